What follows belongs to an exercise in optimizing a design on an open flow for small area, a short achievable clock period and few clock cycles per item; a production flow would make more cautious choices. At most, simulation tests tie the RTL to the original design; equivalence was not proved. Order is by start time. A run may have started before the one above it ended, and the first run may already hold edits. The series may have gaps, and a smaller design here may also do less where the tests do not look. Only the layout flow was run in run 2; the RTL was not checked for function there. Power is estimated from default activity; no workload was simulated.

==> flow/design.v <==
module bsc_fxu (
    input  wire        clk,
    input  wire        rst,         
    input  wire        cmd_valid,
    output wire        cmd_ready,
    input  wire [31:0] cmd,
    input  wire [31:0] arg0,
    input  wire [31:0] arg1,
    output reg         done,
    output reg  [3:0]  err,
    output reg  [31:0] res0,
    output reg  [31:0] res1,
    output reg  [31:0] res2
);
    localparam [7:0] OP_NOP        = 8'h00;
    localparam [7:0] OP_FX_TOFIX   = 8'h10;
    localparam [7:0] OP_FX_TOFLT   = 8'h11;
    localparam [7:0] OP_FX_FROMINT = 8'h12;
    localparam [7:0] OP_FX_ADD     = 8'h13;
    localparam [7:0] OP_FX_SUB     = 8'h14;
    localparam [7:0] OP_FX_MUL     = 8'h15;
    localparam [7:0] OP_FX_DIV     = 8'h16;
    localparam [7:0] OP_FX_INT     = 8'h17;
    localparam [7:0] OP_FX_FRAC    = 8'h18;
    localparam [7:0] OP_MAP_STEP   = 8'h20;
    localparam [7:0] OP_MAP_CENTER = 8'h21;
    localparam [7:0] OP_MAP_ORIGIN = 8'h22;
    localparam [7:0] OP_CLAMP      = 8'h23;
    localparam [7:0] OP_MAP_NEIGH  = 8'h24;
    localparam [3:0] E_NONE     = 4'd0;
    localparam [3:0] E_INVALID  = 4'd1;
    localparam [3:0] E_DIV0     = 4'd3;
    localparam [3:0] E_OVERFLOW = 4'd4;
    localparam [3:0] E_ILLEGAL  = 4'd5;
    localparam [1:0] S_IDLE = 2'd0;
    localparam [1:0] S_EXEC = 2'd1;
    localparam [1:0] S_DIV  = 2'd2;
    reg  [1:0]  state;
    reg  [7:0]  op_q;
    reg         illegal_q;
    reg  [31:0] a_q;
    reg  [31:0] b_q;
    assign cmd_ready = (state == S_IDLE);
    reg known_op;
    always @* begin
        case (cmd[7:0])
            OP_NOP, OP_FX_TOFIX, OP_FX_TOFLT, OP_FX_FROMINT, OP_FX_ADD,
            OP_FX_SUB, OP_FX_MUL, OP_FX_DIV, OP_FX_INT, OP_FX_FRAC,
            OP_MAP_STEP, OP_MAP_CENTER, OP_MAP_ORIGIN, OP_CLAMP,
            OP_MAP_NEIGH: known_op = 1'b1;
            default:      known_op = 1'b0;
        endcase
    end
    wire signed [31:0] sa = a_q;
    wire signed [31:0] sb = b_q;
    wire a_is_size = (sa >= 32'sd1) && (sa <= 32'sd32767);
    wire b_is_size = (sb >= 32'sd1) && (sb <= 32'sd32767);
    wire map_args_ok = (sa >= 32'sd0) && (sa <= 32'sd32766) && (sb >= 32'sd1);
    reg  signed [31:0] mul_x;
    always @* begin
        case (op_q)
            OP_MAP_CENTER: mul_x = {a_q[15:0], 16'h8000};    
            OP_MAP_ORIGIN: mul_x = a_q;
            default:       mul_x = a_q;
        endcase
    end
    wire signed [63:0] prod     = mul_x * sb;
    wire signed [63:0] prod_sh  = prod >>> 16;
    wire prod_sh_fits = (prod_sh >= -64'sd2147483648) && (prod_sh <= 64'sd2147483647);
    wire prod_fits    = (prod    >= -64'sd2147483648) && (prod    <= 64'sd2147483647);
    wire signed [32:0] add_r = {sa[31], sa} + {sb[31], sb};
    wire signed [32:0] sub_r = {sa[31], sa} - {sb[31], sb};
    wire add_ovf = (add_r[32] != add_r[31]);
    wire sub_ovf = (sub_r[32] != sub_r[31]);
    wire        f_s = a_q[31];
    wire [7:0]  f_e = a_q[30:23];
    wire [22:0] f_m = a_q[22:0];
    wire        f_nan = (f_e == 8'hFF) && (f_m != 23'd0);
    wire        f_inf = (f_e == 8'hFF) && (f_m == 23'd0);
    wire [23:0] f_mant = (f_e == 8'd0) ? {1'b0, f_m} : {1'b1, f_m};
    wire signed [9:0] f_sh = (f_e == 8'd0) ? -10'sd133 : ($signed({2'b00, f_e}) - 10'sd134);
    reg  [31:0] tofix_mag;
    reg         tofix_lost;
    reg         tofix_big;
    reg  [9:0]  rsh;
    always @* begin
        tofix_mag  = 32'd0;
        tofix_lost = 1'b0;
        tofix_big  = 1'b0;
        rsh        = 10'd0;
        if (f_sh >= 10'sd8) begin
            tofix_big = 1'b1;
            tofix_mag = 32'h8000_0000;
        end else if (f_sh >= 10'sd0) begin
            tofix_mag = {8'd0, f_mant} << f_sh[2:0];
        end else begin
            rsh = -f_sh;
            if (rsh >= 10'd32) begin
                tofix_mag  = 32'd0;
                tofix_lost = (f_mant != 24'd0);
            end else begin
                tofix_mag  = {8'd0, f_mant} >> rsh[4:0];
                tofix_lost = (({8'd0, f_mant} << (6'd32 - {1'b0, rsh[4:0]})) != 32'd0);
            end
        end
    end
    wire tofix_ovf = tofix_big && !(f_s && (f_sh == 10'sd8) && (f_mant == 24'h800000));
    wire [31:0] tofix_r = f_s ? (32'd0 - (tofix_mag + {31'd0, tofix_lost})) : tofix_mag;
    wire        t_s   = a_q[31];
    wire [31:0] t_mag = t_s ? (32'd0 - a_q) : a_q;
    reg  [4:0]  t_msb;
    integer     i;
    always @* begin
        t_msb = 5'd0;
        for (i = 0; i < 32; i = i + 1)
            if (t_mag[i]) t_msb = i[4:0];
    end
    wire [31:0] t_norm = t_mag << (5'd31 - t_msb);           
    wire        t_rest = (t_norm[7:0] != 8'd0);              
    wire [7:0]  t_exp  = {3'd0, t_msb} + 8'd111;             
    wire [30:0] t_body = {t_exp, t_norm[30:8]} + {30'd0, t_s & t_rest};
    wire [31:0] toflt_r = (a_q == 32'd0) ? 32'd0 : {t_s, t_body};
    function [31:0] clampidx;
        input signed [31:0] idx;
        input signed [31:0] n;
        begin
            if (idx < 32'sd0)
                clampidx = 32'd0;
            else if (idx > n - 32'sd1)
                clampidx = n - 32'sd1;
            else
                clampidx = idx;
        end
    endfunction
    wire signed [31:0] neigh_i  = {{16{a_q[31]}}, a_q[31:16]};
    wire signed [31:0] neigh_i1 = neigh_i + 32'sd1;
    reg  [47:0] dv_q;       
    reg  [31:0] dv_rem;
    reg  [31:0] dv_den;
    reg         dv_neg;
    reg  [5:0]  dv_cnt;
    wire [32:0] dv_trial = {dv_rem, dv_q[47]} - {1'b0, dv_den};
    wire        dv_ge    = !dv_trial[32];
    wire [31:0] dv_rem_n = dv_ge ? dv_trial[31:0] : {dv_rem[30:0], dv_q[47]};
    wire [47:0] dv_q_n   = {dv_q[46:0], dv_ge};
    wire [31:0] abs_a = sa[31] ? (32'd0 - a_q) : a_q;
    wire [31:0] abs_b = sb[31] ? (32'd0 - b_q) : b_q;
    wire        q_fits = dv_neg ? (dv_q <= 48'h0000_8000_0000) : (dv_q <= 48'h0000_7FFF_FFFF);
    wire [31:0] q_res  = dv_neg ? (32'd0 - dv_q[31:0]) : dv_q[31:0];
    reg  [3:0]  x_err;
    reg  [31:0] x_r0, x_r1, x_r2;
    reg         x_div;        
    reg  [47:0] x_num;
    reg  [31:0] x_den;
    reg         x_neg;
    always @* begin
        x_err = E_NONE;
        x_r0  = 32'd0;
        x_r1  = 32'd0;
        x_r2  = 32'd0;
        x_div = 1'b0;
        x_num = 48'd0;
        x_den = 32'd0;
        x_neg = 1'b0;
        if (illegal_q) begin
            x_err = E_ILLEGAL;
        end else begin
            case (op_q)
                OP_NOP: ;
                OP_FX_TOFIX: begin
                    if (f_nan)                   x_err = E_INVALID;
                    else if (f_inf || tofix_ovf) x_err = E_OVERFLOW;
                    else                         x_r0  = tofix_r;
                end
                OP_FX_TOFLT: x_r0 = toflt_r;
                OP_FX_FROMINT: begin
                    if (sa < -32'sd32768 || sa > 32'sd32767) x_err = E_OVERFLOW;
                    else                                     x_r0  = {a_q[15:0], 16'd0};
                end
                OP_FX_ADD: begin
                    if (add_ovf) x_err = E_OVERFLOW;
                    else         x_r0  = add_r[31:0];
                end
                OP_FX_SUB: begin
                    if (sub_ovf) x_err = E_OVERFLOW;
                    else         x_r0  = sub_r[31:0];
                end
                OP_FX_MUL: begin
                    if (!prod_sh_fits) x_err = E_OVERFLOW;
                    else               x_r0  = prod_sh[31:0];
                end
                OP_FX_DIV: begin
                    if (b_q == 32'd0) begin
                        x_err = E_DIV0;
                    end else begin
                        x_div = 1'b1;
                        x_num = {abs_a, 16'd0};
                        x_den = abs_b;
                        x_neg = sa[31] ^ sb[31];
                    end
                end
                OP_FX_INT:  x_r0 = {{16{a_q[31]}}, a_q[31:16]};
                OP_FX_FRAC: x_r0 = {16'd0, a_q[15:0]};
                OP_MAP_STEP: begin
                    if (!a_is_size || !b_is_size) begin
                        x_err = E_INVALID;
                    end else begin
                        x_div = 1'b1;
                        x_num = {a_q, 16'd0};
                        x_den = b_q;
                        x_neg = 1'b0;
                    end
                end
                OP_MAP_CENTER: begin
                    if (!map_args_ok)       x_err = E_INVALID;
                    else if (!prod_sh_fits) x_err = E_OVERFLOW;
                    else                    x_r0  = prod_sh[31:0] - 32'd32768;
                end
                OP_MAP_ORIGIN: begin
                    if (!map_args_ok)    x_err = E_INVALID;
                    else if (!prod_fits) x_err = E_OVERFLOW;
                    else                 x_r0  = prod[31:0];
                end
                OP_CLAMP: begin
                    if (!b_is_size) x_err = E_INVALID;
                    else            x_r0  = clampidx(sa, sb);
                end
                OP_MAP_NEIGH: begin
                    if (!b_is_size) begin
                        x_err = E_INVALID;
                    end else begin
                        x_r0 = clampidx(neigh_i, sb);
                        x_r1 = clampidx(neigh_i1, sb);
                        x_r2 = {16'd0, a_q[15:0]};
                    end
                end
                default: x_err = E_ILLEGAL;
            endcase
        end
    end
    always @(posedge clk) begin
        if (rst) begin
            state  <= S_IDLE;
            done   <= 1'b0;
            err    <= 4'd0;
            res0   <= 32'd0;
            res1   <= 32'd0;
            res2   <= 32'd0;
            dv_cnt <= 6'd0;
        end else begin
            done <= 1'b0;
            case (state)
                S_IDLE: begin
                    if (cmd_valid) begin
                        op_q      <= cmd[7:0];
                        illegal_q <= (cmd[31:8] != 24'd0) || !known_op;
                        a_q       <= arg0;
                        b_q       <= arg1;
                        state     <= S_EXEC;
                    end
                end
                S_EXEC: begin
                    if (x_div) begin
                        dv_q   <= x_num;
                        dv_rem <= 32'd0;
                        dv_den <= x_den;
                        dv_neg <= x_neg;
                        dv_cnt <= 6'd48;
                        state  <= S_DIV;
                    end else begin
                        done  <= 1'b1;
                        err   <= x_err;
                        res0  <= x_r0;
                        res1  <= x_r1;
                        res2  <= x_r2;
                        state <= S_IDLE;
                    end
                end
                S_DIV: begin
                    if (dv_cnt != 6'd0) begin
                        dv_q   <= dv_q_n;
                        dv_rem <= dv_rem_n;
                        dv_cnt <= dv_cnt - 6'd1;
                    end else begin
                        done  <= 1'b1;
                        res1  <= 32'd0;
                        res2  <= 32'd0;
                        if (q_fits) begin
                            err  <= E_NONE;
                            res0 <= q_res;
                        end else begin
                            err  <= E_OVERFLOW;
                            res0 <= 32'd0;
                        end
                        state <= S_IDLE;
                    end
                end
                default: state <= S_IDLE;
            endcase
        end
    end
endmodule
==> flow/run.sh <==
#!/bin/bash
# synth_recipe.tcl (not shown) runs the flow's synth.tcl, then flattens the netlist and writes it again
# the make line also repeats each setting of config.mk as NAME=value (left out here)
make -C /OpenROAD-flow-scripts/flow DESIGN_CONFIG=/design/flow/config.mk WORK_HOME=/design/flow/orfs CLKGATE_MAP_FILE= SYNTH_SCRIPT=/design/flow/synth_recipe.tcl finish
==> flow/config.mk <==
export PLATFORM = sky130hd
export DESIGN_NAME = bsc_fxu
export DESIGN_NICKNAME = bsc_fxu
export VERILOG_FILES = /design/flow/design.v
export SDC_FILE = /design/flow/constraint.sdc
export NUM_CORES = 4
export LEC_CHECK = 0
export CAP_MARGIN = 20
export CORE_MARGIN = 2
export CORE_UTILIZATION = 40
export SLEW_MARGIN = 20
==> flow/constraint.sdc <==
create_clock -name core_clock -period 13.0 [get_ports {clk}]
set_input_delay 2.6000 -clock core_clock [delete_from_list [all_inputs] [get_ports {clk}]]
set_output_delay 2.6000 -clock core_clock [all_outputs]
set_load 0.01 [all_outputs]
==> results of run 1 <==
flip-flops by register name, indices dropped and copies added, names as in the netlist, 6 cells and up:
name / count
a_q: 32
b_q: 32
dv_cnt: 6
dv_den: 32
dv_q: 48
dv_rem: 32
op_q: 8
res0: 32
res1: 32
res2: 16
stage by stage:
step	std cells	util	hold slack (ps)	area [sq um]	worst slack [ps]
3_3_place_gp	10700	0.435	440	74800	495
5_1_grt	10800	0.443	472	76300	137
4_1_cts	10800	0.442	453	76100	282
2_1_floorplan	8456	-	463	69500	1.99
6_report	10800	0.443	451	76300	465
3_5_place_dp	10700	0.435	445	74900	356
worst min-delay path, cell delays in order (launching register included):
cell and delay [ps]:
dfxtp_1 310, nand2_1 50, a21oi_1 50
synth_stat cells, types with 48 or more instances:
cell type | count | share of area
a22oi_1 | 82 | 0.0089
and2_1 | 61 | 0.0055
fa_1 | 1085 | 0.31
nor2_1 | 806 | 0.044
clkbuf_1 | 455 | 0.025
xnor2_1 | 177 | 0.022
o21a_1 | 53 | 0.0057
o21ai_0 | 336 | 0.024
nand3_1 | 163 | 0.012
o31ai_1 | 50 | 0.0054
nand2b_1 | 57 | 0.0051
edfxtp_1 | 186 | 0.080
inv_1 | 1176 | 0.064
nand4_1 | 112 | 0.010
o211ai_1 | 68 | 0.0073
a21oi_1 | 379 | 0.027
nor2b_1 | 51 | 0.0046
nor4_1 | 60 | 0.0054
ha_1 | 435 | 0.078
nand2_1 | 936 | 0.051
mux2i_1 | 122 | 0.018
or3_1 | 56 | 0.0050
a21o_1 | 108 | 0.012
dfxtp_1 | 92 | 0.027
a211oi_1 | 76 | 0.0082
a31oi_1 | 48 | 0.0043
xor2_1 | 91 | 0.011
nor3_1 | 256 | 0.018
and3_1 | 192 | 0.017
routing by layer:
layer	global-route usage	vias to the layer above	routed length, um
li1	-	28300	-
met1	0.492	33800	132000
met2	0.574	4044	147000
met3	0.0826	947	34900
met4	0.247	24	27200
met5	0	-	167
cell families (layout without fill, tap and decap cells):
logic type | count (synthesis) | count (layout) | share of synthesized area
xor gates and xnor gates | 271 | 271 | 0.0346
muxes | 142 | 142 | 0.0217
AOI/OAI and AO/OA | 1597 | 1597 | 0.154
and+or+nand+nor | 2890 | 2892 | 0.195
other | 1 | 28 | 0.0000540
DFF | 278 | 278 | 0.107
buffers and inverters | 1740 | 1791 | 0.0967
adders and majority gates | 1521 | 1521 | 0.391
worst min-delay path by stage:
stage	from	to	slack, ps	depth (start not counted)
after floorplan	dv_cnt[3]	dv_cnt[3]	460	2
after global placement	res2[14]	res2[14]	440	2
after detailed placement	res2[2]	res2[2]	450	2
after CTS	res2[2]	res2[2]	450	2
after global routing	res2[5]	res2[5]	470	2
final	res2[2]	res2[2]	450	2
repair_timing:
item / CTS / global route
hold buffers: 0 / 0
endpoints found under the setup margin: 0 / 30
hold endpoints to repair: 0 / 0
setup buffers: 0 / 5
gates resized for setup: 0 / 16
layout by cell type, fill, tap and decap left out, types with 33 or more instances in the layout:
cell type / netlist / routed
a21oi_1: 379 / 374
and2_1: 61 / 60
nor4_1: 60 / 58
nor2_1: 806 / 798
fa_1: 1085 / 1084
o21ai_0: 336 / 333
inv_1: 1176 / 1175
xor2_1: 91 / 90
clkdlybuf4s50_1: 0 / 182
mux2i_1: 122 / 122
nor3_1: 256 / 252
o22ai_1: 46 / 46
nand2b_1: 57 / 57
o31ai_1: 50 / 50
o211ai_1: 68 / 68
a21o_1: 108 / 108
buf_4: 26 / 332
xnor2_1: 177 / 172
edfxtp_1: 186 / 186
dfxtp_1: 92 / 92
and3_1: 192 / 189
a211oi_1: 76 / 75
o221ai_1: 34 / 33
ha_1: 435 / 434
clkbuf_16: 0 / 37
a31oi_1: 48 / 47
nand3_1: 163 / 160
o21a_1: 53 / 53
or3_1: 56 / 56
a22oi_1: 82 / 82
nand4_1: 112 / 112
nand2_1: 936 / 934
nor2b_1: 51 / 49
layout make-up:
cell class / instances / area [sq um] / area share
clock buffers: 38 / 930 / 0.0122
repair buffers: 525 / 4510 / 0.0592
well taps: 2310 / 2890 / 0.0379
multi-input cells: 6440 / 55700 / 0.730
clock inverters: 26 / 335 / 0.00440
flip-flops and latches: 278 / 7430 / 0.0973
inverters: 1202 / 4510 / 0.0592
diodes: 11 / 27.5 / 0.000361
==> qor.yml, run 1 <==
overflow: 0
fillers: 17200
cts_sinks: 278
setup_violations: 0
gp_congestion: 1.07
tritoncts: "done"
reg2reg_to: "res0[0]"
wl_per_cell_um: 31.5
grt_pass1_wl_mm: 483
synth-seq-cells: 278
clk_latency_ps: 620
cpMaxStageDelayCell: "fa_1"
routed_via_density: 6.20
hold_class: "flip-flop to flip-flop"
netlist_instances: 8440
ios: 201
crit_start: "op_q[7]"
end_kind: "flip-flop"
clock_skew_ps: 36.0
tns_ps: 0
async_flop_share: 0
start_kind: "flip-flop"
crit_buf_inv: 5
cp.arrival_ps: 13060
path_max_fanout: 12
cts_root_buf: "clkbuf_16"
grt_pass1_vias: 66400
required_ps: 13530
r2r_slack_ps: 460
grt_max_degree: 69
endpoint: "res0[0]"
maxCapViolCount: 0
rsz0062_at_grt: "no"
nNetsFinal: 10100
routed_wl_mm: 341
num_rows: 152
worst_pin_slew_ps: 1200
drc: 0
synth.cell_area_sq_mm: 0.0695
clockBufferDepth: 3
grtUsageTotal: 0.380
seq_area_frac_synth: 0.107
cts_buffers: 35
die_y_um: 421
synth.distinct_cells: 127
dieArea_sq_mm: 0.177
criticalPathCategory: "flip-flop to flip-flop"
antenna_left: 0
maxSlewViolCount: 0
crit_family: "simple AND/OR/NAND/NOR gates"
min_period_ps: 12540
path_clk_slew_ps: 70
crit_cells: 40
dr.pass1.iters: 9
r2r_cells: 40
htree_levels: 2
vias: 67100
status: "no timing/DRC/antenna violations"
finalHoldViolCount: 0
slew_headroom: 0.197
fin_crit_sh: 0.964
portBuffers: 183
rr_startpoint: "op_q[7]"
dp_hpwl_mm: 270
drive_above_1_share: 0.0682
first_iter_violations: 7991
avgSynthCellArea_sq_um: 8.23
die_w_um: 421
crit_top_cell: "fa_1"
slowest_delay_ps: 600
antenna_found_initial: 23
synth_flop_cell: "edfxtp_1"
coreArea_sq_mm: 0.172
synth_edf_count: 186
syn_to_final_growth_pct: 9.81
start_util: 0.404
yosysWarnings: 1
fmax_mhz: 79.8
Testbench counts, summed over its fixed seeds: cycles 70,797, items 9,600.
Power of run 1 is not shown: default switching activity piles up to over one toggle a cycle in this logic, so the estimate is an artifact.
==> run 2: changes to the inputs <==
==> flow/design.v (replaced) <==
module bsc_fxu (
    input  wire        clk,
    input  wire        rst,         
    input  wire        cmd_valid,
    output wire        cmd_ready,
    input  wire [31:0] cmd,
    input  wire [31:0] arg0,
    input  wire [31:0] arg1,
    output reg         done,
    output reg  [3:0]  err,
    output reg  [31:0] res0,
    output reg  [31:0] res1,
    output reg  [31:0] res2
);
    localparam integer R_MUL  = 4;                   
    localparam integer R_DIV  = 3;                   
    localparam integer DSTEPS = ((33 + R_DIV - 1) / R_DIV) * R_DIV;   
    localparam integer XW     = (DSTEPS > 33) ? DSTEPS : 33;
    localparam integer MW     = 34 + R_MUL;          
    localparam [2:0] E_NONE     = 3'd0;
    localparam [2:0] E_INVALID  = 3'd1;
    localparam [2:0] E_DIV0     = 3'd3;
    localparam [2:0] E_OVERFLOW = 3'd4;
    localparam [2:0] E_ILLEGAL  = 3'd5;
    reg          busy;           
    reg          ph_exec;        
    reg          ph_mul;         
    reg          ph_div;         
    reg          ph_fin;         
    reg          ph_flt;         
    reg  [4:0]   cnt;            
    reg          o_tofix, o_toflt, o_fromi, o_add, o_sub, o_mul, o_div, o_int;
    reg          o_frac, o_step, o_center, o_origin, o_clamp, o_neigh, o_nop;
    reg  [2:0]   err_q;
    reg          k_mres;         
    reg          k_cen;          
    reg          sgn;
    reg  [32:0]  R;              
    reg  [XW-1:0] X;             
    reg  [31:0]  Y;              
    assign cmd_ready = !busy;
    wire [31:0] a = X[31:0];
    wire [31:0] b = Y;
    wire b_size = !b[31] && (b[30:15] == 16'd0) && (b[14:0] != 15'd0);
    wire a_size = !a[31] && (a[30:15] == 16'd0) && (a[14:0] != 15'd0);
    wire map_ok = !a[31] && (a[30:15] == 16'd0) && (a[14:0] != 15'h7FFF) &&
                  !b[31] && (b != 32'd0);
    wire [32:0] as_r   = {a[31], a} + ({b[31], b} ^ {33{o_sub}}) + {32'd0, o_sub};
    wire        as_ovf = as_r[32] ^ as_r[31];
    wire fromi_ok = (a[31:15] == 17'd0) || (a[31:15] == 17'h1FFFF);
    wire [14:0] bm1     = b[14:0] - 15'd1;
    wire        a_ge_b  = (a[30:15] != 16'd0) || (a[14:0] >= b[14:0]);
    wire [31:0] clamp_r = a[31] ? 32'd0 : (a_ge_b ? {17'd0, bm1} : a);
    wire        ni_ge_n  = (a[30:16] >= b[14:0]);
    wire        ni_ge_n1 = (a[30:16] >= bm1);
    wire [14:0] ni_p1    = a[30:16] + 15'd1;
    wire [14:0] neigh_r0 = a[31] ? 15'd0 : (ni_ge_n  ? bm1 : a[30:16]);
    wire [14:0] neigh_r1 = a[31] ? 15'd0 : (ni_ge_n1 ? bm1 : ni_p1);
    wire        f_s = a[31];
    wire [7:0]  f_e = a[30:23];
    wire [22:0] f_m = a[22:0];
    wire        f_nan = (f_e == 8'hFF) && (f_m != 23'd0);
    wire        f_inf = (f_e == 8'hFF) && (f_m == 23'd0);
    wire [23:0] f_mant = (f_e == 8'd0) ? {1'b0, f_m} : {1'b1, f_m};
    wire signed [9:0] f_sh = (f_e == 8'd0) ? -10'sd133 : ($signed({2'b00, f_e}) - 10'sd134);
    reg  [31:0] tofix_mag;
    reg         tofix_lost;
    reg         tofix_big;
    reg  [9:0]  rsh;
    always @* begin
        tofix_mag  = 32'd0;
        tofix_lost = 1'b0;
        tofix_big  = 1'b0;
        rsh        = 10'd0;
        if (f_sh >= 10'sd8) begin
            tofix_big = 1'b1;
            tofix_mag = 32'h8000_0000;
        end else if (f_sh >= 10'sd0) begin
            tofix_mag = {8'd0, f_mant} << f_sh[2:0];
        end else begin
            rsh = -f_sh;
            if (rsh >= 10'd32) begin
                tofix_mag  = 32'd0;
                tofix_lost = (f_mant != 24'd0);
            end else begin
                tofix_mag  = {8'd0, f_mant} >> rsh[4:0];
                tofix_lost = (({8'd0, f_mant} << (6'd32 - {1'b0, rsh[4:0]})) != 32'd0);
            end
        end
    end
    wire        tofix_ovf = tofix_big && !(f_s && (f_sh == 10'sd8) && (f_mant == 24'h800000));
    wire [31:0] tofix_r = f_s ? ((~tofix_mag) + {31'd0, !tofix_lost}) : tofix_mag;
    wire [31:0] abs_a = a[31] ? (32'd0 - a) : a;
    wire [31:0] abs_b = b[31] ? (32'd0 - b) : b;
    reg  [4:0]  t_lz;
    integer     i;
    always @* begin
        t_lz = 5'd0;
        for (i = 0; i < 32; i = i + 1)
            if (abs_a[i]) t_lz = 5'd31 - i[4:0];
    end
    wire [31:0] t_norm = X[31:0] << Y[4:0];
    wire        t_rest = (t_norm[7:0] != 8'd0);
    wire [7:0]  t_exp  = 8'd142 - {3'd0, Y[4:0]};
    wire [30:0] t_body = {t_exp, t_norm[30:8]} + {30'd0, sgn & t_rest};
    wire [31:0] toflt_r = (X[31:0] == 32'd0) ? 32'd0 : {sgn, t_body};
    wire        m_last = ph_mul && (cnt == 5'd0);
    wire signed [MW-1:0] m_r  = {{(MW-33){R[32]}}, R};
    wire signed [MW-1:0] m_k  = (ph_exec && o_center) ? -32768 : 0;
    wire signed [MW-1:0] m_y  = {{(MW-32){Y[31]}}, Y};
    wire        m_neg = m_last & X[R_MUL-1];
    wire signed [MW-1:0] m_pp0 = X[0] ? (m_y <<< 0) : {MW{1'b0}};
    wire signed [MW-1:0] m_pp1 = X[1] ? (m_y <<< 1) : {MW{1'b0}};
    wire signed [MW-1:0] m_pp2 = X[2] ? (m_y <<< 2) : {MW{1'b0}};
    wire signed [MW-1:0] m_pp3 = X[3] ? ((m_y ^ {MW{m_neg}}) <<< 3) : {MW{1'b0}};
    integer j;
    wire signed [MW-1:0] m_ci = m_neg ? (1 <<< (R_MUL - 1)) : 0;
    wire signed [MW-1:0] m_sum = m_r + m_k + m_ci + m_pp0 + m_pp1 + m_pp2 + m_pp3;
    reg [31:0]   d_rem;
    reg [XW-1:0] d_x;
    reg [32:0]   d_t;
    always @* begin
        d_rem = R[31:0];
        d_x   = X;
        for (j = 0; j < R_DIV; j = j + 1) begin
            d_t = {d_rem, d_x[DSTEPS-1]} - {1'b0, Y};
            if (!d_t[32]) d_rem = d_t[31:0];
            else          d_rem = {d_rem[30:0], d_x[DSTEPS-1]};
            d_x = {d_x[XW-2:0], !d_t[32]};
        end
    end
    wire [DSTEPS-1:0] q = X[DSTEPS-1:0];
    wire        div_ovf = (q[DSTEPS-1:32] != 0) || (q[31] && (!sgn || (q[30:0] != 31'd0)));
    wire [31:0] div_r   = sgn ? (32'd0 - q[31:0]) : q[31:0];
    wire [7:0] opc = cmd[7:0];
    wire       hz  = (cmd[31:8] == 24'd0);
    always @(posedge clk) begin
        if (rst) begin
            busy    <= 1'b0;
            done    <= 1'b0;
            ph_exec <= 1'b0;
            ph_mul  <= 1'b0;
            ph_div  <= 1'b0;
            ph_fin  <= 1'b0;
            ph_flt  <= 1'b0;
        end else begin
            done    <= 1'b0;
            ph_exec <= 1'b0;
            if (!busy) begin
                if (cmd_valid) begin
                    busy    <= 1'b1;
                    ph_exec <= 1'b1;
                end
            end else if (ph_exec) begin
                if (o_mul || ((o_center || o_origin) && map_ok)) begin
                    ph_mul <= 1'b1;
                end else if (o_div && (b != 32'd0) || o_step && a_size && b_size) begin
                    ph_div <= 1'b1;
                end else if (o_toflt) begin
                    ph_flt <= 1'b1;
                end else begin
                    busy <= 1'b0;
                    done <= 1'b1;
                end
            end else if (ph_mul || ph_div) begin
                if (cnt == 5'd0) begin
                    ph_mul <= 1'b0;
                    ph_div <= 1'b0;
                    if (ph_div) begin
                        ph_fin <= 1'b1;
                    end else begin
                        busy <= 1'b0;
                        done <= 1'b1;
                    end
                end
            end else begin  
                ph_fin <= 1'b0;
                ph_flt <= 1'b0;
                busy   <= 1'b0;
                done   <= 1'b1;
            end
        end
    end
    always @(posedge clk) begin
        if (!busy) begin
            if (cmd_valid) begin
                o_nop    <= hz && (opc == 8'h00);
                o_tofix  <= hz && (opc == 8'h10);
                o_toflt  <= hz && (opc == 8'h11);
                o_fromi  <= hz && (opc == 8'h12);
                o_add    <= hz && (opc == 8'h13);
                o_sub    <= hz && (opc == 8'h14);
                o_mul    <= hz && (opc == 8'h15);
                o_div    <= hz && (opc == 8'h16);
                o_int    <= hz && (opc == 8'h17);
                o_frac   <= hz && (opc == 8'h18);
                o_step   <= hz && (opc == 8'h20);
                o_center <= hz && (opc == 8'h21);
                o_origin <= hz && (opc == 8'h22);
                o_clamp  <= hz && (opc == 8'h23);
                o_neigh  <= hz && (opc == 8'h24);
                X        <= {{(XW-32){1'b0}}, arg0};
                Y        <= arg1;
                R        <= (hz && (opc == 8'h21)) ? {2'b00, arg1[31:1]} : 33'd0;
                k_mres   <= 1'b0;
            end
        end else if (ph_exec) begin
            err_q <= E_NONE;
            cnt   <= o_mul ? (32 / R_MUL - 2) : (16 / R_MUL - 2);
            sgn   <= a[31] ^ b[31];
            k_cen <= o_center;
            if (o_mul || ((o_center || o_origin) && map_ok)) begin
                R      <= m_sum[MW-1:R_MUL];
                X      <= {{(XW-32){1'b0}}, m_sum[R_MUL-1:0], X[31:R_MUL]};
                k_mres <= (16 / R_MUL == 1) && !o_mul;
            end else if (o_div && (b != 32'd0) || o_step && a_size && b_size) begin
                R   <= {1'b0, abs_a >> (DSTEPS - 16)};
                X   <= {abs_a[DSTEPS-17:0], 16'd0};
                Y   <= abs_b;
                cnt <= DSTEPS / R_DIV - 1;
            end else if (o_toflt) begin
                X      <= {{(XW-32){1'b0}}, abs_a};
                Y      <= {27'd0, t_lz};
                sgn    <= a[31];
            end else begin
                X <= {XW{1'b0}};
                Y <= 32'd0;
                if (o_tofix) begin
                    if (f_nan)                   err_q <= E_INVALID;
                    else if (f_inf || tofix_ovf) err_q <= E_OVERFLOW;
                    else                         X[31:0] <= tofix_r;
                end else if (o_fromi) begin
                    if (fromi_ok) X[31:0] <= {a[15:0], 16'd0};
                    else          err_q   <= E_OVERFLOW;
                end else if (o_add || o_sub) begin
                    if (!as_ovf) X[31:0] <= as_r[31:0];
                    else         err_q   <= E_OVERFLOW;
                end else if (o_int) begin
                    X[31:0] <= {{16{a[31]}}, a[31:16]};
                end else if (o_frac) begin
                    X[31:0] <= {16'd0, a[15:0]};
                end else if (o_clamp) begin
                    if (b_size) X[31:0] <= clamp_r;
                    else        err_q   <= E_INVALID;
                end else if (o_neigh) begin
                    if (b_size) begin
                        X[31:0] <= {17'd0, neigh_r0};
                        Y       <= {1'b0, neigh_r1, a[15:0]};
                    end else begin
                        err_q <= E_INVALID;
                    end
                end else if (o_center || o_origin || o_step) begin
                    err_q <= E_INVALID;
                end else if (o_div) begin
                    err_q <= E_DIV0;
                end else if (!o_nop) begin
                    err_q <= E_ILLEGAL;
                end
            end
        end else if (ph_mul) begin
            cnt    <= cnt - 5'd1;
            R      <= m_sum[MW-1:R_MUL];
            X      <= {{(XW-32){1'b0}}, m_sum[R_MUL-1:0], X[31:R_MUL]};
            k_mres <= (cnt == 5'd0);
        end else if (ph_div) begin
            cnt <= cnt - 5'd1;
            R   <= {1'b0, d_rem};
            X   <= d_x;
        end else if (ph_fin) begin
            Y <= 32'd0;
            X <= {XW{1'b0}};
            if (div_ovf) err_q   <= E_OVERFLOW;
            else         X[31:0] <= div_r;
        end else if (ph_flt) begin
            X <= {{(XW-32){1'b0}}, toflt_r};
            Y <= 32'd0;
        end
    end
    wire mul_ovf = k_cen ? (!R[32] && ((R[31:15] != 17'd0) || ((&R[14:0]) && X[31])))
                         : !((R[32:15] == 18'd0) || (&R[32:15]));
    always @* begin
        if (k_mres) begin
            err  = mul_ovf ? {1'b0, E_OVERFLOW} : 4'd0;
            res0 = mul_ovf ? 32'd0 : {R[15:0], X[31:16]};
            res1 = 32'd0;
            res2 = 32'd0;
        end else begin
            err  = {1'b0, err_q};
            res0 = X[31:0];
            res1 = {17'd0, Y[30:16]};
            res2 = {16'd0, Y[15:0]};
        end
    end
endmodule
==> qor.yml, run 2 <==
status: "no timing/DRC/antenna violations"
seq_area_frac_synth: 0.117  # +0.0103
cts_setup_buffers: 0  # unchanged
async_flop_share: 0  # unchanged
stdcell_area_sq_mm: 0.0361  # -53%
clockBufferDepth: 2  # -1
maxSlewViolCount: 0  # unchanged
vias: 37200  # -45%
coreArea_sq_mm: 0.0818  # -52%
routed_via_density: 6.83  # +10%
antenna_found_initial: 13  # -43%
yosys.area.top_type_share: 0.113  # -0.200
gp_congestion: 1.06  # -0.63%
die_y_um: 291  # -31%
cts_sinks: 131  # -53%
cts_root_buf: "clkbuf_16"
avgSynthCellArea_sq_um: 7.55  # -8.3%
num_rows: 105  # -31%
post_dp_cell_area_sq_mm: 0.0355  # -53%
end_kind: "flip-flop"
worst_pin_slew_ps: 1280  # +81.3 ps
cp.arrival_ps: 12150  # -910 ps
yosysWarnings: 1  # unchanged
yosysTopAreaCell: "edfxtp_1"
crit_buf_inv: 4  # -1
synthTopCellsByCount: "412 x nor2_1, 401 x nand2_1, 325 x a21oi_1"
fin_crit_sh: 0.919  # -0.0450
reg_top3: "R: 33 flops, X: 33 flops, Y: 32 flops"
path_max_fanout: 30  # +18
die_w_um: 291  # -31%
synth-seq-cells: 131  # -53%
synth_edf_count: 124  # -33%
slew_headroom: 0.126  # -0.0713
routed_wl_mm: 169  # -50%
criticalPathCategory: "flip-flop to flip-flop"
finalHoldViolCount: 0  # unchanged
htree_levels: 4  # +2
nNetsFinal: 4831  # -52%
layout_common_cells: "409 x nor2_1, 399 x nand2_1, 325 x a21oi_1, 290 x inv_1, 267 x o21ai_0"
min_period_ps: 11950  # -584 ps
setup_violations: 0  # unchanged
maxCapViolCount: 0  # unchanged
dp_slack_ps: 1260  # +904 ps
synth_flop_cell: "edfxtp_1"
grt_max_degree: 72  # +4.3%
netlist_instances: 4369  # -48%
hold_class: "flip-flop to flip-flop"
synth.most_common_cell: "nor2_1"
cpMaxStageDelayCell: "edfxtp_1"
portBuffers: 166  # -9.3%
drive_above_1_share: 0.0717  # +0.00356
tns_ps: 0  # unchanged
start_kind: "flip-flop"
grtUsageTotal: 0.385  # +0.00496
synth.distinct_cells: 111  # -13%
clock_skew_ps: 25.2  # -10.8 ps
clk_latency_ps: 510  # -110 ps
synthTopCellsByArea: "edfxtp_1 11%, ha_1 9.2%, fa_1 7.5%, xnor2_1 7.0%, a21oi_1 4.9%"
slowest_delay_ps: 880  # +280 ps
start_util: 0.403  # -0.000782
rsz0062_at_grt: "no"
crit_family: "compound AO/OA/AOI/OAI gates"
dieArea_sq_mm: 0.0848  # -52%
fin_ws_ps: 1050  # +584 ps
grt_pass1_vias: 34100  # -49%
cts_hold_buf: 0  # unchanged
synth.cell_area_sq_mm: 0.0330  # -53%
ios: 201  # unchanged
syn_to_final_growth_pct: 9.58
tritoncts: "done"
cts_buffers: 17  # -51%
path_clk_slew_ps: 70  # about the same
antenna_left: 0  # unchanged
overflow: 0  # unchanged
dr.pass1.iters: 9  # unchanged
fmax_mhz: 83.7  # +4.9%
wl_per_cell_um: 31.0  # -1.6%
grt_pass1_wl_mm: 241  # -50%
drc: 0  # unchanged
dp_hpwl_mm: 129  # -52%
final_common_cell: "nor2_1"
first_iter_violations: 6049  # -24%
required_ps: 13200  # -330 ps
fillers: 8465  # -51%
ctsResizeCount: 0  # unchanged
## run 2: layout make-up
cell class	count	area [sq um]	share of cell area
diodes	4	10.0	0.000277
clock buffers	20	437	0.0121
clock inverters	10	159	0.00440
inverters	308	1160	0.0320
multi-input cells	3631	26700	0.738
flip-flops and latches	131	3870	0.107
well taps	1070	1340	0.0370
repair buffers	278	2500	0.0693
## run 2: worst min-delay path, stage by stage, from the launching register on
cell and delay (ps):
dfxtp_1 330, a41oi_1 50, nor3_1 110
## run 2: logic make-up after synthesis
logic type	after synthesis	synth area share
AOI/OAI and AO/OA	1295	0.261
xor gates and xnor gates	370	0.0991
adders and majority gates	365	0.166
buffers and inverters	640	0.0808
DFF	131	0.117
muxes	190	0.0771
other	1	0.000114
and+or+nand+nor	1377	0.198
## run 2: final timing paths
| path | startpoint | end | slack [ps] | cells past startpoint |
|---|---|---|---|---|
| hold / removal | ph_flt | ph_flt | 530 | 2 |
| setup reg to reg | Y[2] | R[25] | 1050 | 35 |
| setup / recovery | Y[2] | R[25] | 1050 | 35 |
| hold reg to reg | ph_flt | ph_flt | 530 | 2 |
## run 2: routing by layer
metal / track usage / vias to the layer above / share of wire
li1: - / 15800 / -
met1: 0.535 / 18000 / 0.41
met2: 0.548 / 2827 / 0.40
met3: 0.111 / 558 / 0.14
met4: 0.172 / 18 / 0.055
met5: 0.00170 / - / 0.00075
## run 2: per-stage QoR
step / utilization / hold WS [ps] / cells
after floorplan: - / 443 / 4402
after global placement: 0.434 / 507 / 5418
after detailed placement: 0.434 / 525 / 5418
after CTS: 0.441 / 539 / 5448
after global routing: 0.441 / 580 / 5449
final: 0.441 / 533 / 5452
Power of run 2 is not shown: the default activity estimate is doubtful for this run.
==> run 3: changes to the inputs <==
--- a/flow/design.v
+++ b/flow/design.v
@@ -14,5 +14,5 @@
 );
     localparam integer R_MUL  = 4;                   
-    localparam integer R_DIV  = 3;                   
+    localparam integer R_DIV  = 2;                   
     localparam integer DSTEPS = ((33 + R_DIV - 1) / R_DIV) * R_DIV;   
     localparam integer XW     = (DSTEPS > 33) ? DSTEPS : 33;
@@ -46,12 +46,27 @@
     wire map_ok = !a[31] && (a[30:15] == 16'd0) && (a[14:0] != 15'h7FFF) &&
                   !b[31] && (b != 32'd0);
-    wire [32:0] as_r   = {a[31], a} + ({b[31], b} ^ {33{o_sub}}) + {32'd0, o_sub};
+    reg  [32:0] as_x;
+    reg         as_s;
+    always @* begin
+        as_x = {a[31], a};
+        as_s = o_sub | o_clamp;
+        if (o_neigh) begin
+            as_x = {{17{a[31]}}, a[31:16]};
+            as_s = 1'b1;
+        end
+        if (o_div | o_step) begin
+            as_x = 33'd0;
+            as_s = b[31];
+        end
+    end
+    wire [32:0] as_r   = as_x + ({b[31], b} ^ {33{as_s}}) + {32'd0, as_s};
     wire        as_ovf = as_r[32] ^ as_r[31];
+    wire [31:0] abs_b  = as_r[31:0];
     wire fromi_ok = (a[31:15] == 17'd0) || (a[31:15] == 17'h1FFFF);
     wire [14:0] bm1     = b[14:0] - 15'd1;
-    wire        a_ge_b  = (a[30:15] != 16'd0) || (a[14:0] >= b[14:0]);
+    wire        a_ge_b  = !as_r[32];
     wire [31:0] clamp_r = a[31] ? 32'd0 : (a_ge_b ? {17'd0, bm1} : a);
-    wire        ni_ge_n  = (a[30:16] >= b[14:0]);
-    wire        ni_ge_n1 = (a[30:16] >= bm1);
+    wire        ni_ge_n  = !as_r[32];
+    wire        ni_ge_n1 = !as_r[32] || (&as_r);
     wire [14:0] ni_p1    = a[30:16] + 15'd1;
     wire [14:0] neigh_r0 = a[31] ? 15'd0 : (ni_ge_n  ? bm1 : a[30:16]);
@@ -85,12 +100,30 @@
             end else begin
                 tofix_mag  = {8'd0, f_mant} >> rsh[4:0];
-                tofix_lost = (({8'd0, f_mant} << (6'd32 - {1'b0, rsh[4:0]})) != 32'd0);
+                tofix_lost = ((f_mant & ~({24{1'b1}} << rsh[4:0])) != 24'd0);
             end
         end
     end
     wire        tofix_ovf = tofix_big && !(f_s && (f_sh == 10'sd8) && (f_mant == 24'h800000));
-    wire [31:0] tofix_r = f_s ? ((~tofix_mag) + {31'd0, !tofix_lost}) : tofix_mag;
-    wire [31:0] abs_a = a[31] ? (32'd0 - a) : a;
-    wire [31:0] abs_b = b[31] ? (32'd0 - b) : b;
+    wire [31:0] t_norm = X[31:0] << Y[4:0];
+    wire        t_rest = (t_norm[7:0] != 8'd0);
+    wire [7:0]  t_exp  = 8'd142 - {3'd0, Y[4:0]};
+    wire [DSTEPS-1:0] q = X[DSTEPS-1:0];
+    wire        div_ovf = (q[DSTEPS-1:32] != 0) || (q[31] && (!sgn || (q[30:0] != 31'd0)));
+    reg  [31:0] u_v;
+    reg         u_inv;
+    reg         u_cin;
+    always @* begin
+        if (ph_fin) begin
+            u_v = q[31:0]; u_inv = sgn; u_cin = sgn;
+        end else if (ph_flt) begin
+            u_v = {1'b0, t_exp, t_norm[30:8]}; u_inv = 1'b0; u_cin = sgn & t_rest;
+        end else if (o_tofix) begin
+            u_v = tofix_mag; u_inv = f_s; u_cin = f_s & !tofix_lost;
+        end else begin
+            u_v = a; u_inv = a[31]; u_cin = a[31];
+        end
+    end
+    wire [31:0] u_out = (u_v ^ {32{u_inv}}) + {31'd0, u_cin};
+    wire [31:0] abs_a = u_out;
     reg  [4:0]  t_lz;
     integer     i;
@@ -100,9 +133,4 @@
             if (abs_a[i]) t_lz = 5'd31 - i[4:0];
     end
-    wire [31:0] t_norm = X[31:0] << Y[4:0];
-    wire        t_rest = (t_norm[7:0] != 8'd0);
-    wire [7:0]  t_exp  = 8'd142 - {3'd0, Y[4:0]};
-    wire [30:0] t_body = {t_exp, t_norm[30:8]} + {30'd0, sgn & t_rest};
-    wire [31:0] toflt_r = (X[31:0] == 32'd0) ? 32'd0 : {sgn, t_body};
     wire        m_last = ph_mul && (cnt == 5'd0);
     wire signed [MW-1:0] m_r  = {{(MW-33){R[32]}}, R};
@@ -130,7 +158,4 @@
         end
     end
-    wire [DSTEPS-1:0] q = X[DSTEPS-1:0];
-    wire        div_ovf = (q[DSTEPS-1:32] != 0) || (q[31] && (!sgn || (q[30:0] != 31'd0)));
-    wire [31:0] div_r   = sgn ? (32'd0 - q[31:0]) : q[31:0];
     wire [7:0] opc = cmd[7:0];
     wire       hz  = (cmd[31:8] == 24'd0);
@@ -229,5 +254,5 @@
                     if (f_nan)                   err_q <= E_INVALID;
                     else if (f_inf || tofix_ovf) err_q <= E_OVERFLOW;
-                    else                         X[31:0] <= tofix_r;
+                    else                         X[31:0] <= u_out;
                 end else if (o_fromi) begin
                     if (fromi_ok) X[31:0] <= {a[15:0], 16'd0};
@@ -271,7 +296,7 @@
             X <= {XW{1'b0}};
             if (div_ovf) err_q   <= E_OVERFLOW;
-            else         X[31:0] <= div_r;
+            else         X[31:0] <= u_out;
         end else if (ph_flt) begin
-            X <= {{(XW-32){1'b0}}, toflt_r};
+            X <= {{(XW-32){1'b0}}, (X[31:0] == 32'd0) ? 32'd0 : {sgn, u_out[30:0]}};
             Y <= 32'd0;
         end
==> qor.yml, run 3 <==
cts_buffers: 17  # unchanged
synth.cell_area_sq_mm: 0.0302  # -8.4%
wl_met1_mm: 66.8  # -2.8%
worst_pin_slew_ps: 1280  # +3.20 ps
portBuffers: 166  # unchanged
reg2reg_to: "R[0]"
peakVddDrop_mv: 0.309
layout_common_cells: "398 x nor2_1, 340 x nand2_1, 284 x inv_1, 248 x a21oi_1, 219 x o21ai_0"
start_util: 0.405  # +0.00209
routed_wl_mm: 167  # -1.1%
cts_root_buf: "clkbuf_16"
stdcell_area_sq_mm: 0.0333  # -7.8%
seq_area_sq_mm: 0.00390  # +0.78%
p_leak_nw: 13.2
netlist_instances: 4020  # -8.0%
fin_crit_sh: 0.801  # -0.118
post_dp_cell_area_sq_mm: 0.0327  # -8.0%
reg_top3: "X: 34 flops, R: 33 flops, Y: 32 flops"
rsz0062_at_grt: "no"
status: "no timing/DRC/antenna violations"
wl_per_cell_um: 33.4  # +7.7%
first_iter_violations: 5574  # -7.9%
die_w_um: 279  # -4.2%
synth-seq-cells: 132  # +0.76%
antenna_found_initial: 13  # unchanged
route.met2.wl_mm: 63.9  # -5.3%
yosys.area.top_type_share: 0.124  # +0.0114
maxSlewViolCount: 0  # unchanged
tns_ps: 0  # unchanged
clock_skew_ps: 17.3  # -7.93 ps
synth.distinct_cells: 119  # +7.2%
ios: 201  # unchanged
setup_violations: 0  # unchanged
power.density_mw_per_mm2: 232
largest_reg_flops: 34
dr.pass1.iters: 7  # -2
clk_latency_ps: 500  # about the same
top_layer_used: "met5"
avgSynthCellArea_sq_um: 7.51  # -0.46%
dp_hpwl_mm: 127  # -1.7%
crit_top_cell: "o21ai_0"
num_rows: 100  # -4.8%
drc: 0  # unchanged
syn_to_final_growth_pct: 10.3
die_y_um: 279  # -4.2%
start_kind: "flip-flop"
synth_edf_count: 125  # +0.81%
hold_class: "flip-flop to flip-flop"
dieArea_sq_mm: 0.0777  # -8.3%
path_max_fanout: 54  # +80%
synth_flop_cell: "edfxtp_1"
crit_buf_inv: 4  # unchanged
synth.most_common_cell: "nor2_1"
met3_length_mm: 25.0  # +6.8%
min_period_ps: 10420  # -1530 ps
synthTopCellsByCount: "402 x nor2_1, 342 x nand2_1, 284 x inv_1"
seq_area_frac_synth: 0.129  # +0.0118
multi_input_area_sq_mm: 0.0238  # -11%
cpMaxStageDelayCell: "buf_4"
required_ps: 13340  # +140 ps
yosysWarnings: 1  # unchanged
drive_above_1_share: 0.0853  # +0.0135
slowest_delay_ps: 590  # -290 ps
hold_end: "k_cen"
slew_headroom: 0.138  # +0.0120
cts_sinks: 132  # +0.76%
antenna_left: 0  # unchanged
grtUsageTotal: 0.419  # +0.0339
regMostFlops: "X"
synthTopCellsByArea: "edfxtp_1 12%, fa_1 8.1%, ha_1 6.3%, xnor2_1 6.3%, nor2_1 5.0%"
hold_start: "o_center"
end_kind: "flip-flop"
grt_max_degree: 65  # -9.7%
grt_pass1_vias: 32500  # -4.8%
nNetsFinal: 4396  # -9.0%
gp_congestion: 1.06  # about the same
finalHoldViolCount: 0  # unchanged
tritoncts: "done"
fmax_mhz: 96.0  # +15%
yosysTopAreaCell: "edfxtp_1"
criticalPathCategory: "flip-flop to flip-flop"
rr_startpoint: "Y[1]"
vias: 34800  # -6.6%
final_common_cell: "nor2_1"
htree_levels: 4  # unchanged
overflow: 0  # unchanged
path_clk_slew_ps: 80  # about the same
crit_family: "compound AO/OA/AOI/OAI gates"
fillers: 7705  # -9.0%
r2r_cells: 33  # -5.7%
cts_setup_buffers: 0  # unchanged
r2r_slack_ps: 2580  # +1530 ps
min_path_cells: 0  # -2
cts_hold_buf: 0  # unchanged
maxCapViolCount: 0  # unchanged
async_flop_share: 0  # unchanged
grt_pass1_wl_mm: 237  # -1.3%
ctsResizeCount: 0  # unchanged
cp.arrival_ps: 10750  # -1400 ps
clockBufferDepth: 2  # unchanged
routed_via_density: 6.95  # +1.7%
coreArea_sq_mm: 0.0746  # -8.9%
[run 3: worst max path at each step]
stage                     startpoint  endpoint  slack (ps)  cells past startpoint
after floorplan                 Y[1]     R[31]        4390                     36
after global placement          Y[1]      R[0]        2790                     33
after detailed placement        Y[1]      R[0]        2640                     33
after CTS                       Y[1]      R[0]        2580                     33
after global routing            Y[1]      R[0]        1950                     33
final                           Y[1]      R[0]        2580                     33
[run 3: worst register-to-register path, delay by kind of cell, from the launching register on]
family	cells	cell delay (ps)
muxes	2	890
AOI/OAI and AO/OA	19	4900
and+or+nand+nor	5	850
xor gates and xnor gates	1	370
DFF	1	330
adders and majority gates	2	890
buffers and inverters	4	2000
[run 3: per-layer routing]
layer  track usage  vias to the layer above
li1              -                    14700
met1         0.557                    16700
met2         0.569                     2723
met3         0.168                      610
met4         0.234                        6
met5        0.0100                        -
[run 3: cell families (layout without fill, tap and decap cells)]
group,count (synthesis),after routing,synth area share
AO/OA/AOI/OAI,1214,1214,0.277
XOR/XNOR,261,261,0.0762
adder cells (fa/ha/maj),275,275,0.144
buffers and inverters,643,625,0.0895
flip-flops,132,132,0.129
multiplexers,160,160,0.0666
other,1,37,0.000124
AND/OR/NAND/NOR,1334,1334,0.218
[run 3: cell type report]
cell class / count / share of cell area
Multi-Input combinational cell: 3278 / 0.716
Sequential cell: 132 / 0.117
Timing Repair Buffer: 297 / 0.0793
Tap cell: 969 / 0.0364
Inverter: 296 / 0.0333
Clock buffer: 17 / 0.0128
Clock inverter: 15 / 0.00518
Antenna cell: 3 / 0.000225
[run 3: stage by stage]
step	cells	hold WS (ps)	worst slack, ps	util	total power, mW
after floorplan	4053	460	4390	-	5.08
after global placement	4971	526	2790	0.438	6.95
after global routing	5004	572	1950	0.447	8.22
after CTS	5003	534	2580	0.446	7.52
final	5007	537	2580	0.447	7.72
after detailed placement	4971	519	2640	0.438	6.95
[run 3: power breakdown]
part	leakage, nW	internal [mW]	switching (mW)
Clock	0.299	0.277	0.265
Combinational	11.6	2.47	4.00
Sequential	1.28	0.568	0.137
Testbench counts for the RTL of run 3, summed over its fixed seeds: cycles 45,880, items 9,600.
==> run 4: changes to the inputs <==
==> flow/design.v (replaced) <==
module bsc_fxu (
    input  wire        clk,
    input  wire        rst,         
    input  wire        cmd_valid,
    output wire        cmd_ready,
    input  wire [31:0] cmd,
    input  wire [31:0] arg0,
    input  wire [31:0] arg1,
    output reg         done,
    output reg  [3:0]  err,
    output reg  [31:0] res0,
    output reg  [31:0] res1,
    output reg  [31:0] res2
);
    localparam integer R_MUL  = 8;                   
    localparam integer DSTEPS = 33;                  
    localparam integer XW     = (DSTEPS > 33) ? DSTEPS : 33;
    localparam integer MW     = 34 + R_MUL;          
    localparam [2:0] E_NONE     = 3'd0;
    localparam [2:0] E_INVALID  = 3'd1;
    localparam [2:0] E_DIV0     = 3'd3;
    localparam [2:0] E_OVERFLOW = 3'd4;
    localparam [2:0] E_ILLEGAL  = 3'd5;
    function [32:0] add32;
        input [31:0] a;
        input [31:0] b;
        input        c;
        reg [31:0] p, g, G, P, Gn, Pn;
        integer i, d;
        begin
            p = a ^ b;
            g = a & b;
            G = g; G[0] = g[0] | (p[0] & c);
            P = p;
            for (d = 1; d < 32; d = d * 2) begin
                Gn = G; Pn = P;
                for (i = 0; i < 32; i = i + 1)
                    if ((i / d) % 2 == 1) begin
                        Gn[i] = G[i] | (P[i] & G[(i / d) * d - 1]);
                        Pn[i] = P[i] & P[(i / d) * d - 1];
                    end
                G = Gn; P = Pn;
            end
            add32 = {G[31], p ^ {G[30:0], c}};
        end
    endfunction
    function [33:0] add33;
        input [32:0] a;
        input [32:0] b;
        input        c;
        reg [32:0] p, g, G, P, Gn, Pn;
        integer i, d;
        begin
            p = a ^ b;
            g = a & b;
            G = g; G[0] = g[0] | (p[0] & c);
            P = p;
            for (d = 1; d < 33; d = d * 2) begin
                Gn = G; Pn = P;
                for (i = 0; i < 33; i = i + 1)
                    if ((i / d) % 2 == 1) begin
                        Gn[i] = G[i] | (P[i] & G[(i / d) * d - 1]);
                        Pn[i] = P[i] & P[(i / d) * d - 1];
                    end
                G = Gn; P = Pn;
            end
            add33 = {G[32], p ^ {G[31:0], c}};
        end
    endfunction
    function [41:0] add41;
        input [40:0] a;
        input [40:0] b;
        input        c;
        reg [40:0] p, g, G, P, Gn, Pn;
        integer i, d;
        begin
            p = a ^ b;
            g = a & b;
            G = g; G[0] = g[0] | (p[0] & c);
            P = p;
            for (d = 1; d < 41; d = d * 2) begin
                Gn = G; Pn = P;
                for (i = 0; i < 41; i = i + 1)
                    if ((i / d) % 2 == 1) begin
                        Gn[i] = G[i] | (P[i] & G[(i / d) * d - 1]);
                        Pn[i] = P[i] & P[(i / d) * d - 1];
                    end
                G = Gn; P = Pn;
            end
            add41 = {G[40], p ^ {G[39:0], c}};
        end
    endfunction
    function [MW:0] addm;
        input [MW-1:0] a;
        input [MW-1:0] b;
        input          c;
        reg [MW-1:0] p, g, G, P, Gn, Pn;
        integer i, d;
        begin
            p = a ^ b;
            g = a & b;
            G = g; G[0] = g[0] | (p[0] & c);
            P = p;
            for (d = 1; d < MW; d = d * 2) begin
                Gn = G; Pn = P;
                for (i = 0; i < MW; i = i + 1)
                    if ((i / d) % 2 == 1) begin
                        Gn[i] = G[i] | (P[i] & G[(i / d) * d - 1]);
                        Pn[i] = P[i] & P[(i / d) * d - 1];
                    end
                G = Gn; P = Pn;
            end
            addm = {G[MW-1], p ^ {G[MW-2:0], c}};
        end
    endfunction
    reg          busy;           
    reg          ph_exec;        
    reg          ph_mul;         
    reg          ph_div;         
    reg          ph_flt;         
    reg  [4:0]   cnt;            
    reg          o_tofix, o_toflt, o_fromi, o_add, o_sub, o_mul, o_div, o_int;
    reg          o_frac, o_step, o_center, o_origin, o_clamp, o_neigh, o_nop;
    reg          d_bad;          
    reg          s_abs, s_nei, s_sub;
    reg          xb;             
    reg  [2:0]   err_q;
    reg          k_mres;         
    reg          k_cen;          
    reg          k_dres;         
    reg          sgn;
    reg  [32:0]  R;              
    reg  [XW-1:0] X;             
    reg  [31:0]  Y;              
    assign cmd_ready = !busy;
    wire [31:0] a = X[31:0];
    wire [31:0] b = Y;
    wire [7:0] opc = cmd[7:0];
    wire       hz  = (cmd[31:8] == 24'd0);
    wire c_toflt = hz && (opc == 8'h11);
    wire c_div   = hz && (opc == 8'h16);
    wire c_step  = hz && (opc == 8'h20);
    wire c_dv    = c_div | c_step;
    wire        f_s = a[31];
    wire [7:0]  f_e = a[30:23];
    wire [22:0] f_m = a[22:0];
    wire        f_nan = (f_e == 8'hFF) && (f_m != 23'd0);
    wire        f_inf = (f_e == 8'hFF) && (f_m == 23'd0);
    wire [23:0] f_mant = (f_e == 8'd0) ? {1'b0, f_m} : {1'b1, f_m};
    wire signed [9:0] f_sh = (f_e == 8'd0) ? -10'sd133 : ($signed({2'b00, f_e}) - 10'sd134);
    reg  [31:0] tofix_mag;
    reg         tofix_lost;
    reg         tofix_big;
    reg  [9:0]  rsh;
    always @* begin
        tofix_mag  = 32'd0;
        tofix_lost = 1'b0;
        tofix_big  = 1'b0;
        rsh        = 10'd0;
        if (f_sh >= 10'sd8) begin
            tofix_big = 1'b1;
            tofix_mag = 32'h8000_0000;
        end else if (f_sh >= 10'sd0) begin
            tofix_mag = {8'd0, f_mant} << f_sh[2:0];
        end else begin
            rsh = -f_sh;
            if (rsh >= 10'd32) begin
                tofix_mag  = 32'd0;
                tofix_lost = (f_mant != 24'd0);
            end else begin
                tofix_mag  = {8'd0, f_mant} >> rsh[4:0];
                tofix_lost = ((f_mant & ~({24{1'b1}} << rsh[4:0])) != 24'd0);
            end
        end
    end
    wire        tofix_ovf = tofix_big && !(f_s && (f_sh == 10'sd8) && (f_mant == 24'h800000));
    wire [31:0] t_norm = a << Y[4:0];                  
    wire        t_rest = (t_norm[7:0] != 8'd0);
    wire [7:0]  t_exp  = 8'd142 - {3'd0, Y[4:0]};
    wire [DSTEPS-1:0] q = X[DSTEPS-1:0];
    wire        div_ovf = (q[DSTEPS-1:32] != 0) || (q[31] && (!sgn || (q[30:0] != 31'd0)));
    reg  [31:0] u_v;
    reg         u_inv;
    reg         u_cin;
    always @* begin
        if (ph_flt) begin
            u_v = {1'b0, t_exp, t_norm[30:8]}; u_inv = 1'b0; u_cin = sgn & t_rest;
        end else begin
            u_v = tofix_mag; u_inv = f_s; u_cin = f_s & !tofix_lost;
        end
    end
    wire [32:0] u_add = add32(u_v ^ {32{u_inv}}, 32'd0, u_cin);
    wire [31:0] u_out = u_add[31:0];
    wire [32:0] as_x = s_abs ? 33'd0 : (s_nei ? {{17{a[31]}}, a[31:16]} : {a[31], a});
    wire [32:0] as_y = s_abs ? {a[31], a} : {b[31], b};
    wire        as_s = s_sub;
    wire [33:0] as_add = add33(as_x, as_y ^ {33{as_s}}, as_s);
    wire [32:0] as_r   = as_add[32:0];
    wire        as_ovf = as_r[32] ^ as_r[31];
    wire [31:0] abs_a  = as_r[31:0];
    reg  [4:0]  t_lz;
    integer     i;
    always @* begin
        t_lz = 5'd0;
        for (i = 0; i < 32; i = i + 1)
            if (abs_a[i]) t_lz = 5'd31 - i[4:0];
    end
    wire b_size = !b[31] && (b[30:15] == 16'd0) && (b[14:0] != 15'd0);
    wire map_ok = !a[31] && (a[30:15] == 16'd0) && (a[14:0] != 15'h7FFF) &&
                  !b[31] && (b != 32'd0);
    wire fromi_ok = (a[31:15] == 17'd0) || (a[31:15] == 17'h1FFFF);
    wire [14:0] bm1     = b[14:0] - 15'd1;
    wire        a_ge_b  = !as_r[32];
    wire [31:0] clamp_r = a[31] ? 32'd0 : (a_ge_b ? {17'd0, bm1} : a);
    wire        ni_ge_n  = !as_r[32];
    wire        ni_ge_n1 = !as_r[32] || (&as_r);
    wire [14:0] ni_p1    = a[30:16] + 15'd1;
    wire [14:0] neigh_r0 = a[31] ? 15'd0 : (ni_ge_n  ? bm1 : a[30:16]);
    wire [14:0] neigh_r1 = a[31] ? 15'd0 : (ni_ge_n1 ? bm1 : ni_p1);
    wire [8:0]    m_xb = {X[7:0], xb};
    wire [3:0]    m_ng, m_one, m_two;
    wire [MW-1:0] m_y  = {{(MW-32){Y[31]}}, Y};
    wire [MW-1:0] m_pp [0:3];
    genvar gj;
    generate
        for (gj = 0; gj < 4; gj = gj + 1) begin : g_booth
            wire b2 = m_xb[2*gj+2];
            wire b1 = m_xb[2*gj+1];
            wire b0 = m_xb[2*gj];
            assign m_ng[gj]  = b2 & !(b1 & b0);
            assign m_one[gj] = b1 ^ b0;
            assign m_two[gj] = (b2 & !b1 & !b0) | (!b2 & b1 & b0);
            wire [MW-1:0] sel = m_one[gj] ? m_y : (m_two[gj] ? {m_y[MW-2:0], 1'b0} : {MW{1'b0}});
            assign m_pp[gj] = (sel ^ {MW{m_ng[gj]}}) << (2 * gj);
        end
    endgenerate
    wire [MW-1:0] m_r  = {{(MW-33){R[32]}}, R};
    wire [MW-1:0] m_k  = ((ph_exec && o_center) ? {{(MW-15){1'b1}}, 15'd0} : {MW{1'b0}}) |
                         {{(MW-7){1'b0}}, m_ng[3], 1'b0, m_ng[2], 1'b0, m_ng[1], 1'b0, m_ng[0]};
    wire [MW-1:0] m_p0 = m_pp[0];
    wire [MW-1:0] m_p1 = m_pp[1];
    wire [MW-1:0] m_p2 = m_pp[2];
    wire [MW-1:0] m_p3 = m_pp[3];
    wire [MW-1:0] m_s1 = m_r ^ m_p0 ^ m_p1;
    wire [MW-1:0] m_c1 = {(m_r & m_p0) | (m_r & m_p1) | (m_p0 & m_p1), 1'b0};
    wire [MW-1:0] m_s2 = m_p2 ^ m_p3 ^ m_k;
    wire [MW-1:0] m_c2 = {(m_p2 & m_p3) | (m_p2 & m_k) | (m_p3 & m_k), 1'b0};
    wire [MW-1:0] m_s3 = m_s1 ^ m_c1 ^ m_s2;
    wire [MW-1:0] m_c3 = {(m_s1 & m_c1) | (m_s1 & m_s2) | (m_c1 & m_s2), 1'b0};
    wire [MW-1:0] m_s4 = m_s3 ^ m_c3 ^ m_c2;
    wire [MW-1:0] m_c4 = {(m_s3 & m_c3) | (m_s3 & m_c2) | (m_c3 & m_c2), 1'b0};
    wire [MW:0]   m_add = addm(m_s4, m_c4, 1'b0);
    wire [MW-1:0] m_sum = m_add[MW-1:0];
    wire [31:0]  D     = b ^ {32{!b[31]}};   
    wire [32:0]  d_nb  = {1'b1, D};
    wire         d_nc  = !b[31];
    wire [32:0]  d_u1  = {R[31:0], X[32]};
    wire [33:0]  d_t1  = add33(d_u1, d_nb, d_nc);
    wire [31:0]  d_r1  = d_t1[33] ? d_t1[31:0] : d_u1[31:0];
    wire [32:0]  d_x1  = {X[31:0], d_t1[33]};
    wire [31:0]  d_r1m = ph_exec ? {17'd0, abs_a[31:17]} : d_r1;
    wire [32:0]  d_x1m = ph_exec ? {abs_a[16:0], 16'd0} : d_x1;
    wire [32:0]  d_u2  = {d_r1m, d_x1m[32]};
    wire [33:0]  d_t2  = add33(d_u2, d_nb, d_nc);
    wire [31:0]  d_rem = d_t2[33] ? d_t2[31:0] : d_u2[31:0];
    wire [32:0]  d_x   = {d_x1m[31:0], d_t2[33]};
    wire [41:0]  d_sk  = add41({1'b0, R[31:0], X[32:25]}, {9'h1FF, D}, d_nc);
    wire         d_skip = !d_sk[41] && (cnt >= 5'd3);
    wire d_go = (o_div || o_step) && !d_bad;
    always @(posedge clk) begin
        if (rst) begin
            busy    <= 1'b0;
            done    <= 1'b0;
            ph_exec <= 1'b0;
            ph_mul  <= 1'b0;
            ph_div  <= 1'b0;
            ph_flt  <= 1'b0;
        end else begin
            done    <= 1'b0;
            ph_exec <= 1'b0;
            if (!busy) begin
                if (cmd_valid) begin
                    busy    <= 1'b1;
                    ph_exec <= 1'b1;
                end
            end else if (ph_exec) begin
                if (o_mul || ((o_center || o_origin) && map_ok)) begin
                    ph_mul <= 1'b1;
                end else if (d_go) begin
                    ph_div <= 1'b1;
                end else if (o_toflt) begin
                    ph_flt <= 1'b1;
                end else begin
                    busy <= 1'b0;
                    done <= 1'b1;
                end
            end else if (ph_mul || ph_div) begin
                if (ph_div && d_skip ? (cnt == 5'd3) : (cnt == 5'd0)) begin
                    ph_mul <= 1'b0;
                    ph_div <= 1'b0;
                    busy   <= 1'b0;
                    done   <= 1'b1;
                end
            end else begin  
                ph_flt <= 1'b0;
                busy   <= 1'b0;
                done   <= 1'b1;
            end
        end
    end
    always @(posedge clk) begin
        if (!busy) begin
            if (cmd_valid) begin
                o_nop    <= hz && (opc == 8'h00);
                o_tofix  <= hz && (opc == 8'h10);
                o_toflt  <= c_toflt;
                o_fromi  <= hz && (opc == 8'h12);
                o_add    <= hz && (opc == 8'h13);
                o_sub    <= hz && (opc == 8'h14);
                o_mul    <= hz && (opc == 8'h15);
                o_div    <= c_div;
                o_int    <= hz && (opc == 8'h17);
                o_frac   <= hz && (opc == 8'h18);
                o_step   <= c_step;
                o_center <= hz && (opc == 8'h21);
                o_origin <= hz && (opc == 8'h22);
                o_clamp  <= hz && (opc == 8'h23);
                o_neigh  <= hz && (opc == 8'h24);
                s_abs    <= c_dv | c_toflt;
                s_nei    <= hz && (opc == 8'h24);
                s_sub    <= (c_dv | c_toflt) ? arg0[31] :
                            (hz && ((opc == 8'h14) || (opc == 8'h23) || (opc == 8'h24)));
                d_bad    <= c_div ? (arg1 == 32'd0) :
                            (arg0[31] || (arg0[30:15] != 16'd0) || (arg0[14:0] == 15'd0) ||
                             arg1[31] || (arg1[30:15] != 16'd0) || (arg1[14:0] == 15'd0));
                sgn      <= arg0[31] ^ (arg1[31] & c_dv);
                Y        <= arg1;
                R        <= (hz && (opc == 8'h21)) ? {2'b00, arg1[31:1]} : 33'd0;
                X        <= {{(XW-32){1'b0}}, arg0};
                k_mres   <= 1'b0;
                k_dres   <= 1'b0;
                xb       <= 1'b0;
            end
        end else if (ph_exec) begin
            err_q <= E_NONE;
            k_cen <= o_center;
            if (o_mul || ((o_center || o_origin) && map_ok)) begin
                cnt    <= o_mul ? (32 / R_MUL - 2) : (16 / R_MUL - 2);
                xb     <= X[R_MUL-1];
                R      <= m_sum[MW-1:R_MUL];
                X      <= {{(XW-32){1'b0}}, m_sum[R_MUL-1:0], X[31:R_MUL]};
            end else if (d_go) begin
                cnt <= 5'd15;
                R   <= {1'b0, d_rem};
                X   <= d_x;
            end else if (o_toflt) begin
                X <= {{(XW-32){1'b0}}, abs_a};
                Y <= {27'd0, t_lz};
            end else begin
                X <= {XW{1'b0}};
                Y <= 32'd0;
                if (o_tofix) begin
                    if (f_nan)                   err_q <= E_INVALID;
                    else if (f_inf || tofix_ovf) err_q <= E_OVERFLOW;
                    else                         X[31:0] <= u_out;
                end else if (o_fromi) begin
                    if (fromi_ok) X[31:0] <= {a[15:0], 16'd0};
                    else          err_q   <= E_OVERFLOW;
                end else if (o_add || o_sub) begin
                    if (!as_ovf) X[31:0] <= as_r[31:0];
                    else         err_q   <= E_OVERFLOW;
                end else if (o_int) begin
                    X[31:0] <= {{16{a[31]}}, a[31:16]};
                end else if (o_frac) begin
                    X[31:0] <= {16'd0, a[15:0]};
                end else if (o_clamp) begin
                    if (b_size) X[31:0] <= clamp_r;
                    else        err_q   <= E_INVALID;
                end else if (o_neigh) begin
                    if (b_size) begin
                        X[31:0] <= {17'd0, neigh_r0};
                        Y       <= {1'b0, neigh_r1, a[15:0]};
                    end else begin
                        err_q <= E_INVALID;
                    end
                end else if (o_center || o_origin || o_step) begin
                    err_q <= E_INVALID;
                end else if (o_div) begin
                    err_q <= E_DIV0;
                end else if (!o_nop) begin
                    err_q <= E_ILLEGAL;
                end
            end
        end else if (ph_mul) begin
            cnt    <= cnt - 5'd1;
            xb     <= X[R_MUL-1];
            R      <= m_sum[MW-1:R_MUL];
            X      <= {{(XW-32){1'b0}}, m_sum[R_MUL-1:0], X[31:R_MUL]};
            k_mres <= (cnt == 5'd0);
        end else if (ph_div) begin
            k_dres <= d_skip ? (cnt == 5'd3) : (cnt == 5'd0);
            s_sub  <= sgn;       
            if (d_skip) begin
                cnt <= cnt - 5'd4;
                R   <= {1'b0, R[23:0], X[32:25]};
                X   <= {X[24:0], 8'd0};
            end else begin
                cnt <= cnt - 5'd1;
                R   <= {1'b0, d_rem};
                X   <= d_x;
            end
        end else if (ph_flt) begin
            X <= {{(XW-32){1'b0}}, (a == 32'd0) ? 32'd0 : {sgn, u_out[30:0]}};
            Y <= 32'd0;
        end
    end
    wire mul_ovf = k_cen ? (!R[32] && ((R[31:15] != 17'd0) || ((&R[14:0]) && X[31])))
                         : !((R[32:15] == 18'd0) || (&R[32:15]));
    always @* begin
        if (k_mres) begin
            err  = mul_ovf ? {1'b0, E_OVERFLOW} : 4'd0;
            res0 = mul_ovf ? 32'd0 : {R[15:0], X[31:16]};
            res1 = 32'd0;
            res2 = 32'd0;
        end else if (k_dres) begin
            err  = div_ovf ? {1'b0, E_OVERFLOW} : 4'd0;
            res0 = div_ovf ? 32'd0 : as_r[31:0];
            res1 = 32'd0;
            res2 = 32'd0;
        end else begin
            err  = {1'b0, err_q};
            res0 = X[31:0];
            res1 = {17'd0, Y[30:16]};
            res2 = {16'd0, Y[15:0]};
        end
    end
endmodule
--- a/flow/config.mk
+++ b/flow/config.mk
@@ -6,6 +6,8 @@
 export NUM_CORES = 4
 export LEC_CHECK = 0
+export ABC_AREA = 1
 export CAP_MARGIN = 20
 export CORE_MARGIN = 2
-export CORE_UTILIZATION = 40
+export CORE_UTILIZATION = 50
+export SETUP_SLACK_MARGIN = 5
 export SLEW_MARGIN = 20
==> qor.yml, run 4 <==
status: "no timing/DRC/antenna violations"
grtUsageTotal: 0.523  # +0.104
async_flop_share: 0  # unchanged
synth_edf_count: 129  # +3.2%
tritoncts: "done"
ios: 201  # unchanged
cp.arrival_ps: 5210  # -5540 ps
grt_pass1_wl_mm: 255  # +7.5%
finalHoldViolCount: 0  # unchanged
start_kind: "flip-flop"
hold_class: "flip-flop to flip-flop"
die_y_um: 260  # -6.6%
path_clk_slew_ps: 70  # about the same
slew_headroom: 0.149  # +0.0105
min_period_ps: 7810  # -2610 ps
start_util: 0.508  # +0.103
wl_per_cell_um: 29.5  # -12%
synthXorXnorAreaFrac: 0.0758  # -0.000437
multi_input_area_sq_mm: 0.0250  # +4.9%
overflow: 0  # unchanged
crit_start: "s_abs"
hold_start: "o_center"
rr_startpoint: "X[7]"
drc: 0  # unchanged
path_max_fanout: 83  # +54%
routed_wl_mm: 183  # +9.5%
cts_hold_buf: 0  # unchanged
gp_congestion: 1.13  # +6.3%
grt_pass1_vias: 36600  # +12%
dp_hpwl_mm: 133  # +5.4%
cts_sinks: 135  # +2.3%
synth.area.mux_share: 0.00888  # -0.0577
end_kind: "output pin"
die_w_um: 260  # -6.6%
vias: 40700  # +17%
worst_pin_slew_ps: 1270  # -8.62 ps
synth.cell_area_sq_mm: 0.0328  # +8.7%
clock_skew_ps: 23.1  # +5.74 ps
slowest_delay_ps: 610  # +20 ps
seq_area_frac_synth: 0.122  # -0.00730
antenna_found_initial: 11  # -2
routed_via_density: 6.55  # -5.7%
first_iter_violations: 6896  # +24%
fin_crit_sh: 0.601  # -0.201
yosysTopAreaCell: "nand2_1"
syn_to_final_growth_pct: 12.3
dr.pass1.iters: 9  # +2
cp_cell_sequence: "clkbuf_16 > nand2_1 > nand2_1 > inv_1 > nand2_1 > o21a_1 > fa_1 > nand3_1 > nand3_1 > nand2_1 > o211ai_1 > nand2_1 > nand2_1 > a21boi_2 > nor2_1 > nor2_1 > nor2_1 > inv_1 > nand2_2 > fa_2 > buf_4 > inv_1 > o221ai_2 > clkdlybuf4s50_1"
rsz0062_at_grt: "yes"
fillers: 6673  # -13%
synth.distinct_cells: 68  # -43%
criticalPathCategory: "flip-flop to output pin"
synth_compound_area_frac: 0.205  # -0.0718
synth_comb_area_leader: "simple AND/OR/NAND/NOR gates"
dieArea_sq_mm: 0.0677  # -13%
avgSynthCellArea_sq_um: 6.22  # -17%
layout_common_cells: "1255 x nand2_1, 685 x inv_1, 544 x o21ai_0, 358 x nor2_1, 322 x nand3_1"
synthTopCellsByArea: "nand2_1 14%, edfxtp_1 12%, fa_1 9.0%, o21ai_0 8.4%, inv_1 8.0%"
cts_root_buf: "clkbuf_16"
coreArea_sq_mm: 0.0647  # -13%
maxCapViolCount: 0  # unchanged
reg_top3: "R: 33 flops, X: 33 flops, Y: 32 flops"
maxSlewViolCount: 0  # unchanged
seq_area_sq_mm: 0.00400  # +2.5%
netlist_instances: 5277  # +31%
antenna_left: 0  # unchanged
setup_violations: 0  # unchanged
fmax_mhz: 128  # +33%
grt_max_degree: 84  # +29%
synthAdderAreaFrac: 0.164  # +0.0201
synth_flop_cell: "edfxtp_1"
fin_ws_ps: 5190  # +2610 ps
yosys.area.top_type_share: 0.144  # +0.0202
synth-seq-cells: 135  # +2.3%
clk_latency_ps: 480  # -20 ps
synth-simple-area-share: 0.292  # +0.0747
cpMaxStageDelayCell: "clkdlybuf4s50_1"
cts_buffers: 17  # unchanged
tns_ps: 0  # unchanged
dp_slack_ps: 3980  # +1340 ps
synthTopCellsByCount: "1264 x nand2_1, 696 x inv_1, 553 x o21ai_0"
yosysWarnings: 1  # unchanged
required_ps: 10400  # -2940 ps
synth.most_common_cell: "nand2_1"
portBuffers: 166  # unchanged
final_common_cell: "nand2_1"
num_rows: 93  # -7.0%
crit_top_cell: "nand2_1"
drive_above_1_share: 0.0799  # -0.00537
nNetsFinal: 5774  # +31%
whs_ps: 555  # +18.4 ps
htree_levels: 4  # unchanged
clockBufferDepth: 2  # unchanged
[run 4: changes by cell type in the layout (fill, tap and decap cells not counted), moves of 165 or more]
| cell | before | now |
|---|---|---|
| nand2_1 | 340 | 1255 |
| xor2_1 | 43 | 224 |
| o21ai_0 | 219 | 544 |
| inv_1 | 284 | 685 |
| nand3_1 | 99 | 322 |
| xnor2_1 | 215 | 50 |
[run 4: metrics by stage]
stage	instance area, sq um	utilization	instances
3_5_place_dp	35000	0.542	6092
4_1_cts	36000	0.556	6142
2_1_floorplan	33000	-	5310
6_report	36900	0.570	6210
3_3_place_gp	35000	0.542	6092
5_1_grt	36900	0.570	6201
[run 4: area by class of cell]
type	count	area share
multi-input cells	4089	0.678
inverters	736	0.0766
clock buffers	17	0.0115
repair buffers	348	0.0904
flip-flops and latches	135	0.108
well taps	855	0.0290
diodes	10	0.000679
clock inverters	15	0.00400
repair inverters	5	0.000882
[run 4: timing repair]
action	CTS	global route
cloned	5	8
setup buffers	13	50
gates resized for setup	44	88
setup endpoints to repair	49	47
pin swaps	0	15
[run 4: worst max-delay path: cells and delay by family (launching register included)]
family	cells	cell delay, ps
AND/OR/NAND/NOR	12	1170
adder cells (fa/ha/maj)	2	1030
AO/OA/AOI/OAI	4	760
flip-flops	1	460
buffers and inverters	6	1250
[run 4: final timing paths]
path,end,cells after the start,slack [ps]
worst min register to register,k_cen,0,560
worst min-delay path,k_cen,0,560
worst max-delay path,res0[16],24,5190
worst max register to register,R[25],37,5200
[run 4: kinds of logic (layout without fill, tap and decap cells)]
family,after synthesis,in the layout
simple gates,2228,2228
other cells,1,44
compound gates,1171,1171
mux,29,29
buf+inv,1086,1121
xor+xnor,284,284
fa+ha+maj,343,343
flops,135,135
[run 4: metal layers]
metal	global-route usage	wire, um
met1	0.599	61200
met2	0.748	72200
met3	0.190	27000
met4	0.498	22700
met5	0.00783	75
Testbench counts for the RTL of run 4, summed over its fixed seeds: cycles 35,538, items 9,600.
Power of run 4 is not shown: the default activity estimate is doubtful for this run.
==> run 5: changes to the inputs <==
--- a/flow/config.mk
+++ b/flow/config.mk
@@ -6,5 +6,4 @@
 export NUM_CORES = 4
 export LEC_CHECK = 0
-export ABC_AREA = 1
 export CAP_MARGIN = 20
 export CORE_MARGIN = 2
==> qor.yml, run 5 <==
status: "no timing/DRC/antenna violations"
utilization: 0.561  # -0.00864
start_util: 0.502  # -0.00519
r2r_cells: 28  # -24%
portBuffers: 166  # unchanged
synth.cell_area_sq_mm: 0.0329  # +0.22%
drive_above_1_share: 0.0888  # +0.00894
grt_pass1_wl_mm: 248  # -2.6%
yosysWarnings: 1  # unchanged
min_period_ps: 7980  # +164 ps
dieArea_sq_mm: 0.0679  # +0.22%
grtUsageTotal: 0.506  # -0.0170
rr_startpoint: "X[23]"
hold_end: "cnt[0]"
syn_to_final_growth_pct: 11.8
path_max_fanout: 27  # -67%
reg2reg_to: "X[17]"
synthTopCellsByCount: "397 x nor2_1, 336 x nand2_1, 312 x a21oi_1"
synth_edf_count: 129  # unchanged
cts_buffers: 17  # unchanged
fmax_mhz: 125  # -2.1%
ios: 201  # unchanged
finalHoldViolCount: 0  # unchanged
synthTopCellsByArea: "edfxtp_1 12%, fa_1 8.9%, ha_1 7.5%, mux2i_1 5.7%, xnor2_1 5.4%"
worst_pin_slew_ps: 1260  # -13.7 ps
first_iter_violations: 6771  # -1.8%
synth.most_common_cell: "nor2_1"
wl_per_cell_um: 33.5  # +13%
reg_top3: "R: 33 flops, X: 33 flops, Y: 32 flops"
clockBufferDepth: 2  # unchanged
maxCapViolCount: 0  # unchanged
fin_cells: 5276  # -15%
die_w_um: 261  # +0.11%
yosys.area.top_type_share: 0.118  # -0.0268
clock_skew_ps: 22.1  # -0.949 ps
cpMaxStageDelayCell: "edfxtp_1"
num_rows: 94  # +1.1%
vias: 38200  # -6.2%
min_path_cells: 1  # +1
fin_crit_sh: 0.613  # +0.0126
clk_latency_ps: 520  # +40 ps
rsz0062_at_grt: "no"
synth_flop_cell: "edfxtp_1"
dr.pass1.iters: 9  # unchanged
setup_violations: 0  # unchanged
slew_headroom: 0.156  # +0.00720
overflow: 0  # unchanged
async_flop_share: 0  # unchanged
r2r_slack_ps: 5210  # about the same
path_clk_slew_ps: 80  # about the same
start_kind: "flip-flop"
final_common_cell: "nor2_1"
grt_max_degree: 67  # -20%
cp.arrival_ps: 5380  # +170 ps
htree_levels: 4  # unchanged
seq_area_frac_synth: 0.121  # -0.000268
synth-seq-cells: 135  # unchanged
grt_pass1_vias: 34800  # -4.7%
die_y_um: 261  # +0.11%
yosysTopAreaCell: "edfxtp_1"
routed_wl_mm: 177  # -3.6%
routed_via_density: 7.23  # +10%
cts_sinks: 135  # unchanged
hold_class: "flip-flop to flip-flop"
criticalPathCategory: "flip-flop to output pin"
tritoncts: "done"
avgSynthCellArea_sq_um: 7.53  # +21%
drc: 0  # unchanged
dp_hpwl_mm: 126  # -5.9%
antenna_left: 0  # unchanged
layout_common_cells: "389 x nor2_1, 332 x nand2_1, 305 x a21oi_1, 301 x inv_1, 241 x o21ai_0"
netlist_instances: 4373  # -17%
gp_congestion: 1.11  # -2.0%
slowest_delay_ps: 680  # +70 ps
required_ps: 10400  # about the same
antenna_found_initial: 14  # +3
dp_cells: 5199  # -15%
end_kind: "output pin"
coreArea_sq_mm: 0.0655  # +1.3%
hold_start: "cnt[0]"
cts_root_buf: "clkbuf_16"
cp_cell_sequence: "buf_4 > nor4_1 > nand3_1 > nor4_1 > buf_4 > nand4_1 > inv_1 > nand2_1 > a21oi_1 > nand3_2 > o21ai_0 > clkdlybuf4s50_1"
tns_ps: 0  # unchanged
nNetsFinal: 4831  # -16%
synth.distinct_cells: 112  # +65%
maxSlewViolCount: 0  # unchanged
run 5: kinds of logic (layout without fill, tap and decap cells):
| logic type | after synthesis | after routing | synth area share |
|---|---|---|---|
| adders and majority gates | 343 | 343 | 0.164 |
| and+or+nand+nor | 1285 | 1285 | 0.187 |
| DFF | 135 | 135 | 0.121 |
| buffers and inverters | 720 | 715 | 0.0883 |
| muxes | 233 | 233 | 0.0787 |
| xor gates and xnor gates | 362 | 362 | 0.0968 |
| other | 1 | 44 | 0.000114 |
| AOI/OAI and AO/OA | 1294 | 1295 | 0.264 |
run 5: metrics by stage:
stage	worst slack (ps)	cell area [sq um]	hold WS [ps]
after CTS	5000	36400	635
final	5020	36800	665
after detailed placement	3480	35400	619
after floorplan	5030	33000	443
after global routing	4920	36800	714
after global placement	3610	35400	618
run 5: per-layer routing:
layer  global-route usage  routed length, um  vias up
met5                    0                103        -
met4                0.323              14800       16
met3                0.211              28600      968
met2                0.691              67900     3427
met1                0.651              65300    17900
li1                     -                  -    15800
run 5: worst max path at each step:
| stage | cells past startpoint | from | endpoint | slack [ps] |
|---|---|---|---|---|
| final | 12 | X[15] | res0[17] | 5020 |
| after global routing | 33 | Y[31] | R[6] | 4920 |
| after CTS | 26 | X[1] | R[22] | 5000 |
| after detailed placement | 29 | s_abs | R[10] | 3480 |
| after global placement | 30 | Y[31] | R[5] | 3610 |
| after floorplan | 34 | Y[1] | R[20] | 5030 |
run 5: final cells by class:
type,instances,area (sq um)
Fill cell,6348,28700
Multi-Input combinational cell,3552,26600
Sequential cell,135,4000
Timing Repair Buffer,372,3370
Inverter,311,1170
Tap cell,864,1080
Clock buffer,18,429
Clock inverter,14,146
Antenna cell,10,25.0
run 5: repair_timing:
item | in CTS | in global routing
setup endpoints to repair | 47 | 54
setup buffers | 12 | 22
gates resized for setup | 42 | 42
cloned | 1 | 0
pin swaps | 6 | 9
endpoints found under the hold margin | 0 | 0
hold buffers | 0 | 0
run 5: critical path: cells and delay by family (launching register included):
family,cells,cell delay (ps)
AOI/OAI and AO/OA,2,910
buffers and inverters,4,1380
DFF,1,680
and+or+nand+nor,6,1870
Power of run 5 is not shown: the default activity estimate is doubtful for this run.
==> run 6: changes to the inputs <==
--- a/flow/design.v
+++ b/flow/design.v
@@ -22,27 +22,4 @@
     localparam [2:0] E_OVERFLOW = 3'd4;
     localparam [2:0] E_ILLEGAL  = 3'd5;
-    function [32:0] add32;
-        input [31:0] a;
-        input [31:0] b;
-        input        c;
-        reg [31:0] p, g, G, P, Gn, Pn;
-        integer i, d;
-        begin
-            p = a ^ b;
-            g = a & b;
-            G = g; G[0] = g[0] | (p[0] & c);
-            P = p;
-            for (d = 1; d < 32; d = d * 2) begin
-                Gn = G; Pn = P;
-                for (i = 0; i < 32; i = i + 1)
-                    if ((i / d) % 2 == 1) begin
-                        Gn[i] = G[i] | (P[i] & G[(i / d) * d - 1]);
-                        Pn[i] = P[i] & P[(i / d) * d - 1];
-                    end
-                G = Gn; P = Pn;
-            end
-            add32 = {G[31], p ^ {G[30:0], c}};
-        end
-    endfunction
     function [33:0] add33;
         input [32:0] a;
@@ -118,10 +95,9 @@
     reg          ph_mul;         
     reg          ph_div;         
-    reg          ph_flt;         
     reg  [4:0]   cnt;            
     reg          o_tofix, o_toflt, o_fromi, o_add, o_sub, o_mul, o_div, o_int;
     reg          o_frac, o_step, o_center, o_origin, o_clamp, o_neigh, o_nop;
     reg          d_bad;          
-    reg          s_abs, s_nei, s_sub;
+    reg          s_abs, s_nei, s_sub, s_cin, s_flt;
     reg          xb;             
     reg  [2:0]   err_q;
@@ -129,4 +105,6 @@
     reg          k_cen;          
     reg          k_dres;         
+    reg          k_ares;         
+    reg          k_flt;          
     reg          sgn;
     reg  [32:0]  R;              
@@ -175,25 +153,15 @@
     end
     wire        tofix_ovf = tofix_big && !(f_s && (f_sh == 10'sd8) && (f_mant == 24'h800000));
-    wire [31:0] t_norm = a << Y[4:0];                  
-    wire        t_rest = (t_norm[7:0] != 8'd0);
+    wire        t_rest = (X[7:0] != 8'd0);
     wire [7:0]  t_exp  = 8'd142 - {3'd0, Y[4:0]};
     wire [DSTEPS-1:0] q = X[DSTEPS-1:0];
     wire        div_ovf = (q[DSTEPS-1:32] != 0) || (q[31] && (!sgn || (q[30:0] != 31'd0)));
-    reg  [31:0] u_v;
-    reg         u_inv;
-    reg         u_cin;
-    always @* begin
-        if (ph_flt) begin
-            u_v = {1'b0, t_exp, t_norm[30:8]}; u_inv = 1'b0; u_cin = sgn & t_rest;
-        end else begin
-            u_v = tofix_mag; u_inv = f_s; u_cin = f_s & !tofix_lost;
-        end
-    end
-    wire [32:0] u_add = add32(u_v ^ {32{u_inv}}, 32'd0, u_cin);
-    wire [31:0] u_out = u_add[31:0];
-    wire [32:0] as_x = s_abs ? 33'd0 : (s_nei ? {{17{a[31]}}, a[31:16]} : {a[31], a});
-    wire [32:0] as_y = s_abs ? {a[31], a} : {b[31], b};
+    wire [32:0] as_x = s_abs ? 33'd0 :
+                       s_flt ? {2'b00, t_exp, X[30:8]} :
+                       s_nei ? {{17{a[31]}}, a[31:16]} : {a[31], a};
+    wire [32:0] as_y = s_abs ? {a[31], a} : s_flt ? 33'd0 : {b[31], b};
     wire        as_s = s_sub;
-    wire [33:0] as_add = add33(as_x, as_y ^ {33{as_s}}, as_s);
+    wire        as_c = s_flt ? (sgn & t_rest) : s_cin;
+    wire [33:0] as_add = add33(as_x, as_y ^ {33{as_s}}, as_c);
     wire [32:0] as_r   = as_add[32:0];
     wire        as_ovf = as_r[32] ^ as_r[31];
@@ -275,5 +243,4 @@
             ph_mul  <= 1'b0;
             ph_div  <= 1'b0;
-            ph_flt  <= 1'b0;
         end else begin
             done    <= 1'b0;
@@ -289,6 +256,4 @@
                 end else if (d_go) begin
                     ph_div <= 1'b1;
-                end else if (o_toflt) begin
-                    ph_flt <= 1'b1;
                 end else begin
                     busy <= 1'b0;
@@ -302,8 +267,4 @@
                     done   <= 1'b1;
                 end
-            end else begin  
-                ph_flt <= 1'b0;
-                busy   <= 1'b0;
-                done   <= 1'b1;
             end
         end
@@ -331,4 +292,7 @@
                 s_sub    <= (c_dv | c_toflt) ? arg0[31] :
                             (hz && ((opc == 8'h14) || (opc == 8'h23) || (opc == 8'h24)));
+                s_cin    <= (c_dv | c_toflt) ? arg0[31] :
+                            (hz && ((opc == 8'h14) || (opc == 8'h23) || (opc == 8'h24)));
+                s_flt    <= 1'b0;
                 d_bad    <= c_div ? (arg1 == 32'd0) :
                             (arg0[31] || (arg0[30:15] != 16'd0) || (arg0[14:0] == 15'd0) ||
@@ -340,4 +304,6 @@
                 k_mres   <= 1'b0;
                 k_dres   <= 1'b0;
+                k_ares   <= 1'b0;
+                k_flt    <= 1'b0;
                 xb       <= 1'b0;
             end
@@ -355,6 +321,11 @@
                 X   <= d_x;
             end else if (o_toflt) begin
-                X <= {{(XW-32){1'b0}}, abs_a};
-                Y <= {27'd0, t_lz};
+                X      <= {{(XW-32){1'b0}}, abs_a << t_lz};
+                Y      <= {27'd0, t_lz};
+                s_abs  <= 1'b0;
+                s_flt  <= 1'b1;
+                s_sub  <= 1'b0;
+                k_ares <= 1'b1;
+                k_flt  <= 1'b1;
             end else begin
                 X <= {XW{1'b0}};
@@ -363,5 +334,11 @@
                     if (f_nan)                   err_q <= E_INVALID;
                     else if (f_inf || tofix_ovf) err_q <= E_OVERFLOW;
-                    else                         X[31:0] <= u_out;
+                    else begin
+                        X[31:0] <= tofix_mag;
+                        s_abs   <= 1'b1;
+                        s_sub   <= f_s;
+                        s_cin   <= f_s & !tofix_lost;
+                        k_ares  <= 1'b1;
+                    end
                 end else if (o_fromi) begin
                     if (fromi_ok) X[31:0] <= {a[15:0], 16'd0};
@@ -401,4 +378,5 @@
             k_dres <= d_skip ? (cnt == 5'd3) : (cnt == 5'd0);
             s_sub  <= sgn;       
+            s_cin  <= sgn;
             if (d_skip) begin
                 cnt <= cnt - 5'd4;
@@ -410,7 +388,4 @@
                 X   <= d_x;
             end
-        end else if (ph_flt) begin
-            X <= {{(XW-32){1'b0}}, (a == 32'd0) ? 32'd0 : {sgn, u_out[30:0]}};
-            Y <= 32'd0;
         end
     end
@@ -423,4 +398,9 @@
             res1 = 32'd0;
             res2 = 32'd0;
+        end else if (k_ares) begin
+            err  = 4'd0;
+            res0 = !k_flt ? as_r[31:0] : (a == 32'd0) ? 32'd0 : {sgn, as_r[30:0]};
+            res1 = 32'd0;
+            res2 = 32'd0;
         end else if (k_dres) begin
             err  = div_ovf ? {1'b0, E_OVERFLOW} : 4'd0;
--- a/flow/config.mk
+++ b/flow/config.mk
@@ -6,4 +6,5 @@
 export NUM_CORES = 4
 export LEC_CHECK = 0
+export ABC_AREA = 1
 export CAP_MARGIN = 20
 export CORE_MARGIN = 2
==> qor.yml, run 6 <==
dp_slack_ps: 3190  # -295 ps
netlist_instances: 4806  # +9.9%
criticalPathCategory: "flip-flop to output pin"
routed_via_density: 6.81  # -5.8%
maxSlewViolCount: 0  # unchanged
end_kind: "output pin"
cp.arrival_ps: 5420  # +40 ps
required_ps: 10400  # about the same
rr_startpoint: "X[13]"
reg2reg_to: "R[26]"
gp_congestion: 1.11  # +0.64%
slowest_delay_ps: 450  # -230 ps
hold_end: "k_cen"
dp_hpwl_mm: 134  # +7.0%
synth_flop_cell: "edfxtp_1"
overflow: 0  # unchanged
synth.cell_area_sq_mm: 0.0311  # -5.4%
grtUsageTotal: 0.553  # +0.0470
clk_latency_ps: 510  # about the same
layout_common_cells: "973 x nand2_1, 592 x inv_1, 416 x o21ai_0, 332 x nand3_1, 319 x nor2_1"
die_y_um: 253  # -2.7%
finalHoldViolCount: 0  # unchanged
tritoncts: "done"
min_path_cells: 0  # -1
coreArea_sq_mm: 0.0616  # -6.0%
async_flop_share: 0  # unchanged
rsz0062_at_grt: "yes"
hold_class: "flip-flop to flip-flop"
r2r_slack_ps: 5200  # about the same
num_rows: 91  # -3.2%
final_common_cell: "nand2_1"
portBuffers: 166  # unchanged
start_kind: "flip-flop"
tns_ps: 0  # unchanged
htree_levels: 4  # unchanged
yosysWarnings: 1  # unchanged
synth.distinct_cells: 78  # -30%
avgSynthCellArea_sq_um: 6.47  # -14%
syn_to_final_growth_pct: 12.9
synthTopCellsByArea: "edfxtp_1 13%, nand2_1 12%, fa_1 9.5%, ha_1 7.6%, inv_1 7.3%"
routed_wl_mm: 183  # +3.4%
ios: 201  # unchanged
die_w_um: 253  # -2.7%
reg_top3: "R: 33 flops, X: 33 flops, Y: 32 flops"
cpMaxStageDelayCell: "edfxtp_1"
antenna_found_initial: 14  # unchanged
synth.most_common_cell: "nand2_1"
path_max_fanout: 12  # -56%
synthTopCellsByCount: "983 x nand2_1, 607 x inv_1, 424 x o21ai_0"
wl_per_cell_um: 31.9  # -4.8%
first_iter_violations: 6855  # +1.2%
crit_buf_inv: 7  # +3
dr.pass1.iters: 11  # +2
min_period_ps: 8020  # +41.1 ps
fin_ws_ps: 4980  # -41.1 ps
cts_buffers: 17  # unchanged
start_util: 0.505  # +0.00280
vias: 39000  # +2.3%
fin_crit_sh: 0.617  # +0.00316
cts_sinks: 137  # +1.5%
grt_pass1_wl_mm: 252  # +1.5%
cts_root_buf: "clkbuf_16"
clockBufferDepth: 2  # unchanged
maxCapViolCount: 0  # unchanged
cts_hold_buf: 0  # unchanged
drive_above_1_share: 0.0846  # -0.00419
crit_family: "buffers and inverters"
dieArea_sq_mm: 0.0642  # -5.4%
worst_pin_slew_ps: 1380  # +126 ps
status: "no timing/DRC/antenna violations"
antenna_left: 0  # unchanged
nNetsFinal: 5303  # +9.8%
setup_violations: 0  # unchanged
grt_pass1_vias: 35400  # +1.6%
synth-seq-cells: 137  # +1.5%
clock_skew_ps: 18.3  # -3.79 ps
path_clk_slew_ps: 70  # about the same
yosys.area.top_type_share: 0.127  # +0.00968
fmax_mhz: 125  # -0.51%
seq_area_frac_synth: 0.131  # +0.00925
whs_ps: 497  # -168 ps
r2r_cells: 51  # +82%
grt_max_degree: 65  # -3.0%
yosysTopAreaCell: "edfxtp_1"
drc: 0  # unchanged
slew_headroom: 0.0671  # -0.0887
synth_edf_count: 132  # +2.3%
hold_start: "o_center"
## run 6: cell types whose count changed in the layout (fill, tap and decap cells not counted), sizes merged, moves of 52 or more
| cell | change |
|---|---|
| nand2 | +680 |
| inv | +313 |
| nand3 | +254 |
| o21ai | +208 |
| mux2i | -177 |
| xnor2 | -144 |
| o22ai | +88 |
| a22oi | -86 |
| xor2 | +80 |
| a21o | -60 |
| nor2 | -59 |
| a21oi | -56 |
| a211oi | -54 |
| and2 | -52 |
## run 6: timing repair
item	CTS	global route
setup buffers	24	43
gates resized for setup	45	99
endpoints found under the setup margin	56	48
pin swaps	3	25
hold endpoints to repair	0	0
cloned	3	1
## run 6: metal layers
metal	vias to the layer above	share of wire	global-route usage
met5	-	0.00042	0
met3	1203	0.15	0.214
met2	3619	0.40	0.796
li1	16300	-	-
met4	10	0.12	0.537
met1	17900	0.33	0.618
## run 6: area by class of cell
class | instances | area (sq um)
repair buffers | 326 | 3010
multi-input cells | 3725 | 23800
flip-flops and latches | 137 | 4070
fillers | 6132 | 26500
well taps | 837 | 1050
clock inverters | 12 | 165
inverters | 660 | 2560
clock buffers | 20 | 447
diodes | 14 | 35.0
## run 6: how the worst max path moves through the flow
stage | start | to | slack (ps) | cells past startpoint
final | X[16] | res0[31] | 4980 | 27
after global routing | Y[31] | R[6] | 4810 | 55
after CTS | X[1] | R[30] | 4990 | 38
after detailed placement | s_abs | R[29] | 3190 | 49
after global placement | s_abs | R[29] | 3400 | 49
after floorplan | Y[31] | R[17] | 5340 | 57
## run 6: kinds of logic after synthesis
family / after synthesis / synth area share
muxes: 12 / 0.00390
buffers and inverters: 980 / 0.126
xor gates and xnor gates: 298 / 0.0847
AOI/OAI and AO/OA: 1152 / 0.222
adders and majority gates: 337 / 0.171
and+or+nand+nor: 1889 / 0.262
other: 1 / 0.000121
DFF: 137 / 0.131
## run 6: through the flow
step / util / cells / instance area (sq um)
floorplan: - / 4839 / 31200
global placement: 0.540 / 5613 / 33300
detailed placement: 0.540 / 5613 / 33300
CTS: 0.557 / 5672 / 34300
global route: 0.570 / 5717 / 35100
finish: 0.570 / 5731 / 35100
## run 6: worst register-to-register path: cells and delay by family, from the launching register on
| kind | cells | cell delay, ps |
|---|---|---|
| adders and majority gates | 2 | 650 |
| xor gates and xnor gates | 1 | 250 |
| buffers and inverters | 8 | 1780 |
| AOI/OAI and AO/OA | 10 | 1740 |
| and+or+nand+nor | 30 | 2610 |
| DFF | 1 | 640 |
Testbench counts for the RTL of run 6, summed over its fixed seeds: cycles 34,934, items 9,600.
Power of run 6 is not shown: the default activity estimate is doubtful for this run.
==> run 7: changes to the inputs <==
--- a/flow/config.mk
+++ b/flow/config.mk
@@ -9,5 +9,5 @@
 export CAP_MARGIN = 20
 export CORE_MARGIN = 2
-export CORE_UTILIZATION = 50
+export CORE_UTILIZATION = 70
 export SETUP_SLACK_MARGIN = 5
 export SLEW_MARGIN = 20
==> qor.yml, run 7 <==
error: "[ERROR GRT-0116] Global routing finished with congestion. Check the congestion regions in the DRC Viewer."
yosys.area.top_type_share: 0.127  # unchanged
grt_max_degree: 65
die_w_um: 215  # -15%
ios: 201  # unchanged
cts_root_buf: "clkbuf_16"
grtUsageTotal: 0.724
synth_flop_cell: "edfxtp_1"
gp_congestion: 1.28  # +15%
synth.most_common_cell: "nand2_1"
overflow: 16
lastStage: "global routing"
cts_sinks: 137  # unchanged
status: "stopped before the end"
start_util: 0.707  # +0.202
async_flop_share: 0  # unchanged
avgSynthCellArea_sq_um: 6.47  # unchanged
yosysWarnings: 1  # unchanged
clockBufferDepth: 2  # unchanged
synth.distinct_cells: 78  # unchanged
synthTopCellsByCount: "983 x nand2_1, 607 x inv_1, 424 x o21ai_0"
grt_pass1_wl_mm: 251
netlist_instances: 4806  # unchanged
dp_slack_ps: 2540  # -649 ps
synthTopCellsByArea: "edfxtp_1 13%, nand2_1 12%, fa_1 9.5%, ha_1 7.6%, inv_1 7.3%"
synth.cell_area_sq_mm: 0.0311  # unchanged
portBuffers: 166  # unchanged
htree_levels: 4  # unchanged
synth-seq-cells: 137  # unchanged
num_rows: 77  # -15%
die_y_um: 215  # -15%
cts_buffers: 17  # unchanged
dp_hpwl_mm: 116  # -14%
yosysTopAreaCell: "edfxtp_1"
synth_edf_count: 132  # unchanged
grt_pass1_vias: 39000
seq_area_frac_synth: 0.131  # unchanged
==> run 7: layer usage <==
metal,GRT usage,overflow
met5,0.217,0
met1,0.754,0
met3,0.520,0
met2,0.906,5
met4,0.701,11
==> run 7: worst max-delay path by stage <==
stage,from,end,slack (ps),cells after the start
after CTS,X[0],R[8],4990,51
after detailed placement,k_flt,R[29],2540,50
after global placement,s_abs,R[29],2910,52
after floorplan,Y[31],R[17],5340,57
==> run 7: cells by family after synthesis <==
logic type | after synthesis | synth area share
compound gates | 1152 | 0.222
buf+inv | 980 | 0.126
fa+ha+maj | 337 | 0.171
mux | 12 | 0.00390
xor+xnor | 298 | 0.0847
other cells | 1 | 0.000121
simple gates | 1889 | 0.262
flops | 137 | 0.131
==> run 7: repair_timing <==
action                                  CTS
pin swaps                                 3
gates cloned                              3
setup buffers                            23
endpoints found under the setup margin   95
resized for setup                        37
hold buffers                              0
==> run 7: through the flow <==
stage / instances / area, sq um
floorplan: 4839 / 31200
global placement: 5359 / 32900
detailed placement: 5359 / 32900
CTS: 5417 / 33900
==> run 8: changes to the inputs <==
--- a/flow/config.mk
+++ b/flow/config.mk
@@ -9,5 +9,5 @@
 export CAP_MARGIN = 20
 export CORE_MARGIN = 2
-export CORE_UTILIZATION = 70
+export CORE_UTILIZATION = 45
 export SETUP_SLACK_MARGIN = 5
 export SLEW_MARGIN = 20
==> qor.yml, run 8 <==
antenna_found_initial: 9
yosysTopAreaCell: "edfxtp_1"
synth.area.mux_share: 0.00390  # unchanged
required_ps: 10400
synth_edf_count: 132  # unchanged
dp_hpwl_mm: 139  # +19%
cts_buffers: 17  # unchanged
nNetsFinal: 5332
routed_wl_mm: 185
ios: 201  # unchanged
yosysWarnings: 1  # unchanged
cts_hold_buf: 0  # unchanged
vias: 38100
netlist_instances: 4806  # unchanged
die_y_um: 267  # +24%
synth.distinct_cells: 78  # unchanged
antenna_left: 0
synth.most_common_cell: "nand2_1"
grt_pass1_vias: 35100
avgSynthCellArea_sq_um: 6.47  # unchanged
crit_start: "X[16]"
tritoncts: "done"
cp.arrival_ps: 5540
start_util: 0.454  # -0.252
clock_skew_ps: 16.4
syn_to_final_growth_pct: 13.9
rsz0062_at_grt: "yes"
criticalPathCategory: "flip-flop to output pin"
r2r_cells: 49
maxCapViolCount: 0
rr_startpoint: "Y[31]"
worst_pin_slew_ps: 1220
dieArea_sq_mm: 0.0713
synthTopCellsByCount: "983 x nand2_1, 607 x inv_1, 424 x o21ai_0"
grt_pass1_wl_mm: 256
endpoint: "res0[4]"
dr.pass1.iters: 12
hold_class: "flip-flop to flip-flop"
path_clk_slew_ps: 70
slowest_delay_ps: 830
synth.cell_area_sq_mm: 0.0311  # unchanged
coreArea_sq_mm: 0.0685
cts_root_buf: "clkbuf_16"
synth_compound_area_frac: 0.222  # unchanged
slew_headroom: 0.178
grt_max_degree: 65
fmax_mhz: 123
clockBufferDepth: 2  # unchanged
synthTopCellsByArea: "edfxtp_1 13%, nand2_1 12%, fa_1 9.5%, ha_1 7.6%, inv_1 7.3%"
synth-seq-cells: 137  # unchanged
r2r_slack_ps: 5280
path_max_fanout: 13
cp_cell_sequence: "buf_4 > clkinv_1 > buf_4 > ha_1 > nand2_1 > nor4_1 > nand4_1 > nand2_1 > clkinv_1 > a22oi_1 > o221ai_1 > clkdlybuf4s50_1"
wl_per_cell_um: 31.9
drc: 0
reg_top3: "R: 33 flops, X: 33 flops, Y: 32 flops"
maxSlewViolCount: 0
gp_congestion: 1.12  # -12%
async_flop_share: 0  # unchanged
yosys.area.top_type_share: 0.127  # unchanged
seq_area_frac_synth: 0.131  # unchanged
status: "no timing/DRC/antenna violations"
reg2reg_to: "R[6]"
final_common_cell: "nand2_1"
fin_crit_sh: 0.626
htree_levels: 4  # unchanged
cts_sinks: 137  # unchanged
synth-simple-area-share: 0.262  # unchanged
routed_via_density: 6.56
setup_violations: 0
tns_ps: 0
synth_comb_area_leader: "simple AND/OR/NAND/NOR gates"
finalHoldViolCount: 0
overflow: 0
layout_common_cells: "966 x nand2_1, 587 x inv_1, 416 x o21ai_0, 331 x nand3_1, 319 x nor2_1"
min_period_ps: 8140
end_kind: "output pin"
drive_above_1_share: 0.0917
synthAdderAreaFrac: 0.171  # unchanged
first_iter_violations: 6228
synthXorXnorAreaFrac: 0.0847  # unchanged
num_rows: 96  # +25%
grtUsageTotal: 0.504
portBuffers: 166  # unchanged
synth_flop_cell: "edfxtp_1"
clk_latency_ps: 500
cpMaxStageDelayCell: "nor4_1"
start_kind: "flip-flop"
die_w_um: 267  # +24%
[run 8: cell counts after synthesis]
Identical to the previous run, type by type.
[run 8: cells by family after synthesis]
group                      after synthesis
DFF                                    137
muxes                                   12
and+or+nand+nor                       1889
xor gates and xnor gates               298
adders and majority gates              337
AOI/OAI and AO/OA                     1152
other                                    1
buffers and inverters                  980
[run 8: repair_timing]
action,in CTS,in global routing
gates cloned,4,3
setup buffers,29,54
hold endpoints to repair,0,0
endpoints found under the setup margin,56,51
gates resized for setup,51,107
pin swaps,3,25
[run 8: worst max-delay path: cells and delay by family, from the launching register on]
family	cells	cell delay (ps)
buf+inv	5	1690
compound gates	2	1040
simple gates	4	1660
flops	1	350
fa+ha+maj	1	270
[run 8: layout make-up]
| class | instances | area (sq um) |
|---|---|---|
| Tap cell | 882 | 1100 |
| Fill cell | 7089 | 33000 |
| Sequential cell | 137 | 4070 |
| Multi-Input combinational cell | 3722 | 23700 |
| Inverter | 660 | 2580 |
| Clock buffer | 17 | 425 |
| Timing Repair Buffer | 357 | 3300 |
| Antenna cell | 19 | 47.5 |
| Clock inverter | 15 | 188 |
| Timing Repair inverter | 1 | 7.51 |
[run 8: metrics by stage]
stage / setup WS (ps) / cells / hold slack, ps / utilization / area, sq um
2_1_floorplan: 5340 / 4839 / 451 / - / 31200
3_3_place_gp: 4040 / 5669 / 516 / 0.488 / 33400
3_5_place_dp: 3920 / 5669 / 512 / 0.488 / 33400
4_1_cts: 4970 / 5734 / 522 / 0.504 / 34500
5_1_grt: 4880 / 5794 / 561 / 0.517 / 35400
6_report: 4860 / 5810 / 536 / 0.518 / 35400
[run 8: how the worst min path moves through the flow]
stage,startpoint,slack [ps],end,cells past startpoint
2_1_floorplan,o_center,450,k_cen,0
5_1_grt,ph_div,560,ph_div,2
6_report,ph_div,540,ph_div,2
3_3_place_gp,ph_div,520,ph_div,2
3_5_place_dp,ph_div,510,ph_div,2
4_1_cts,ph_div,520,ph_div,2
[run 8: metal layers]
layer | global-route usage | vias up | wire (um)
met2 | 0.737 | 3105 | 76400
met4 | 0.460 | 2 | 20700
met5 | 0 | - | 13
li1 | - | 16400 | -
met3 | 0.164 | 953 | 23800
met1 | 0.585 | 17700 | 64500
Power of run 8 is not shown: the default activity estimate is doubtful for this run.
==> run 9: changes to the inputs <==
--- a/flow/config.mk
+++ b/flow/config.mk
@@ -6,8 +6,7 @@
 export NUM_CORES = 4
 export LEC_CHECK = 0
-export ABC_AREA = 1
 export CAP_MARGIN = 20
 export CORE_MARGIN = 2
-export CORE_UTILIZATION = 45
+export CORE_UTILIZATION = 50
 export SETUP_SLACK_MARGIN = 5
 export SLEW_MARGIN = 20
==> qor.yml, run 9 <==
maxCapViolCount: 0  # unchanged
synth-seq-cells: 137  # unchanged
cts_sinks: 137  # unchanged
nNetsFinal: 4676  # -12%
cts_root_buf: "clkbuf_16"
vias: 36200  # -5.1%
drive_above_1_share: 0.0943  # +0.00262
fin_ws_ps: 5030  # +160 ps
start_kind: "flip-flop"
crit_cells: 22  # +10
routed_wl_mm: 165  # -11%
drc: 0  # unchanged
fmax_mhz: 125  # +2.0%
fillers: 6054  # -15%
r2r_cells: 24  # -51%
ios: 201  # unchanged
antenna_left: 0  # unchanged
slew_headroom: 0.106  # -0.0712
layout_common_cells: "401 x nor2_1, 309 x inv_1, 290 x a21oi_1, 284 x nand2_1, 282 x mux2i_1"
tritoncts: "done"
first_iter_violations: 5739  # -7.9%
crit_family: "compound AO/OA/AOI/OAI gates"
syn_to_final_growth_pct: 13.2
htree_levels: 4  # unchanged
r2r_slack_ps: 5060  # -220 ps
cp_cell_sequence: "buf_12 > nor3_4 > nand2_2 > nor4_4 > o22ai_2 > fa_2 > fa_2 > a211oi_4 > o211ai_4 > a2111o_1 > a21oi_4 > buf_6 > nor4_4 > o211ai_1 > buf_4 > and4_4 > nor3_4 > buf_6 > o22ai_4 > a21oi_2 > o21ai_2 > buf_2"
min_period_ps: 7970  # -160 ps
rsz0062_at_grt: "yes"
worst_pin_slew_ps: 1330  # +110 ps
setup_violations: 0  # unchanged
avgSynthCellArea_sq_um: 7.59  # +17%
hold_start: "ph_div"
start_util: 0.504  # +0.0499
fin_crit_sh: 0.613  # -0.0123
end_kind: "output pin"
routed_via_density: 7.08  # +7.9%
multi_input_area_sq_mm: 0.0256  # +7.8%
dr.pass1.iters: 9  # -3
die_y_um: 256  # -4.2%
rr_startpoint: "X[0]"
min_path_cells: 2  # unchanged
antenna_found_initial: 10  # +1
dieArea_sq_mm: 0.0654  # -8.2%
clk_latency_ps: 470  # -30 ps
clock_skew_ps: 18.6  # +2.24 ps
path_clk_slew_ps: 70  # about the same
synth_flop_cell: "edfxtp_1"
synth.most_common_cell: "nor2_1"
synthTopCellsByCount: "411 x nor2_1, 315 x inv_1, 296 x a21oi_1"
seq_area_sq_mm: 0.00407  # unchanged
status: "no timing/DRC/antenna violations"
synth.cell_area_sq_mm: 0.0317  # +1.9%
netlist_instances: 4178  # -13%
criticalPathCategory: "flip-flop to output pin"
dp_slack_ps: 3460  # -459 ps
async_flop_share: 0  # unchanged
cpMaxStageDelayCell: "a2111o_1"
num_rows: 92  # -4.2%
final_common_cell: "nor2_1"
yosysTopAreaCell: "edfxtp_1"
hold_class: "flip-flop to flip-flop"
synth.distinct_cells: 103  # +32%
synthTopCellsByArea: "edfxtp_1 13%, fa_1 9.3%, mux2i_1 8.9%, ha_1 7.5%, xnor2_1 5.6%"
finalHoldViolCount: 0  # unchanged
grt_pass1_vias: 32900  # -6.4%
die_w_um: 256  # -4.2%
maxSlewViolCount: 0  # unchanged
path_max_fanout: 6  # -7
wl_per_cell_um: 32.3  # +1.2%
overflow: 0  # unchanged
dp_hpwl_mm: 122  # -12%
reg_top3: "R: 33 flops, X: 33 flops, Y: 32 flops"
tns_ps: 0  # unchanged
clockBufferDepth: 2  # unchanged
yosys.area.top_type_share: 0.125  # -0.00236
required_ps: 10400  # about the same
yosysWarnings: 1  # unchanged
slowest_delay_ps: 460  # -370 ps
seq_area_frac_synth: 0.128  # -0.00242
cts_buffers: 17  # unchanged
portBuffers: 166  # unchanged
crit_start: "X[0]"
grt_max_degree: 70  # +7.7%
grt_pass1_wl_mm: 233  # -8.9%
cp.arrival_ps: 5370  # -170 ps
crit_buf_inv: 5  # unchanged
coreArea_sq_mm: 0.0629  # -8.2%
synth_edf_count: 132  # unchanged
grtUsageTotal: 0.485  # -0.0197
gp_congestion: 1.10  # -2.0%
-- run 9: logic make-up after synthesis --
group,count (synthesis),synth area share
buffers and inverters,686,0.0863
adders and majority gates,337,0.168
AOI/OAI and AO/OA,1162,0.245
muxes,307,0.0982
and+or+nand+nor,1218,0.183
xor gates and xnor gates,330,0.0912
DFF,137,0.128
other,1,0.000118
-- run 9: timing repair --
item                                    CTS  global route
endpoints found under the setup margin   59            54
gates cloned                              2             0
setup buffers                            28            40
hold endpoints to repair                  0             0
hold buffers                              0             0
gates resized for setup                  64            58
pin swaps                                25            27
-- run 9: per-stage QoR --
step / instances / area, sq um / util / hold WS [ps]
after floorplan: 4211 / 31900 / - / 443
after global placement: 4995 / 34200 / 0.544 / 526
after detailed placement: 4995 / 34200 / 0.545 / 526
after CTS: 5057 / 35300 / 0.561 / 532
after global routing: 5099 / 35900 / 0.571 / 575
final: 5109 / 35900 / 0.571 / 553
-- run 9: worst register-to-register path: cells and delay by family (launching register included) --
kind	cells	cell delay (ps)
AOI/OAI and AO/OA	10	3720
DFF	1	430
xor gates and xnor gates	1	190
and+or+nand+nor	7	1730
adders and majority gates	3	1190
buffers and inverters	3	410
-- run 9: area by class of cell --
class	instances	area share
diodes	10	0.000697
clock buffers	18	0.0120
well taps	846	0.0295
repair buffers	372	0.0937
multi-input cells	3389	0.713
inverters	323	0.0340
flip-flops and latches	137	0.113
clock inverters	14	0.00383
-- run 9: path summary, 6_finish.rpt --
kind / endpoint
setup reg to reg: X[9]
hold / removal: ph_div
hold reg to reg: ph_div
setup / recovery: res0[31]
-- run 9: per-layer routing --
metal	up-vias	GRT usage	share of wire
li1	15100	-	-
met5	-	0.0154	0.0013
met1	17200	0.634	0.37
met4	13	0.276	0.070
met3	727	0.226	0.17
met2	3158	0.646	0.38
Power of run 9 is not shown: the default activity estimate is doubtful for this run.

[separate check: timing with driven ports]
How much do the figures lean on ideal ports? The routed layouts below were timed once more, with nothing changed but the port constraints.
Step 1 (the two cells are an assumption about what drives the block):
set clk [get_ports {clk}]
set_driving_cell -lib_cell sky130_fd_sc_hd__clkbuf_16 $clk
set_driving_cell -lib_cell sky130_fd_sc_hd__buf_2 [delete_from_list [all_inputs] $clk]
Step 2 adds t to the input delays and takes it off the output delays; t is the mean of the earliest and latest rising clock arrival at the registers after step 1. Input paths then give back, and output paths get back, about the clock's delay inside the block.
Slacks: no drivers / after step 1 / after step 2; pairs: no drivers / after step 1.
| run | t, ns | slack for setup (ns) | clock arrival spread, ns |
|---|---|---|---|
| run 1 | 0.677 | 0.465 / 0.465 / 0.465 | 0.037 / 0.038 |
| run 2 | 0.555 | 1.049 / 1.049 / 1.049 | 0.025 / 0.025 |
| run 3 | 0.554 | 2.581 / 2.581 / 2.581 | 0.018 / 0.017 |
| run 4 | 0.534 | 5.189 / 5.127 / 5.204 | 0.023 / 0.023 |
| run 5 | 0.566 | 5.025 / 4.965 / 5.210 | 0.022 / 0.022 |
| run 6 | 0.573 | 4.984 / 4.914 / 5.205 | 0.018 / 0.019 |
| run 8 | 0.556 | 4.865 / 4.806 / 5.277 | 0.016 / 0.016 |
| run 9 | 0.528 | 5.025 / 4.957 / 5.059 | 0.020 / 0.019 |
After both steps every run listed still meets setup and hold.
